This is an optimization exercise on Yosys and OpenROAD, whose aim is small area, not a production implementation.
Only simulation tests tie the RTL to the original design; equivalence was not proved.
Order is by start time. A run may have started before the one above it ended, and the first run may already hold edits.
The series may have gaps, and a smaller design here may also do less where the tests do not look.
The flow treats the clock pin as an ideal source, which a real chip does not have.

[flow/config.mk]
export PLATFORM = sky130hd
export DESIGN_NAME = cfs
export DESIGN_NICKNAME = cfs
export VERILOG_FILES = /design/flow/design.v
export SDC_FILE = /design/flow/constraint.sdc
export NUM_CORES = 4
export LEC_CHECK = 0
export CAP_MARGIN = 20
export CORE_MARGIN = 2
export CORE_UTILIZATION = 40
export SLEW_MARGIN = 20
[flow/constraint.sdc]
create_clock -name core_clock -period 6.0 [get_ports {clk}]
set_input_delay 1.2000 -clock core_clock [delete_from_list [all_inputs] [get_ports {clk}]]
set_output_delay 1.2000 -clock core_clock [all_outputs]
set_load 0.01 [all_outputs]
[flow/design.v]
module cfs (
    input  wire        clk,
    input  wire        rst,         
    input  wire        start,
    output wire        busy,
    output reg         done,
    output reg  [2:0]  status,
    output reg  [2:0]  cause,
    output reg  [15:0] reading,
    output reg  [2:0]  ev,
    output wire        rx_req,
    input  wire        rx_valid,
    input  wire [7:0]  rx_data,
    input  wire        rx_timeout,
    input  wire        rx_error,
    output wire        tx_valid,
    output reg  [7:0]  tx_data,
    input  wire        tx_ready,
    input  wire        tx_error
);
    localparam [2:0] S_IDLE = 3'd0,
                     S_SEND = 3'd1,
                     S_HUNT = 3'd2,
                     S_ECHO = 3'd3,
                     S_BODY = 3'd4;
    localparam [2:0] ST_NONE    = 3'd0,
                     ST_OK      = 3'd1,
                     ST_WARMUP  = 3'd2,
                     ST_TIMEOUT = 3'd3,
                     ST_FAIL    = 3'd4;
    localparam [2:0] CA_NONE       = 3'd0,
                     CA_WRITE      = 3'd1,
                     CA_HUNT_READ  = 3'd2,
                     CA_ECHO_READ  = 3'd3,
                     CA_BODY_SHORT = 3'd4,
                     CA_BODY_READ  = 3'd5;
    localparam [2:0] EV_NONE    = 3'd0,
                     EV_TIMEOUT = 3'd1,
                     EV_CKSUM   = 3'd2,
                     EV_WARMUP  = 3'd3,
                     EV_FAIL    = 3'd4;
    localparam [7:0] START_BYTE = 8'hFF;
    localparam [7:0] CMD_BYTE   = 8'h86;
    reg [2:0] st;
    reg [3:0] txi;
    reg [2:0] idx;
    reg [7:0] frame [0:7];
    assign busy     = (st != S_IDLE);
    assign tx_valid = (st == S_SEND);
    assign rx_req   = (st == S_HUNT) || (st == S_ECHO) || (st == S_BODY);
    always @(*) begin
        case (txi)
            4'd0:    tx_data = 8'hFF;
            4'd1:    tx_data = 8'h01;
            4'd2:    tx_data = 8'h86;
            4'd8:    tx_data = 8'h79;
            default: tx_data = 8'h00;
        endcase
    end
    wire ev_err  = rx_req && rx_error;
    wire ev_byte = rx_req && !rx_error && rx_valid;
    wire ev_tmo  = rx_req && !rx_error && !rx_valid && rx_timeout;
    wire ev_txe  = tx_valid && tx_error;
    wire ev_txa  = tx_valid && !tx_error && tx_ready;
    wire [7:0] sum7 = frame[0] + frame[1] + frame[2] + frame[3]
                    + frame[4] + frame[5] + frame[6];
    wire [7:0] cksum = 8'd0 - sum7;
    wire       valid = (rx_data == cksum);
    wire [15:0] value = {8'd0, frame[2]} * 16'd255 + {8'd0, frame[3]};
    wire       sentinel = (value == 16'd409) || (value == 16'd499) ||
                          (value == 16'd515);
    always @(posedge clk) begin
        if (rst) begin
            st     <= S_IDLE;
            txi    <= 4'd0;
            idx    <= 3'd2;
            status <= ST_NONE;
            cause  <= CA_NONE;
            done   <= 1'b0;
            ev     <= EV_NONE;
        end else begin
            done <= 1'b0;
            ev   <= EV_NONE;
            case (st)
                S_IDLE: begin
                    if (start) begin
                        txi <= 4'd0;
                        st  <= S_SEND;
                    end
                end
                S_SEND: begin
                    if (ev_txe) begin
                        status <= ST_FAIL;
                        cause  <= CA_WRITE;
                        ev     <= EV_FAIL;
                        done   <= 1'b1;
                        st     <= S_IDLE;
                    end else if (ev_txa) begin
                        if (txi == 4'd8)
                            st <= S_HUNT;
                        else
                            txi <= txi + 4'd1;
                    end
                end
                S_HUNT: begin
                    if (ev_err) begin
                        status <= ST_FAIL;
                        cause  <= CA_HUNT_READ;
                        ev     <= EV_FAIL;
                        done   <= 1'b1;
                        st     <= S_IDLE;
                    end else if (ev_byte) begin
                        if (rx_data == START_BYTE) begin
                            frame[0] <= rx_data;
                            st       <= S_ECHO;
                        end
                    end else if (ev_tmo) begin
                        status <= ST_TIMEOUT;
                        cause  <= CA_NONE;
                        ev     <= EV_TIMEOUT;
                        done   <= 1'b1;
                        st     <= S_IDLE;
                    end
                end
                S_ECHO: begin
                    if (ev_err) begin
                        status <= ST_FAIL;
                        cause  <= CA_ECHO_READ;
                        ev     <= EV_FAIL;
                        done   <= 1'b1;
                        st     <= S_IDLE;
                    end else if (ev_byte) begin
                        if (rx_data == CMD_BYTE) begin
                            frame[1] <= rx_data;
                            idx      <= 3'd2;
                            st       <= S_BODY;
                        end else begin
                            st <= S_HUNT;
                        end
                    end else if (ev_tmo) begin
                        status <= ST_TIMEOUT;
                        cause  <= CA_NONE;
                        ev     <= EV_TIMEOUT;
                        done   <= 1'b1;
                        st     <= S_IDLE;
                    end
                end
                S_BODY: begin
                    if (ev_err) begin
                        status <= ST_FAIL;
                        cause  <= CA_BODY_READ;
                        ev     <= EV_FAIL;
                        done   <= 1'b1;
                        st     <= S_IDLE;
                    end else if (ev_byte) begin
                        frame[idx] <= rx_data;
                        if (idx != 3'd7) begin
                            idx <= idx + 3'd1;
                        end else if (!valid) begin
                            ev <= EV_CKSUM;
                            st <= S_HUNT;
                        end else begin
                            reading <= value;
                            status  <= sentinel ? ST_WARMUP : ST_OK;
                            cause   <= CA_NONE;
                            ev      <= sentinel ? EV_WARMUP : EV_NONE;
                            done    <= 1'b1;
                            st      <= S_IDLE;
                        end
                    end else if (ev_tmo) begin
                        status <= ST_FAIL;
                        cause  <= CA_BODY_SHORT;
                        ev     <= EV_FAIL;
                        done   <= 1'b1;
                        st     <= S_IDLE;
                    end
                end
                default: st <= S_IDLE;
            endcase
        end
    end
endmodule
[flow/run.sh]
#!/bin/bash
# synth_recipe.tcl (not shown) runs the flow's synth.tcl, then flattens the netlist and writes it again
# the make line also repeats each setting of config.mk as NAME=value (left out here)
make -C /OpenROAD-flow-scripts/flow DESIGN_CONFIG=/design/flow/config.mk WORK_HOME=/design/flow/orfs CLKGATE_MAP_FILE= SYNTH_SCRIPT=/design/flow/synth_recipe.tcl finish
==> summary.txt, run 1 <==
Drt
  • Wirelength, routed: between 10 and 15 mm
  • Drt drc: 0
  • Avg Vias per Cell: 4.90
  • DRT antenna net count: 0
  • Vias post-DR: 4,427
  • Initial DRC Count: about 250
  • Routed length per instance: ~15 um
  • DRT Pass-1 Iters: 5

Run
  • MaxCap Viol Count: 0

CTS
  • Root buf cell: clkbuf_16
  • CTS H-tree lvls: 3
  • Clock tree sinks: between 90 and 100
  • Post-CTS sizing: 0
  • Post-CTS setup buffers: 0
  • CTS Buffer Depth: 2
  • Clock slew at reported path FFs: 0.08 ns
  • Clock latency on the worst-skew pair: 0.36 ns
  • CTS Buf Count: 9
  • CTS tree: done
  • # hold bufs at CTS: 0

STA
  • RSZ-0062 raised after global routing: false
  • Final sum of negative setup slack: 0 ns
  • Pins Over Slew Limit: 0
  • Slew at the pin closest to its max-slew limit: ~1.1 ns
  • Tmin final: 5.47 ns
  • Max Fclk: 183 MHz
  • Final Hold Fails: 0
  • Hold_ws: 0.486 ns
  • Final setup fails: 0
  • Tcrit/Tclk final: between 90% and 100%
  • Slew headroom: a little over a quarter
  • Final Skew: 0.0125 ns

Global route
  • First-pass GRT wire length: 22.6 mm
  • Number of antenna violations at the first check in global routing: 0
  • Total track usage: between 10% and 20%
  • Largest net degree at the start of global routing: 22
  • Vias in the first global route: 4,594
  • Overflow left after global routing: 0

Hold path
  • Worst hold path type: register to register
  • Worst hold stages: 2

Layout
  • Layout cell share with drive strength beyond 1: 5.12%
  • Post-route cell area: roughly 8000 um2
  • Area grow syn2layout: 15.8%
  • Antenna cells: 0
  • Nets: 822

Placed design
  • Routability Congestion: 0.855
  • Placed inst area: 7650 um2
  • Input/output buffers: between 50 and 60
  • Detailed Place HPWL: 10.5 mm

Logic synthesis
  • Synthesized flop and latch total: between 90 and 100
  • Asr flop ratio synth: 0%
  • Syn nets: between 700 and 800
  • Yosys top cell by area: edfxtp_1
  • Most frequent cell after synthesis: inv_1
  • Synth warn: 1
  • Cells after Synth: 625
  • Top FF cell, synth: edfxtp_1
  • Area share of the largest cell type after synthesis: 31.5%
  • Synth unique cells: 56
  • Register area share after synthesis: 37.3%
  • Post-synth EDFFs: 72
  • Cell area after synthesis: 6870 um2
  • Average cell area after synthesis: approximately 11 um2
  • Synth area leaders: edfxtp_1 31%, fa_1 20%, ha_1 11%
  • Top cells by count, synth: 148 x inv_1, 72 x edfxtp_1, 68 x fa_1

Worst setup path
  • CP Capture Type: register
  • Crit path max fanout: 5
  • Worst setup path endpoint: ev[0]
  • R2R Path Start: frame[2][5]
  • Crit start category: register
  • CP Launch Point: frame[2][5]
  • Setup slack, reg-to-reg: 0.53 ns
  • Data required, critical path: about 6.3 ns
  • Reg-to-Reg End: ev[0]
  • R2R depth: 15
  • Critical Path AT: approximately 5.7 ns
  • Setup Crit Path Kind: register to register

Floorplan
  • Num rows: 47
  • Top Ports: 53
  • Die ar.: ~18,000 um2
  • Starting Density: 41.1%
  • Area of the core: 16,700 um2
  • Die Ht: 135 um
  • Die width: roughly 140 um

Outcome
  • Outcome: complete, no violations
critical path: stages (launching register included):
cell,delay (ns)
edfxtp_1,0.50
inv_1,0.21
fa_1,0.62
fa_1,0.45
fa_1,0.50
fa_1,0.42
inv_1,0.06
ha_1,0.28
and2_1,0.20
a221o_1,0.36
a2111oi_2,0.51
o31ai_1,0.15
nor3_1,0.20
o2111ai_2,0.25
or2_4,0.32
a2111oi_4,0.32
registers in the layout (all words and copies together), names as in the netlist:
name     count
frame       56
reading     16
txi          4
cause        3
ev           3
idx          3
st           3
status       3
done         1
area by class of cell:
type                    count  area (um2)
inverters                 148         556
clock inverters             6        62.6
fillers                  1544        8740
clock buffers              10         250
multi-input cells         371        3700
repair buffers             56         551
flip-flops and latches     92        2560
well taps                 220         275
cell families (layout without fill, tap and decap cells):
family	Yosys count	count (layout)	share of synthesized area [%]
AOI/OAI and AO/OA	87	87	8.83
xor gates and xnor gates	36	36	4.99
adders and majority gates	128	128	30.7
buffers and inverters	162	220	9.12
DFF	92	92	37.3
muxes	1	1	0.146
and+or+nand+nor	119	119	8.87
routing by layer:
metal / global-route usage (%) / wire [um] / vias up
li1: - / - / 2158
met1: 21.9 / 6260 / 2170
met2: 26.1 / 6550 / 88
met3: 2.10 / 395 / 11
met4: 5.79 / 247 / 0
met5: 0 / 0 / -
stage by stage:
| stage | std cells | setup WS (ns) | utilization (%) |
|---|---|---|---|
| after detailed placement | 887 | 0.529 | 45.8 |
| final | 903 | 0.531 | 47.7 |
| after CTS | 903 | 0.512 | 47.7 |
| after floorplan | 625 | 0.225 | - |
| after global placement | 887 | 0.525 | 45.8 |
| after global routing | 903 | 0.195 | 47.7 |
cell usage in the layout (no fill, tap or decap), drive strengths merged, types with 3 or more instances in the layout:
cell type      instances
inv                  151
edfxtp                72
fa                    68
ha                    60
clkdlybuf4s50         52
nor2                  35
a21oi                 31
xnor2                 21
dfxtp                 20
nand2                 19
nor3                  18
o21ai                 18
xor2                  13
clkbuf                10
nor2b                  7
nand2b                 6
nand3                  6
a21o                   4
a31oi                  4
buf                    4
a211oi                 4
nor4                   4
nor3b                  4
and3                   3
a221oi                 3
nand4                  3
nand4b                 3
or2                    3
a2111oi                3
o31ai                  3
clkinv                 3
worst min-delay path by stage:
stage                   start        end  slack (ns)
detailed placement  status[0]  status[0]        0.47
global placement    status[0]  status[0]        0.46
CTS                 status[1]  status[1]        0.49
floorplan           status[0]  status[0]        0.49
finish              status[0]  status[0]        0.49
global route        status[0]  status[0]        0.52
Power of run 1 is not shown: the default activity estimate is doubtful for this run.
==> run 2, diff against run 1 <==
==> flow/design.v (replaced) <==
module cfs (
    input  wire        clk,
    input  wire        rst,         
    input  wire        start,
    output wire        busy,
    output wire        done,
    output wire [2:0]  status,
    output wire [2:0]  cause,
    output wire [15:0] reading,
    output wire [2:0]  ev,
    output wire        rx_req,
    input  wire        rx_valid,
    input  wire [7:0]  rx_data,
    input  wire        rx_timeout,
    input  wire        rx_error,
    output wire        tx_valid,
    output wire [7:0]  tx_data,
    input  wire        tx_ready,
    input  wire        tx_error
);
    reg        tx;
    reg  [3:0] c;
    reg  [3:0] r;
    reg        dn;       
    reg        ckp;      
    reg  [7:0] hi, lo;   
    reg  [7:0] acc;      
    reg  [15:0] rd;      
    wire rx = ~tx & ~c[3];
    assign busy     = tx | ~c[3];
    assign tx_valid = tx;
    assign rx_req   = rx;
    assign done     = dn;
    assign status   = {r[3], r[1] & ~r[3], r[0] & ~r[3]};
    assign cause    = r[3] ? r[2:0] : 3'd0;
    assign ev       = {dn & r[3], ckp | (dn & ~r[3] & r[1] & ~r[0]), dn & ~r[3] & r[1]};
    wire t_a = c[2] & c[1] & c[0];         
    wire t_b = ~c[2] & ~c[1];
    wire t_0 = t_b & ~c[0];                
    wire t_2 = ~c[3] | (t_b & c[0]);       
    assign tx_data = {t_2, t_a, t_a, t_a, t_a, t_2, t_2, t_a | t_0};
    assign reading = rd - {8'd0, rd[15:8]};
    wire [7:0] sum  = acc + (rx_valid ? rx_data : 8'd0);
    wire       good = (sum == 8'd0);
    wire       sentinel = (hi == 8'd1 && (lo == 8'h9A || lo == 8'hF4)) ||
                          (hi == 8'd2 && lo == 8'h05);
    wire       byte_in = ~rx_error & rx_valid;
    always @(posedge clk) begin
        if (rx_valid && c[2:0] == 3'd2)
            hi <= rx_data;
        if (rx_valid && c[2:0] == 3'd3)
            lo <= rx_data;
        acc <= (c[2:1] == 2'b00) ? 8'h85 : sum;
        if (rx && byte_in && c[2:0] == 3'd7 && good)
            rd <= {hi, lo};
    end
    always @(posedge clk) begin
        dn  <= 1'b0;
        ckp <= 1'b0;
        if (rst) begin
            tx   <= 1'b0;
            c[3] <= 1'b1;
            r    <= 4'd0;
        end else if (tx) begin
            if (tx_error) begin
                tx   <= 1'b0;
                c[3] <= 1'b1;
                r    <= 4'b1001;
                dn   <= 1'b1;
            end else if (tx_ready) begin
                c <= c + 4'd1;
                if (c == 4'd15)
                    tx <= 1'b0;
            end
        end else if (c[3]) begin
            if (start) begin
                tx <= 1'b1;
                c  <= 4'd7;
            end
        end else begin
            if (rx_error) begin
                c[3] <= 1'b1;
                dn   <= 1'b1;
                r    <= (c[2:1] != 2'b00) ? 4'b1101 : {3'b101, c[0]};
            end else if (rx_valid) begin
                case (c[2:0])
                    3'd0: if (rx_data == 8'hFF) c[2:0] <= 3'd1;
                    3'd1: c[2:0] <= (rx_data == 8'h86) ? 3'd2 : 3'd0;
                    3'd7: begin
                        c[2:0] <= 3'd0;
                        if (good) begin
                            c[3] <= 1'b1;
                            dn   <= 1'b1;
                            r    <= sentinel ? 4'b0010 : 4'b0001;
                        end else begin
                            ckp  <= 1'b1;
                        end
                    end
                    default: c[2:0] <= c[2:0] + 3'd1;
                endcase
            end else if (rx_timeout) begin
                c[3] <= 1'b1;
                dn   <= 1'b1;
                r    <= (c[2:1] != 2'b00) ? 4'b1100 : 4'b0011;
            end
        end
    end
endmodule
==> run 2 against run 1 <==
Compared with the run above: still clean; critical path depth down 5; global-route usage decreased by 0.061 points; synthesized area fell by 55%; cell area shrank 53%; register-to-register slack gained 2.7 ns; wire length down 52%; fmax grew 23%; die area is 54% lower; first-iteration DRC count shrank 69%; clock skew down 0.0017 ns; synthesized cell count fell by 51%; sequential share of layout area grew 4.3 points; largest cell class unchanged.
==> summary.txt, run 2 <==
CTS
  • # hold bufs at CTS: 0 (unchanged)
  • Root buf cell: clkbuf_8
  • Clock slew at reported path FFs: 0.09 ns (about the same)
  • CTS H-tree lvls: 2 (-1)
  • Clock tree sinks: 51 (-45%)
  • CTS Buffer Depth: 2 (unchanged)
  • Post-CTS setup buffers: 0 (unchanged)
  • CTS tree: done
  • Clock latency on the worst-skew pair: 0.30 ns (-0.06 ns)
  • Post-CTS sizing: 0 (unchanged)
  • CTS Buf Count: 5 (-4)

Drt
  • Vias post-DR: 2,316 (-48%)
  • Drt drc: 0 (unchanged)
  • Initial DRC Count: 77 (-69%)
  • Routed length per instance: 14.2 um (-4.4%)
  • Wirelength, routed: 6.43 mm (-52%)
  • DRT antenna net count: 0 (unchanged)
  • Avg Vias per Cell: 5.12 (+4.5%)
  • DRT Pass-1 Iters: 5 (unchanged)

Run
  • MaxCap Viol Count: 0 (unchanged)

Layout
  • Nets: 391 (-52%)
  • Area grow syn2layout: 22.4%
  • Max FFs per register: 16 (-71%)
  • Antenna cells: 0 (unchanged)
  • Fillers: 679 (-56%)
  • Multi-input gate area: 1530 um2 (-59%)
  • Leading cell type in the layout, fill and taps excluded: clkdlybuf4s50_1
  • Reg area: 1370 um2 (-46%)
  • Largest Register: rd
  • Most frequent cells in the layout: 52 x clkdlybuf4s50_1, 35 x edfxtp_1, 26 x inv_1, 26 x nor2_1, 21 x ha_1
  • Final Core Density: 51.3% (+3.6 points)
  • Layout cell share with drive strength beyond 1: 6.23% (+1.1 points)

Outcome
  • Outcome: complete, no violations

STA
  • Setup slack after layout: 1.54 ns (+1.01 ns)
  • Tcrit/Tclk final: 74.3% (-17 points)
  • RSZ-0062 raised after global routing: false
  • Final Skew: 0.0108 ns (-0.00171 ns)
  • Final Hold Fails: 0 (unchanged)
  • Max Fclk: 224 MHz (+23%)
  • Tmin final: 4.46 ns (-1.01 ns)
  • Slew headroom: 48.1% (+21 points)
  • Final setup fails: 0 (unchanged)
  • Hold_ws: 0.454 ns (-0.0317 ns)
  • Final sum of negative setup slack: 0 ns (unchanged)
  • Slew at the pin closest to its max-slew limit: 0.776 ns (-0.314 ns)
  • Pins Over Slew Limit: 0 (unchanged)

Worst setup path
  • Critical Path AT: 3.26 ns (-2.47 ns)
  • Worst path max stage delay: 0.55 ns (-0.07 ns)
  • CP max-delay cell: clkdlybuf4s50_1
  • CP cell instances: inv_1, ha_1, nor2b_1, o21ai_0, a21boi_0, o211ai_1, nand4b_1, a211oi_1, xnor2_1, clkdlybuf4s50_1
  • Setup Crit Path Kind: register to output port
  • Crit path max fanout: 5 (unchanged)
  • CP Capture Type: output port
  • Crit start category: register
  • Data required, critical path: 4.80 ns (-1.46 ns)

Logic synthesis
  • Syn nets: 344 (-55%)
  • Most frequent cell after synthesis: edfxtp_1
  • Cell area after synthesis: 3070 um2 (-55%)
  • Synth warn: 1 (unchanged)
  • Top cells by count, synth: 35 x edfxtp_1, 26 x inv_1, 26 x nor2_1
  • Synth unique cells: 57 (+1.8%)
  • Yosys top cell by area: edfxtp_1
  • Top FF cell, synth: edfxtp_1
  • Synthesized flop and latch total: 51 (-45%)
  • Synth area leaders: edfxtp_1 34%, dfxtp_1 10%, ha_1 8.6%
  • Area share of the largest cell type after synthesis: 34.2% (+2.7 points)
  • Average cell area after synthesis: 10.1 um2 (-8.4%)
  • Post-synth EDFFs: 35 (-51%)
  • Cells after Synth: 305 (-51%)
  • Register area share after synthesis: 44.6% (+7.3 points)
  • Asr flop ratio synth: 0% (unchanged)

Floorplan
  • Die Ht: 91.6 um (-32%)
  • Top Ports: 53 (unchanged)
  • Starting Density: 41.9% (+0.76 points)
  • Die ar.: 8400 um2 (-54%)
  • Area of the core: 7330 um2 (-56%)
  • Num rows: 31 (-34%)
  • Die width: 91.6 um (-32%)

Hold path
  • Worst hold path type: register to register

Placed design
  • Routability Congestion: 0.844 (-1.3%)
  • Pre-CTS WS: 1.42 ns (+0.893 ns)
  • Detailed Place HPWL: 5.14 mm (-51%)
  • Input/output buffers: 52 (unchanged)

Global route
  • Largest net degree at the start of global routing: 17 (-23%)
  • Overflow left after global routing: 0 (unchanged)
  • Total track usage: 15.9% (-0.061 points)
  • Vias in the first global route: 2,240 (-51%)
  • First-pass GRT wire length: 10.8 mm (-52%)
  • Number of antenna violations at the first check in global routing: 0 (unchanged)
[run 2: cells by family (layout without fill, tap and decap cells)]
logic type	count (synthesis)	count (layout)	share of synthesized area (%)
simple gates	116	116	20.4
compound gates	59	59	14.3
flops	51	51	44.6
buf+inv	39	87	5.78
fa+ha+maj	23	23	9.86
xor+xnor	16	16	4.56
mux	1	1	0.367
[run 2: area by class of cell]
type	instances	area share (%)
multi-input combinational	215	40.6
tap	99	3.30
inverter	26	2.60
clock buffer	6	1.93
timing repair buffer	53	14.0
clock inverter	2	0.999
sequential	51	36.5
[run 2: critical path, delay by kind of cell, from the launching register on]
family	cells	cell delay, ns
xor gates and xnor gates	1	0.15
AOI/OAI and AO/OA	4	1.00
buffers and inverters	2	0.74
DFF	1	0.46
adders and majority gates	1	0.25
and+or+nand+nor	2	0.37
[run 2: worst paths after layout]
path / from / to / slack, ns / cells past startpoint
worst min register to register: hi[5] / rd[13] / 0.45 / 0
worst max-delay path: rd[9] / reading[11] / 1.54 / 10
worst min-delay path: hi[5] / rd[13] / 0.45 / 0
worst max register to register: acc[0] / r[3] / 3.21 / 10
[run 2: metal layers]
layer / track usage (%) / up-vias / wire, um / part of all wire [%]
met1: 20.1 / 1063 / 2820 / 44
li1: - / 1184 / - / -
met3: 2.22 / 6 / 285 / 4.4
met2: 28.5 / 63 / 3270 / 51
met5: 0 / - / 0 / 0
met4: 3.79 / 0 / 62 / 0.96
[run 2: per-stage QoR]
| step | std cells | instance area, um2 |
|---|---|---|
| after CTS | 452 | 3760 |
| after floorplan | 305 | 3070 |
| after detailed placement | 444 | 3650 |
| final | 452 | 3760 |
| after global placement | 444 | 3650 |
| after global routing | 452 | 3760 |
Power of run 2 is not shown: the default activity estimate is doubtful for this run.
==> run 3, diff against run 2 <==
--- a/flow/design.v
+++ b/flow/design.v
@@ -6,7 +6,7 @@
     output wire        done,
     output wire [2:0]  status,
     output wire [2:0]  cause,
-    output wire [15:0] reading,
+    output reg  [15:0] reading,
     output wire [2:0]  ev,
     output wire        rx_req,
     input  wire        rx_valid,
@@ -23,9 +23,8 @@
     reg  [3:0] r;
     reg        dn;       
     reg        ckp;      
-    reg  [7:0] hi, lo;   
-    reg  [7:0] acc;      
-    reg  [15:0] rd;      
+    reg  [7:0] nh, lo;   
+    reg  [7:0] nacc;     
     wire rx = ~tx & ~c[3];
     assign busy     = tx | ~c[3];
     assign tx_valid = tx;
@@ -39,20 +38,44 @@
     wire t_0 = t_b & ~c[0];                
     wire t_2 = ~c[3] | (t_b & c[0]);       
     assign tx_data = {t_2, t_a, t_a, t_a, t_a, t_2, t_2, t_a | t_0};
-    assign reading = rd - {8'd0, rd[15:8]};
-    wire [7:0] sum  = acc + (rx_valid ? rx_data : 8'd0);
-    wire       good = (sum == 8'd0);
-    wire       sentinel = (hi == 8'd1 && (lo == 8'h9A || lo == 8'hF4)) ||
-                          (hi == 8'd2 && lo == 8'h05);
+    genvar i;
+    wire [7:0] ng = ~(rx_data & {8{rx_valid}});
+    wire [8:0] dc;
+    wire [7:0] dl, dz;
+    assign dc[0] = 1'b1;
+    generate
+        for (i = 0; i < 8; i = i + 1) begin : g_dec
+            assign dl[i]   = lo[i] ^ nh[i] ^ dc[i];
+            assign dc[i+1] = (lo[i] & nh[i]) | (dc[i] & (lo[i] ^ nh[i]));
+            if (i == 0) begin : g_z0
+                assign dz[i] = ~dc[8];
+            end else begin : g_z
+                assign dz[i] = dz[i-1] & nh[i-1];
+            end
+        end
+    endgenerate
+    wire [15:0] value = {nh ~^ dz, dl};
+    wire [8:0] ac;
+    wire [7:0] nsum;
+    assign ac[0] = 1'b1;
+    generate
+        for (i = 0; i < 8; i = i + 1) begin : g_acc
+            assign nsum[i]  = nacc[i] ^ ng[i] ^ ac[i];
+            assign ac[i+1] = (nacc[i] & ng[i]) | (ac[i] & (nacc[i] ^ ng[i]));
+        end
+    endgenerate
+    wire       good = &nsum;
+    wire       sentinel = (nh == 8'hFE && (lo == 8'h9A || lo == 8'hF4)) ||
+                          (nh == 8'hFD && lo == 8'h05);
     wire       byte_in = ~rx_error & rx_valid;
     always @(posedge clk) begin
         if (rx_valid && c[2:0] == 3'd2)
-            hi <= rx_data;
+            nh <= ng;
         if (rx_valid && c[2:0] == 3'd3)
             lo <= rx_data;
-        acc <= (c[2:1] == 2'b00) ? 8'h85 : sum;
+        nacc <= (c[2:1] == 2'b00) ? 8'h7A : nsum;
         if (rx && byte_in && c[2:0] == 3'd7 && good)
-            rd <= {hi, lo};
+            reading <= value;
     end
     always @(posedge clk) begin
         dn  <= 1'b0;
==> flow/flow/run.sh (new file) <==
#!/bin/bash
set -euo pipefail
export BUFFER_PORTS_ARGS="-buffer_cell sky130_fd_sc_hd__buf_1"
bash standard.sh > standard_flow.log 2>&1
==> flow/standard.sh (new file) <==
#!/bin/bash
# synth_recipe.tcl (not shown) runs the flow's synth.tcl, then flattens the netlist and writes it again
# the make line also repeats each setting of config.mk as NAME=value (left out here)
make -C /OpenROAD-flow-scripts/flow DESIGN_CONFIG=/design/flow/config.mk WORK_HOME=/design/flow/orfs CLKGATE_MAP_FILE= SYNTH_SCRIPT=/design/flow/synth_recipe.tcl "${@:-finish}"
removed: flow/run.sh
==> run 3 against run 2 <==
Compared with the run above: via count down 22%; die area fell by 12%; sequential share of layout area up 8.8 points; cell count shrank 21%; worst hold slack better by 0.044 ns; critical path type is now primary input to register; synthesized area fell by 12%.
==> summary.txt, run 3 <==
Outcome
  • Outcome: complete, no violations

Drt
  • Routed length per instance: 14.4 um (+1.2%)
  • Vias post-DR: 1,801 (-22%)
  • DRT Pass-1 Iters: 4 (-1)
  • Wirelength, routed: 5.17 mm (-20%)
  • Initial DRC Count: 69 (-10%)
  • DRT antenna net count: 0 (unchanged)
  • Avg Vias per Cell: 5.02 (-2.1%)
  • Drt drc: 0 (unchanged)

STA
  • Hold_ws: 0.498 ns (+0.0439 ns)
  • Tcrit/Tclk final: 82.1% (+7.8 points)
  • Setup slack after layout: 1.08 ns (-0.466 ns)
  • Max Fclk: 203 MHz (-9.5%)
  • Pins Over Slew Limit: 0 (unchanged)
  • Final sum of negative setup slack: 0 ns (unchanged)
  • Slew headroom: 60.9% (+13 points)
  • Slew at the pin closest to its max-slew limit: 0.583 ns (-0.193 ns)
  • Final Hold Fails: 0 (unchanged)
  • Final Skew: 0.00742 ns (-0.00337 ns)
  • Final setup fails: 0 (unchanged)
  • Tmin final: 4.92 ns (+0.466 ns)
  • RSZ-0062 raised after global routing: false

Hold path
  • Worst hold path type: register to register
  • Hold endpoint: r[1]
  • Hold_sp: r[1]
  • Worst hold stages: 2 (+2)

CTS
  • Clock latency on the worst-skew pair: 0.31 ns (about the same)
  • CTS H-tree lvls: 2 (unchanged)
  • Clock tree sinks: 51 (unchanged)
  • CTS Buf Count: 5 (unchanged)
  • Post-CTS sizing: 0 (unchanged)
  • CTS tree: done
  • Clock slew at reported path FFs: 0.09 ns (about the same)
  • Post-CTS setup buffers: 0 (unchanged)
  • Root buf cell: clkbuf_8
  • # hold bufs at CTS: 0 (unchanged)
  • CTS Buffer Depth: 2 (unchanged)

Floorplan
  • Area of the core: 6460 um2 (-12%)
  • Top Ports: 53 (unchanged)
  • Die ar.: 7430 um2 (-12%)
  • Num rows: 29 (-6.5%)
  • Starting Density: 41.8% (-0.076 points)
  • Die Ht: 86.2 um (-5.9%)
  • Die width: 86.2 um (-5.9%)

Logic synthesis
  • Register area share after synthesis: 50.8% (+6.1 points)
  • Syn nets: 277 (-19%)
  • Area share of the largest cell type after synthesis: 38.9% (+4.7 points)
  • Yosys top cell by area: edfxtp_1
  • Asr flop ratio synth: 0% (unchanged)
  • Most frequent cell after synthesis: edfxtp_1
  • Synth warn: 1 (unchanged)
  • Top cells by count, synth: 35 x edfxtp_1, 27 x inv_1, 17 x nand2_1
  • Cells after Synth: 233 (-24%)
  • Synth area leaders: edfxtp_1 39%, dfxtp_1 12%, fa_1 9.6%
  • Synth unique cells: 45 (-21%)
  • Cell area after synthesis: 2700 um2 (-12%)
  • Synthesized flop and latch total: 51 (unchanged)
  • Average cell area after synthesis: 11.6 um2 (+15%)
  • Post-synth EDFFs: 35 (unchanged)
  • Top FF cell, synth: edfxtp_1

Global route
  • Largest net degree at the start of global routing: 19 (+2)
  • Overflow left after global routing: 0 (unchanged)
  • Vias in the first global route: 1,686 (-25%)
  • First-pass GRT wire length: 8.42 mm (-22%)
  • Number of antenna violations at the first check in global routing: 0 (unchanged)
  • Total track usage: 14.7% (-1.2 points)

Layout
  • Leading cell type in the layout, fill and taps excluded: buf_1
  • Nets: 325 (-17%)
  • Max FFs per register: 16 (unchanged)
  • Antenna cells: 0 (unchanged)
  • Most frequent cells in the layout: 52 x buf_1, 35 x edfxtp_1, 27 x inv_1, 17 x nand2_1, 16 x dfxtp_1
  • Fillers: 638 (-6.0%)
  • Post-route cell area: 3030 um2 (-19%)
  • Layout cell share with drive strength beyond 1: 6.03% (-0.20 points)
  • Largest Register: reading
  • Area grow syn2layout: 12.1%

Worst setup path
  • Data required, critical path: 6.18 ns (+1.38 ns)
  • Critical Path AT: 5.10 ns (+1.84 ns)
  • CP Capture Type: register
  • Setup Crit Path Kind: primary input to register
  • Reg-to-Reg End: reading[15]
  • Crit start category: primary input
  • R2R depth: 19 (+9)
  • Setup slack, reg-to-reg: 1.13 ns (-2.08 ns)
  • R2R Path Start: nh[0]
  • CP Launch Point: rx_valid
  • Crit path max fanout: 15 (+10)

Run
  • MaxCap Viol Count: 0 (unchanged)

Placed design
  • Routability Congestion: 0.797 (-5.6%)
  • Input/output buffers: 52 (unchanged)
  • Placed inst area: 2940 um2 (-19%)
  • Pre-CTS WS: 0.739 ns (-0.684 ns)
  • Detailed Place HPWL: 4.00 mm (-22%)
[run 3: cell count changes after synthesis, moves of 4 or more]
cell / delta
nor2b_1: -4
nor2_1: -11
xnor2_1: -12
fa_1: +11
ha_1: -6
nand3_1: -7
nand3b_1: -4
a21oi_1: -6
o21ai_0: -4
nand2b_1: +7
nor3_1: -8
[run 3: area by class of cell]
cell class | instances | area (um2) | area share [%]
flip-flops and latches | 51 | 1370 | 45.3
clock buffers | 6 | 72.6 | 2.40
clock inverters | 2 | 12.5 | 0.413
inverters | 27 | 101 | 3.35
well taps | 77 | 96.3 | 3.18
multi-input cells | 142 | 1160 | 38.5
repair buffers | 54 | 210 | 6.94
[run 3: how the worst max path moves through the flow]
stage	endpoint	slack, ns	cells after the start
floorplan	reading[0]	0.28	15
global placement	r[3]	0.82	16
detailed placement	r[0]	0.74	17
CTS	r[0]	1.10	17
global route	c[3]	0.78	17
finish	r[3]	1.08	16
[run 3: routing by layer]
layer  track usage [%]  share of wire (%)  vias up  wire (um)
met5                 0                  0        -          0
met3              3.43                3.8        7        198
met1              19.8                 47      850       2420
li1                  -                  -      900          -
met4              5.11                1.7        0         86
met2              23.4                 48       44       2460
[run 3: stage by stage]
stage / cells / util, %
6_report: 359 / 46.9
3_5_place_dp: 351 / 45.6
4_1_cts: 359 / 46.9
5_1_grt: 359 / 46.9
3_3_place_gp: 351 / 45.6
2_1_floorplan: 233 / -
[run 3: kinds of logic (layout without fill, tap and decap cells)]
kind of cell	after synthesis	in the layout	synth area share, %
DFF	51	51	50.8
adders and majority gates	28	28	16.6
AOI/OAI and AO/OA	32	32	8.38
xor gates and xnor gates	3	3	0.973
buffers and inverters	40	89	6.67
and+or+nand+nor	79	79	16.6
[run 3: worst max-delay path: stages]
cell and delay, ns:
buf_1 0.14, buf_4 0.23, nand2_1 0.11, fa_1 0.42, fa_1 0.39, fa_1 0.39
fa_1 0.36, inv_1 0.07, fa_1 0.16, inv_1 0.05, fa_1 0.49, nand2_1 0.05
or3_4 0.36, o31a_4 0.39, nor4_2 0.22, a211oi_1 0.07
Power of run 3 is not shown: the default activity estimate is doubtful for this run.
==> run 4, diff against run 3 <==
==> flow/design.v (replaced) <==
module cfs (
    input  wire        clk,
    input  wire        rst,         
    input  wire        start,
    output wire        busy,
    output wire        done,
    output wire [2:0]  status,
    output wire [2:0]  cause,
    output reg  [15:0] reading,
    output wire [2:0]  ev,
    output wire        rx_req,
    input  wire        rx_valid,
    input  wire [7:0]  rx_data,
    input  wire        rx_timeout,
    input  wire        rx_error,
    output wire        tx_valid,
    output wire [7:0]  tx_data,
    input  wire        tx_ready,
    input  wire        tx_error
);
    reg        tx;
    reg  [3:0] c;
    reg  [3:0] r;
    reg        dn;       
    reg        ckp;      
    reg  [7:0] nh, lo;   
    reg  [7:0] nacc;     
    wire rx = ~tx & c[3];
    wire dn_w;
    assign busy     = tx | c[3];
    assign tx_valid = tx;
    assign rx_req   = rx;
    assign done     = dn_w;
    assign status   = {r[3], r[1] & ~r[3], r[0] & ~r[3]};
    assign cause    = r[3] ? r[2:0] : 3'd0;
    assign ev       = {dn_w & r[3], ckp | (dn_w & ~r[3] & r[1] & ~r[0]), dn_w & ~r[3] & r[1]};
    wire t_a = ~c[2] & ~c[1] & ~c[0];      
    wire t_b = ~c[3] & ~c[2] & ~c[0];      
    wire t_c = ~c[2] & ~c[1];              
    assign tx_data = {t_b, t_a, t_a, t_a, t_a, t_b, t_b, t_c};
    genvar i;
    wire [7:0] ng = ~(rx_data & {8{rx_valid}});
    wire [8:0] dc;
    wire [7:0] dl, dz;
    assign dc[0] = 1'b1;
    generate
        for (i = 0; i < 8; i = i + 1) begin : g_dec
            assign dl[i]   = lo[i] ^ nh[i] ^ dc[i];
            assign dc[i+1] = (lo[i] & nh[i]) | (dc[i] & (lo[i] ^ nh[i]));
            if (i == 0) begin : g_z0
                assign dz[i] = ~dc[8];
            end else begin : g_z
                assign dz[i] = dz[i-1] & nh[i-1];
            end
        end
    endgenerate
    wire [15:0] value = {nh ~^ dz, dl};
    wire [8:0] ac;
    wire [7:0] nsum;
    assign ac[0] = 1'b1;
    generate
        for (i = 0; i < 8; i = i + 1) begin : g_acc
            assign nsum[i]  = nacc[i] ^ ng[i] ^ ac[i];
            assign ac[i+1] = (nacc[i] & ng[i]) | (ac[i] & (nacc[i] ^ ng[i]));
        end
    endgenerate
    wire       good = &nsum;
    wire sentinel = (nh == 8'hFE && (lo == 8'h9A || lo == 8'hF4)) ||
                          (nh == 8'hFD && lo == 8'h05);
    wire       byte_in = ~rx_error & rx_valid;
    always @(posedge clk) begin
        if (rx_valid && c[2:0] == 3'd2)
            nh <= ng;
        if (rx_valid && c[2:0] == 3'd3)
            lo <= rx_data;
        nacc <= (c[2:1] == 2'b00) ? 8'h7A : nsum;
        if (rx && !rx_error && rx_valid && c[2:0] == 3'd7 && good)
            reading <= value;
    end
    wire [2:0] sub  = c[2:0];
    wire s_send = tx;
    wire s_idle = ~tx & ~c[3];
    wire e_txe  = s_send & tx_error;
    wire e_txa  = s_send & ~tx_error & tx_ready;
    wire e_err  = rx & rx_error;
    wire e_byte = rx & ~rx_error & rx_valid;
    wire e_tmo  = rx & ~rx_error & ~rx_valid & rx_timeout;
    wire body   = sub[2] | sub[1];
    wire last   = &sub;
    wire e_ok   = e_byte & last & good;
    wire e_bad  = e_byte & last & ~good;
    wire e_end  = e_txe | e_err | e_tmo | e_ok;
    wire adv    = (sub == 3'd0) ? (rx_data == 8'hFF) :
                  (sub == 3'd1) ? (rx_data == 8'h86) :
                  last ? good : 1'b1;
    wire inc    = (e_txa & ~c[3]) | (e_byte & adv);
    wire clr    = rst | e_txe | e_err | e_tmo;
    wire rehunt = e_byte & ~adv;
    wire [3:0] rv;
    assign rv[3] = e_txe | e_err | (e_tmo & body);
    assign rv[2] = (e_err | e_tmo) & body;
    assign rv[1] = ((e_err | e_tmo) & ~body) | (e_ok & sentinel);
    assign rv[0] = e_txe | (e_err & (body | sub[0])) | (e_tmo & ~body) | (e_ok & ~sentinel);
    always @(posedge clk) begin
        dn  <= ~rst & e_end;
        ckp <= ~rst & e_bad;
        if (rst)
            r <= 4'd0;
        else if (e_end)
            r <= rv;
        tx <= ~rst & (tx ? ~tx_error & ~(tx_ready & c[3]) : (~c[3] & start));
        if (clr)
            c <= 4'd0;
        else if (inc)
            c <= c + 4'd1;
        else if (rehunt)
            c[2:0] <= 3'd0;
    end
    assign dn_w = dn;
endmodule
==> flow/flow/run.sh (replaced) <==
#!/bin/bash
set -euo pipefail
export BUFFER_PORTS_ARGS="-buffer_cell sky130_fd_sc_hd__buf_1"
export CTS_ARGS="-sink_clustering_enable -repair_clock_nets -dont_use_dummy_load"
bash standard.sh > standard_flow.log 2>&1
--- a/flow/config.mk
+++ b/flow/config.mk
@@ -7,5 +7,5 @@
 export LEC_CHECK = 0
 export CAP_MARGIN = 20
 export CORE_MARGIN = 2
-export CORE_UTILIZATION = 40
+export CORE_UTILIZATION = 60
 export SLEW_MARGIN = 20
==> run 4 against run 3 <==
Compared with the run above: still clean on timing, DRC and antenna; wire length is 5.3% lower; via count is 2.7% lower; critical path type unchanged; cell count shrank 11%; highest routed layer unchanged; clock-buffer cell count decreased by 1; cell area down 4.9%; synthesized cell count decreased by 5.2%; worst hold slack improved by 0.0070 ns.
==> summary.txt, run 4 <==
Worst setup path
  • Crit start category: primary input
  • Data required, critical path: 5.93 ns (-0.25 ns)
  • Crit path max fanout: 16 (+1)
  • CP Capture Type: register
  • Setup Crit Path Kind: primary input to register
  • Critical Path AT: 5.05 ns (-0.05 ns)
  • CP max-delay cell: inv_1
  • Delay-heaviest family, CP: adder cells
  • CP most frequent cell: fa_1
  • Bufs and invs on worst path: 3 (-1)
  • Worst path max stage delay: 0.49 ns (about the same)
  • CP cell instances: buf_1, and2_2, ha_1, inv_1, fa_1, fa_1, fa_1, fa_1, fa_1, fa_1, xnor2_1, xnor2_1, nand4_1, inv_1

Logic synthesis
  • Average cell area after synthesis: 11.8 um2 (+2.1%)
  • Synth warn: 1 (unchanged)
  • Area share of the largest cell type after synthesis: 36.7% (-2.2 points)
  • Synthesized flop and latch total: 51 (unchanged)
  • Asr flop ratio synth: 0% (unchanged)
  • Cell area after synthesis: 2620 um2 (-3.2%)
  • Synth area leaders: edfxtp_1 37%, dfxtp_1 15%, fa_1 10%
  • Mux share of post-synthesis cell area: 0% (unchanged)
  • Area share of fa/ha/maj cells after synthesis: 17.1% (+0.55 points)
  • Most frequent cell after synthesis: edfxtp_1
  • Largest family of logic cells by synthesized area: adder cells
  • Top FF cell, synth: edfxtp_1
  • Cells after Synth: 221 (-5.2%)
  • Simple-gate portion of the synthesized area: 15.9% (-0.74 points)
  • Synth unique cells: 50 (+11%)
  • Syn nets: 265 (-4.3%)
  • Post-synth EDFFs: 32 (-8.6%)
  • Post-synthesis compound-gate area fraction: 8.04% (-0.35 points)
  • Yosys top cell by area: edfxtp_1
  • Top cells by count, synth: 32 x edfxtp_1, 23 x inv_1, 19 x dfxtp_1
  • Register area share after synthesis: 51.3% (+0.53 points)
  • Xor-xnor portion of the synthesized cell area: 1.34% (+0.37 points)

STA
  • Final Hold Fails: 0 (unchanged)
  • Final setup fails: 0 (unchanged)
  • Hold_ws: 0.505 ns (+0.00703 ns)
  • Max Fclk: 195 MHz (-3.9%)
  • Slew at the pin closest to its max-slew limit: 0.593 ns (+0.0103 ns)
  • Tcrit/Tclk final: 85.4% (+3.4 points)
  • Slew headroom: 60.4% (-0.45 points)
  • Final sum of negative setup slack: 0 ns (unchanged)
  • Final Skew: 0.0225 ns (+0.0151 ns)
  • RSZ-0062 raised after global routing: false
  • Pins Over Slew Limit: 0 (unchanged)
  • Tmin final: 5.13 ns (+0.202 ns)

Placed design
  • Routability Congestion: 0.802 (+0.68%)
  • # placed instances: 315 (-10%)
  • Detailed Place HPWL: 3.86 mm (-3.5%)
  • Input/output buffers: 52 (unchanged)

CTS
  • CTS tree: done
  • Post-CTS setup buffers: 0 (unchanged)
  • Post-CTS sizing: 0 (unchanged)
  • Clock slew at reported path FFs: 0.07 ns (-0.02 ns)
  • CTS Buffer Depth: 2 (unchanged)
  • Clock latency on the worst-skew pair: 0.30 ns (about the same)
  • Root buf cell: clkbuf_8
  • Clock tree sinks: 51 (unchanged)
  • # hold bufs at CTS: 0 (unchanged)
  • CTS H-tree lvls: 2 (unchanged)
  • CTS Buf Count: 5 (unchanged)

Floorplan
  • Num rows: 24 (-17%)
  • Die Ht: 70.0 um (-19%)
  • Top Ports: 53 (unchanged)
  • Starting Density: 61.3% (+20 points)
  • Die width: 70.0 um (-19%)
  • Area of the core: 4260 um2 (-34%)
  • Die ar.: 4900 um2 (-34%)

Hold path
  • Worst hold path type: register to register

Layout
  • Final Core Density: 67.5% (+21 points)
  • Nets: 314 (-3.4%)
  • Max FFs per register: 16 (unchanged)
  • Leading cell type in the layout, fill and taps excluded: buf_1
  • Largest Register: reading
  • Multi-input gate area: 1110 um2 (-4.8%)
  • Reg area: 1340 um2 (-2.2%)
  • Fillers: 343 (-46%)
  • Layout Cells excl Fill: 320 (-11%)
  • Most frequent cells in the layout: 52 x buf_1, 32 x edfxtp_1, 23 x inv_1, 19 x dfxtp_1, 16 x nand2_1
  • Antenna cells: 0 (unchanged)
  • Layout cell share with drive strength beyond 1: 5.22% (-0.80 points)
  • Area grow syn2layout: 10.1%

Drt
  • Vias post-DR: 1,752 (-2.7%)
  • Routed length per instance: 15.3 um (+6.2%)
  • DRT antenna net count: 0 (unchanged)
  • Initial DRC Count: 112 (+62%)
  • Avg Vias per Cell: 5.48 (+9.1%)
  • Wirelength, routed: 4.89 mm (-5.3%)
  • Drt drc: 0 (unchanged)
  • DRT Pass-1 Iters: 4 (unchanged)

Run
  • MaxCap Viol Count: 0 (unchanged)

Outcome
  • Outcome: complete, no violations

Global route
  • Total track usage: 21.1% (+6.5 points)
  • Vias in the first global route: 1,665 (-1.2%)
  • Largest net degree at the start of global routing: 17 (-2)
  • Number of antenna violations at the first check in global routing: 0 (unchanged)
  • Overflow left after global routing: 0 (unchanged)
  • First-pass GRT wire length: 8.02 mm (-4.7%)
-- run 4: cell types whose count changed in the layout (fill, tap and decap cells not counted), moves of 3 or more --
cell | before | now
nor2_1 | 15 | 10
edfxtp_1 | 35 | 32
o21ai_0 | 7 | 4
nand4b_1 | 4 | 1
dfxtp_1 | 16 | 19
inv_1 | 27 | 23
nand3_1 | 2 | 6
-- run 4: worst min-delay path, stage by stage (launching register included) --
cell     delay (ns)
dfxtp_1        0.33
nand3_1        0.07
a21oi_1        0.06
-- run 4: final timing paths --
kind,startpoint,to,slack [ns],depth (start not counted)
max,rx_data[0],reading[9],0.87,14
min,r[1],r[1],0.51,2
max reg2reg,nh[0],reading[15],1.04,19
min reg2reg,r[1],r[1],0.51,2
-- run 4: routing by layer --
layer	GRT usage, %	vias up	routed length [um]
li1	-	862	-
met1	27.8	823	2180
met2	35.0	60	2370
met3	5.48	7	276
met4	5.77	0	71
met5	0	-	0
-- run 4: final cells by class --
cell class | instances | area share [%]
Inverter | 23 | 3.00
Timing Repair Buffer | 54 | 7.30
Tap cell | 52 | 2.26
Clock buffer | 5 | 2.39
Multi-Input combinational cell | 135 | 38.5
Sequential cell | 51 | 46.6
-- run 4: logic make-up (layout without fill, tap and decap cells) --
group / count (synthesis) / after routing
AO/OA/AOI/OAI: 30 / 30
XOR/XNOR: 4 / 4
adder cells (fa/ha/maj): 28 / 28
buffers and inverters: 35 / 82
flip-flops: 51 / 51
AND/OR/NAND/NOR: 73 / 73
-- run 4: through the flow --
stage	area [um2]	setup slack, ns
3_3_place_gp	2810	0.671
2_1_floorplan	2620	0.586
5_1_grt	2880	0.672
6_report	2880	0.875
3_5_place_dp	2810	0.518
4_1_cts	2880	0.847
Power of run 4 is not shown: the default activity estimate is doubtful for this run.
==> run 5, diff against run 4 <==
--- a/flow/design.v
+++ b/flow/design.v
@@ -20,7 +20,7 @@
 );
     reg        tx;
     reg  [3:0] c;
-    reg  [3:0] r;
+    reg  [2:0] r;
     reg        dn;       
     reg        ckp;      
     reg  [7:0] nh, lo;   
@@ -31,9 +31,12 @@
     assign tx_valid = tx;
     assign rx_req   = rx;
     assign done     = dn_w;
-    assign status   = {r[3], r[1] & ~r[3], r[0] & ~r[3]};
-    assign cause    = r[3] ? r[2:0] : 3'd0;
-    assign ev       = {dn_w & r[3], ckp | (dn_w & ~r[3] & r[1] & ~r[0]), dn_w & ~r[3] & r[1]};
+    wire q    = r[2] & r[1];
+    wire fail = ~q & (r != 3'd0);
+    wire warm = (reading == 16'd409) || (reading == 16'd499) || (reading == 16'd515);
+    assign status   = {fail, q & (r[0] | warm), q & (r[0] | ~warm)};
+    assign cause    = q ? 3'd0 : r;
+    assign ev       = {dn_w & fail, ckp | (dn_w & q & ~r[0] & warm), dn_w & q & (r[0] | warm)};
     wire t_a = ~c[2] & ~c[1] & ~c[0];      
     wire t_b = ~c[3] & ~c[2] & ~c[0];      
     wire t_c = ~c[2] & ~c[1];              
@@ -65,8 +68,6 @@
         end
     endgenerate
     wire       good = &nsum;
-    wire sentinel = (nh == 8'hFE && (lo == 8'h9A || lo == 8'hF4)) ||
-                          (nh == 8'hFD && lo == 8'h05);
     wire       byte_in = ~rx_error & rx_valid;
     always @(posedge clk) begin
         if (rx_valid && c[2:0] == 3'd2)
@@ -74,7 +75,7 @@
         if (rx_valid && c[2:0] == 3'd3)
             lo <= rx_data;
         nacc <= (c[2:1] == 2'b00) ? 8'h7A : nsum;
-        if (rx && !rx_error && rx_valid && c[2:0] == 3'd7 && good)
+        if (e_ok)
             reading <= value;
     end
     wire [2:0] sub  = c[2:0];
@@ -96,16 +97,15 @@
     wire inc    = (e_txa & ~c[3]) | (e_byte & adv);
     wire clr    = rst | e_txe | e_err | e_tmo;
     wire rehunt = e_byte & ~adv;
-    wire [3:0] rv;
-    assign rv[3] = e_txe | e_err | (e_tmo & body);
-    assign rv[2] = (e_err | e_tmo) & body;
-    assign rv[1] = ((e_err | e_tmo) & ~body) | (e_ok & sentinel);
-    assign rv[0] = e_txe | (e_err & (body | sub[0])) | (e_tmo & ~body) | (e_ok & ~sentinel);
+    wire [2:0] rv;
+    assign rv[2] = (e_err & body) | e_tmo | e_ok;
+    assign rv[1] = (e_err & ~body) | (e_tmo & ~body) | e_ok;
+    assign rv[0] = e_txe | (e_err & (body | sub[0])) | (e_tmo & ~body);
     always @(posedge clk) begin
         dn  <= ~rst & e_end;
         ckp <= ~rst & e_bad;
         if (rst)
-            r <= 4'd0;
+            r <= 3'd0;
         else if (e_end)
             r <= rv;
         tx <= ~rst & (tx ? ~tx_error & ~(tx_ready & c[3]) : (~c[3] & start));
==> run 5 against run 4 <==
Compared with the run above: still clean; synthesized area shrank 1.6%; setup slack improved by 0.0034 ns; clock-buffer cell count unchanged; clock skew down 0.00087 ns; fmax barely moved; critical path type unchanged.
==> summary.txt, run 5 <==
Floorplan
  • Num rows: 23 (-4.2%)
  • Die ar.: 4830 um2 (-1.5%)
  • Die width: 69.5 um (-0.74%)
  • Starting Density: 63.4% (+2.1 points)
  • Top Ports: 53 (unchanged)
  • Die Ht: 69.5 um (-0.74%)
  • Area of the core: 4060 um2 (-4.8%)

Logic synthesis
  • Post-synth EDFFs: 32 (unchanged)
  • Synth unique cells: 47 (-6.0%)
  • Synthesized flop and latch total: 50 (-2.0%)
  • Top FF cell, synth: edfxtp_1
  • Syn nets: 258 (-2.6%)
  • Most frequent cell after synthesis: edfxtp_1
  • Asr flop ratio synth: 0% (unchanged)
  • Cell area after synthesis: 2570 um2 (-1.6%)
  • Register area share after synthesis: 51.3% (about the same)
  • Synth area leaders: edfxtp_1 37%, dfxtp_1 14%, fa_1 10%
  • Synth warn: 1 (unchanged)
  • Yosys top cell by area: edfxtp_1
  • Cells after Synth: 214 (-3.2%)
  • Area share of the largest cell type after synthesis: 37.3% (+0.59 points)
  • Top cells by count, synth: 32 x edfxtp_1, 18 x dfxtp_1, 18 x inv_1
  • Average cell area after synthesis: 12.0 um2 (+1.6%)

Worst setup path
  • Crit start category: primary input
  • Critical Path AT: 5.08 ns (+0.03 ns)
  • Setup Crit Path Kind: primary input to register
  • CP Capture Type: register
  • Crit path max fanout: 16 (unchanged)
  • Data required, critical path: 5.96 ns (+0.03 ns)

CTS
  • # hold bufs at CTS: 0 (unchanged)
  • CTS Buffer Depth: 2 (unchanged)
  • Clock latency on the worst-skew pair: 0.30 ns (about the same)
  • Root buf cell: clkbuf_8
  • Post-CTS sizing: 0 (unchanged)
  • Clock slew at reported path FFs: 0.07 ns (about the same)
  • Post-CTS setup buffers: 0 (unchanged)
  • Clock tree sinks: 50 (-2.0%)
  • CTS Buf Count: 5 (unchanged)
  • CTS tree: done
  • CTS H-tree lvls: 2 (unchanged)

Placed design
  • Detailed Place HPWL: 3.46 mm (-10%)
  • Input/output buffers: 52 (unchanged)
  • # placed instances: 305 (-3.2%)
  • Routability Congestion: 0.862 (+7.5%)

Layout
  • Layout cell share with drive strength beyond 1: 5.38% (+0.16 points)
  • Most frequent cells in the layout: 52 x buf_1, 32 x edfxtp_1, 18 x inv_1, 18 x dfxtp_1, 15 x ha_1
  • Layout Cells excl Fill: 310 (-3.1%)
  • Leading cell type in the layout, fill and taps excluded: buf_1
  • Largest Register: reading
  • Antenna cells: 0 (unchanged)
  • Max FFs per register: 16 (unchanged)
  • Nets: 306 (-2.5%)
  • Area grow syn2layout: 9.77%

Drt
  • Met2 wire length: 2.03 mm (-14%)
  • M1 WL: 2.03 mm (-7.0%)
  • Avg Vias per Cell: 5.37 (-1.9%)
  • DRT Pass-1 Iters: 4 (unchanged)
  • Met3 Wirelength: 232 um (-16%)
  • Wirelength, routed: 4.40 mm (-10%)
  • Drt drc: 0 (unchanged)
  • DRT antenna net count: 0 (unchanged)
  • Routed length per instance: 14.2 um (-7.1%)
  • Uppermost layer routed: met4
  • Initial DRC Count: 95 (-15%)
  • Vias post-DR: 1,665 (-5.0%)

Outcome
  • Outcome: complete, no violations

Hold path
  • Worst hold path type: register to register

Global route
  • Number of antenna violations at the first check in global routing: 0 (unchanged)
  • Vias in the first global route: 1,600 (-3.9%)
  • Largest net degree at the start of global routing: 17 (unchanged)
  • Total track usage: 20.4% (-0.73 points)
  • Overflow left after global routing: 0 (unchanged)
  • First-pass GRT wire length: 7.71 mm (-4.0%)

STA
  • Pins Over Slew Limit: 0 (unchanged)
  • Slew headroom: 54.3% (-6.2 points)
  • Final Skew: 0.0217 ns (-0.000867 ns)
  • Tmin final: 5.12 ns (-0.00338 ns)
  • Max Fclk: 195 MHz (about the same)
  • Final setup fails: 0 (unchanged)
  • Final Hold Fails: 0 (unchanged)
  • Slew at the pin closest to its max-slew limit: 0.684 ns (+0.0907 ns)
  • RSZ-0062 raised after global routing: false
  • Final sum of negative setup slack: 0 ns (unchanged)
  • Tcrit/Tclk final: 85.4% (about the same)

Run
  • MaxCap Viol Count: 0 (unchanged)
==> run 5: final timing paths <==
path              slack, ns           to  cells after the start  startpoint
hold reg to reg        0.57         r[0]                      2        r[0]
setup reg to reg       1.05  reading[15]                     19       nh[0]
hold / removal         0.57         r[0]                      2        r[0]
setup / recovery       0.88   reading[1]                     14  rx_data[0]
==> run 5: routing by layer <==
metal / vias up / track usage (%)
met5: - / 0
met4: 0 / 7.63
met3: 11 / 4.80
met2: 56 / 31.7
met1: 760 / 28.1
li1: 838 / -
==> run 5: cells by family (layout without fill, tap and decap cells) <==
family	count (synthesis)	in the layout	synth area share (%)
and+or+nand+nor	76	76	16.9
DFF	50	50	51.3
buffers and inverters	32	78	6.13
adders and majority gates	28	28	17.4
AOI/OAI and AO/OA	24	24	6.85
xor gates and xnor gates	3	3	1.02
muxes	1	1	0.389
==> run 5: final cells by class <==
| type | count | area, um2 |
|---|---|---|
| clock buffers | 5 | 68.8 |
| inverters | 20 | 75.1 |
| multi-input cells | 132 | 1090 |
| well taps | 50 | 62.6 |
| flip-flops and latches | 50 | 1320 |
| fillers | 329 | 1230 |
| repair buffers | 53 | 203 |
==> run 5: metrics by stage <==
| step | hold slack, ns | area, um2 | util [%] | worst slack [ns] |
|---|---|---|---|---|
| after CTS | 0.561 | 2830 | 69.6 | 0.869 |
| after floorplan | 0.487 | 2570 | - | 0.800 |
| after global routing | 0.591 | 2830 | 69.6 | 0.555 |
| after global placement | 0.551 | 2760 | 67.9 | 0.651 |
| final | 0.566 | 2830 | 69.6 | 0.878 |
| after detailed placement | 0.553 | 2760 | 67.9 | 0.557 |
==> run 5: critical path, stage by stage <==
cell and delay (ns):
buf_1 0.13, and2_1 0.20, ha_1 0.15, inv_1 0.04
fa_1 0.37, fa_1 0.40, fa_1 0.40, fa_1 0.40
fa_1 0.39, fa_1 0.39, xnor2_1 0.19, xnor2_1 0.17
nand4b_1 0.30, inv_2 0.35
Power of run 5 is not shown: the default activity estimate is doubtful for this run.
==> run 6, diff against run 5 <==
==> flow/flow/run.sh (replaced) <==
#!/bin/bash
set -euo pipefail
here=$(pwd)
export BUFFER_PORTS_ARGS="-buffer_cell sky130_fd_sc_hd__buf_1"
export CTS_ARGS="-sink_clustering_enable -repair_clock_nets -dont_use_dummy_load"
export PRE_CTS_TCL="$here/flow/kbuf.tcl"
export KBUF_N=3
export KBUF_CELL=sky130_fd_sc_hd__clkbuf_8
bash standard.sh > standard_flow.log 2>&1
==> flow/flow/kbuf.tcl (new file) <==
# Split the registers into KBUF_N groups by position (k-means) and drive each
# group's clock pins from its own clock buffer, fed directly by the clock port.
set block [ord::get_db_block]
set dbu [$block getDbUnitsPerMicron]
set regs {}
foreach inst [$block getInsts] {
  if {[string match "*df*" [[$inst getMaster] getName]]} {
    set bb [$inst getBBox]
    lappend regs [list [$inst getName] [expr {([$bb xMin] + [$bb xMax]) / 2.0 / $dbu}] [expr {([$bb yMin] + [$bb yMax]) / 2.0 / $dbu}]]
  }
}
set k $::env(KBUF_N)
# initial centers: spread over sorted x
set sorted [lsort -real -index 1 $regs]
set n [llength $sorted]
set cx {}; set cy {}
for {set i 0} {$i < $k} {incr i} {
  set r [lindex $sorted [expr {int(($i + 0.5) * $n / $k)}]]
  lappend cx [lindex $r 1]; lappend cy [lindex $r 2]
}
for {set it 0} {$it < 50} {incr it} {
  set asg {}
  foreach r $regs {
    set best 0; set bd 1e18
    for {set i 0} {$i < $k} {incr i} {
      set d [expr {pow([lindex $r 1] - [lindex $cx $i], 2) + pow([lindex $r 2] - [lindex $cy $i], 2)}]
      if {$d < $bd} {set bd $d; set best $i}
    }
    lappend asg $best
  }
  set nx {}; set ny {}
  for {set i 0} {$i < $k} {incr i} {
    set sx 0.0; set sy 0.0; set c 0
    foreach r $regs a $asg { if {$a == $i} { set sx [expr {$sx + [lindex $r 1]}]; set sy [expr {$sy + [lindex $r 2]}]; incr c } }
    if {$c > 0} { lappend nx [expr {$sx / $c}]; lappend ny [expr {$sy / $c}] } else { lappend nx [lindex $cx $i]; lappend ny [lindex $cy $i] }
  }
  set cx $nx; set cy $ny
}
for {set i 0} {$i < $k} {incr i} {
  set pins {}
  foreach r $regs a $asg { if {$a == $i} { lappend pins [get_pins [lindex $r 0]/CLK] } }
  if {[llength $pins] == 0} continue
  puts "clock buffer $i: [llength $pins] registers at [lindex $cx $i] [lindex $cy $i]"
  insert_buffer -buffer_cell $::env(KBUF_CELL) -net clk -load_pins $pins -location [list [lindex $cx $i] [lindex $cy $i]] -buffer_name clkbuf_leaf_$i -net_name clknet_leaf_$i
}
==> run 6 against run 5 <==
Compared with the run above: critical path depth stayed put; sequential share of layout area grew 0.46 points; core utilization is 0.68 points lower; synthesized area stayed put; wire length shrank 2.3%; register-to-register slack better by 0.02 ns; worst hold slack better by 0.0027 ns; highest routed layer unchanged; global-route usage shrank 1.6 points; clock skew up 0.0016 ns; cell count fell by 0.65%.
==> summary.txt, run 6 <==
Worst setup path
  • R2R depth: 19 (unchanged)
  • Crit start category: primary input
  • CP Capture Type: register
  • Crit path max fanout: 16 (unchanged)
  • Data required, critical path: 5.86 ns (-0.10 ns)
  • Critical Path AT: 5.07 ns (about the same)
  • Setup Crit Path Kind: primary input to register

Floorplan
  • Die Ht: 69.5 um (unchanged)
  • Area of the core: 4060 um2 (unchanged)
  • Die ar.: 4830 um2 (unchanged)
  • Num rows: 23 (unchanged)
  • Starting Density: 63.4% (unchanged)
  • Top Ports: 53 (unchanged)
  • Die width: 69.5 um (unchanged)

STA
  • Slew at the pin closest to its max-slew limit: 0.676 ns (-0.00770 ns)
  • Final Hold Fails: 0 (unchanged)
  • Slew headroom: 54.8% (+0.51 points)
  • Tmin final: 5.21 ns (+0.0928 ns)
  • Final Skew: 0.0233 ns (+0.00163 ns)
  • Setup slack after layout: 0.785 ns (-0.0928 ns)
  • RSZ-0062 raised after global routing: false
  • Final setup fails: 0 (unchanged)
  • Max Fclk: 192 MHz (-1.8%)
  • Pins Over Slew Limit: 0 (unchanged)
  • Final sum of negative setup slack: 0 ns (unchanged)
  • Hold_ws: 0.568 ns (+0.00274 ns)
  • Tcrit/Tclk final: 86.9% (+1.5 points)

Logic synthesis
  • Syn nets: 258 (unchanged)
  • Cells after Synth: 214 (unchanged)
  • Register area share after synthesis: 51.3% (unchanged)
  • Synth warn: 1 (unchanged)
  • Average cell area after synthesis: 12.0 um2 (unchanged)
  • Most frequent cell after synthesis: edfxtp_1
  • Asr flop ratio synth: 0% (unchanged)
  • Synth area leaders: edfxtp_1 37%, dfxtp_1 14%, fa_1 10%
  • Top cells by count, synth: 32 x edfxtp_1, 18 x dfxtp_1, 18 x inv_1
  • Yosys top cell by area: edfxtp_1
  • Top FF cell, synth: edfxtp_1
  • Synthesized flop and latch total: 50 (unchanged)
  • Post-synth EDFFs: 32 (unchanged)
  • Cell area after synthesis: 2570 um2 (unchanged)
  • Synth unique cells: 47 (unchanged)
  • Area share of the largest cell type after synthesis: 37.3% (unchanged)

Drt
  • DRT Pass-1 Iters: 4 (unchanged)
  • Routed length per instance: 14.0 um (-1.7%)
  • Wirelength, routed: 4.30 mm (-2.3%)
  • Initial DRC Count: 89 (-6.3%)
  • Vias post-DR: 1,633 (-1.9%)
  • DRT antenna net count: 0 (unchanged)
  • Drt drc: 0 (unchanged)
  • Avg Vias per Cell: 5.30 (-1.3%)

Global route
  • Total track usage: 18.8% (-1.6 points)
  • Largest net degree at the start of global routing: 23 (+6)
  • First-pass GRT wire length: 7.52 mm (-2.4%)
  • Vias in the first global route: 1,591 (-0.56%)
  • Overflow left after global routing: 0 (unchanged)
  • Number of antenna violations at the first check in global routing: 0 (unchanged)

Placed design
  • Pre-CTS WS: 0.557 ns (unchanged)
  • Detailed Place HPWL: 3.46 mm (unchanged)
  • Routability Congestion: 0.862 (unchanged)
  • Input/output buffers: 52 (unchanged)

Layout
  • Most frequent cells in the layout: 52 x buf_1, 32 x edfxtp_1, 18 x inv_1, 18 x dfxtp_1, 15 x ha_1
  • Nets: 304 (-0.65%)
  • Largest Register: reading
  • Layout cell share with drive strength beyond 1: 4.65% (-0.73 points)
  • Final Core Density: 68.9% (-0.68 points)
  • Antenna cells: 0 (unchanged)
  • Leading cell type in the layout, fill and taps excluded: buf_1
  • Area grow syn2layout: 8.70%
  • Fillers: 330 (+0.30%)
  • Max FFs per register: 16 (unchanged)

Outcome
  • Outcome: complete, no violations

CTS
  • Post-CTS setup buffers: 0 (unchanged)
  • Clock slew at reported path FFs: 0.11 ns (+0.04 ns)
  • # hold bufs at CTS: 0 (unchanged)
  • Post-CTS sizing: 0 (unchanged)
  • Clock latency on the worst-skew pair: 0.17 ns (-0.13 ns)

Hold path
  • Worst hold stages: 2 (unchanged)
  • Worst hold path type: register to register

Run
  • MaxCap Viol Count: 0 (unchanged)
[run 6: cell counts after synthesis]
No cell type changed its count.
[run 6: path summary, 6_finish.rpt]
kind	to	start	slack (ns)
max	reading[15]	rx_data[0]	0.79
min	r[0]	r[0]	0.57
max reg2reg	reading[15]	nh[0]	1.07
min reg2reg	r[0]	r[0]	0.57
[run 6: cell type report, without the clock buffers]
cell class | instances | area, um2 | share of cell area (%)
well taps | 50 | 62.6 | 2.24
repair buffers | 53 | 203 | 7.25
flip-flops and latches | 50 | 1320 | 47.2
inverters | 20 | 75.1 | 2.68
multi-input cells | 132 | 1090 | 39.1
[run 6: per-stage QoR]
step | std cells | instance area (um2)
after floorplan | 214 | 2570
after global routing | 308 | 2800
after global placement | 305 | 2760
after CTS | 308 | 2800
final | 308 | 2800
after detailed placement | 305 | 2760
[run 6: layer usage]
| layer | GRT usage, % | part of all wire [%] |
|---|---|---|
| met1 | 28.0 | 48 |
| met2 | 30.9 | 45 |
| met3 | 1.45 | 5.3 |
| met4 | 3.49 | 2.0 |
| met5 | 0 | 0 |
[run 6: logic make-up after synthesis]
kind of cell,count (synthesis),synth area share (%)
mux,1,0.389
compound gates,24,6.85
buf+inv,32,6.13
fa+ha+maj,28,17.4
flops,50,51.3
simple gates,76,16.9
xor+xnor,3,1.02
[run 6: worst max-delay path: stages]
cell	delay [ns]
buf_1	0.13
and2_1	0.19
ha_1	0.15
inv_1	0.04
fa_1	0.37
fa_1	0.40
fa_1	0.39
fa_1	0.40
fa_1	0.39
fa_1	0.39
xnor2_1	0.19
xnor2_1	0.17
nand4b_1	0.29
inv_2	0.35
Power of run 6 is not shown: the default activity estimate is doubtful for this run.
==> run 7, diff against run 6 <==
--- a/flow/design.v
+++ b/flow/design.v
@@ -91,9 +91,10 @@
     wire e_ok   = e_byte & last & good;
     wire e_bad  = e_byte & last & ~good;
     wire e_end  = e_txe | e_err | e_tmo | e_ok;
-    wire adv    = (sub == 3'd0) ? (rx_data == 8'hFF) :
-                  (sub == 3'd1) ? (rx_data == 8'h86) :
-                  last ? good : 1'b1;
+    wire mk_c   = rx_data[7] & rx_data[2] & rx_data[1];
+    wire mk_1   = rx_data[6] & rx_data[5] & rx_data[4] & rx_data[3] & rx_data[0];
+    wire mk_0   = ~(rx_data[6] | rx_data[5] | rx_data[4] | rx_data[3] | rx_data[0]);
+    wire adv    = body ? (~last | good) : (mk_c & (sub[0] ? mk_0 : mk_1));
     wire inc    = (e_txa & ~c[3]) | (e_byte & adv);
     wire clr    = rst | e_txe | e_err | e_tmo;
     wire rehunt = e_byte & ~adv;
==> run 7 against run 6 <==
Compared with the run above: first-iteration DRC count down 25%; critical path depth up 5; still clean on timing, DRC and antenna; register-to-register slack better by 0.03 ns; wire length down 0.49%; cell area down 0.98%; cell count up 1.6%; synthesized area down 1.3%; sequential share of layout area up 0.47 points; via count down 0.98%; synthesized cell count up 1.9%.
==> summary.txt, run 7 <==
Outcome
  • Outcome: complete, no violations

CTS
  • Clock latency on the worst-skew pair: 0.16 ns (about the same)
  • # hold bufs at CTS: 0 (unchanged)
  • Post-CTS sizing: 0 (unchanged)
  • Post-CTS setup buffers: 0 (unchanged)
  • Clock slew at reported path FFs: 0.11 ns (about the same)

Global route
  • Total track usage: 18.6% (-0.23 points)
  • Vias in the first global route: 1,581 (-0.63%)
  • Number of antenna violations at the first check in global routing: 0 (unchanged)
  • Most Crowded Layer GR: met2
  • Largest net degree at the start of global routing: 20 (-13%)
  • First-pass GRT wire length: 7.36 mm (-2.1%)
  • Overflow left after global routing: 0 (unchanged)
  • Met3 Use GR: 1.46% (+0.0085 points)
  • GR Layer Usage met2: 32.9% (+2.0 points)
  • GR Util met1: 25.7% (-2.2 points)

Layout
  • Most frequent cells in the layout: 52 x buf_1, 32 x edfxtp_1, 28 x inv_1, 20 x nand2_1, 18 x dfxtp_1
  • Antenna cells: 0 (unchanged)
  • Layout cell share with drive strength beyond 1: 4.18% (-0.47 points)
  • Max FFs per register: 16 (unchanged)
  • Area grow syn2layout: 9.01%
  • Leading cell type in the layout, fill and taps excluded: buf_1
  • Nets: 307 (+0.99%)
  • Largest Register: reading

Floorplan
  • Top Ports: 53 (unchanged)
  • Die ar.: 4770 um2 (-1.2%)
  • Area of the core: 4030 um2 (-0.71%)
  • Num rows: 23 (unchanged)
  • Die Ht: 69.1 um (-0.60%)
  • Die width: 69.1 um (-0.60%)
  • Starting Density: 63.1% (-0.35 points)

Logic synthesis
  • Synth unique cells: 43 (-8.5%)
  • Cells after Synth: 218 (+1.9%)
  • Post-synth EDFFs: 32 (unchanged)
  • Top FF cell, synth: edfxtp_1
  • Register area share after synthesis: 52.0% (+0.66 points)
  • Asr flop ratio synth: 0% (unchanged)
  • Post-synthesis compound-gate area fraction: 6.20% (-0.65 points)
  • Most frequent cell after synthesis: edfxtp_1
  • Syn nets: 260 (+0.78%)
  • Cell area after synthesis: 2540 um2 (-1.3%)
  • Xor-xnor portion of the synthesized cell area: 1.38% (+0.36 points)
  • Synth area leaders: edfxtp_1 38%, dfxtp_1 14%, fa_1 10%
  • Synthesized flop and latch total: 50 (unchanged)
  • Simple-gate portion of the synthesized area: 16.1% (-0.72 points)
  • Top cells by count, synth: 32 x edfxtp_1, 28 x inv_1, 20 x nand2_1
  • Synth warn: 1 (unchanged)
  • Area share of the largest cell type after synthesis: 37.8% (+0.48 points)
  • Mux share of post-synthesis cell area: 0.443% (+0.054 points)
  • Average cell area after synthesis: 11.7 um2 (-3.1%)
  • Largest family of logic cells by synthesized area: adder cells
  • Yosys top cell by area: edfxtp_1
  • Area share of fa/ha/maj cells after synthesis: 16.6% (-0.76 points)

Worst setup path
  • Crit path max fanout: 17 (+1)
  • Setup Crit Path Kind: primary input to register
  • Data required, critical path: 6.05 ns (+0.19 ns)
  • CP Capture Type: register
  • Critical Path AT: 5.40 ns (+0.33 ns)
  • Crit start category: primary input

Drt
  • DRT Pass-1 Iters: 4 (unchanged)
  • Wirelength, routed: 4.28 mm (-0.49%)
  • Vias post-DR: 1,617 (-0.98%)
  • Initial DRC Count: 67 (-25%)
  • DRT antenna net count: 0 (unchanged)
  • Drt drc: 0 (unchanged)
  • Routed length per instance: 13.7 um (-2.1%)
  • Avg Vias per Cell: 5.17 (-2.6%)

STA
  • Final sum of negative setup slack: 0 ns (unchanged)
  • Slew headroom: 61.1% (+6.3 points)
  • RSZ-0062 raised after global routing: false
  • Final Skew: 0.0174 ns (-0.00588 ns)
  • Final Hold Fails: 0 (unchanged)
  • Slew at the pin closest to its max-slew limit: 0.583 ns (-0.0933 ns)
  • Tcrit/Tclk final: 89.0% (+2.1 points)
  • Final setup fails: 0 (unchanged)
  • Tmin final: 5.34 ns (+0.128 ns)
  • Max Fclk: 187 MHz (-2.4%)
  • Pins Over Slew Limit: 0 (unchanged)

Placed design
  • Routability Congestion: 0.793 (-8.0%)
  • Input/output buffers: 52 (unchanged)
  • Detailed Place HPWL: 3.59 mm (+3.6%)

Run
  • MaxCap Viol Count: 0 (unchanged)

Hold path
  • Worst hold path type: register to register
run 7: changes by cell type in the layout (fill, tap and decap cells not counted), sizes merged, moves of 3 or more:
cell,change
o21ai,+3
nand2b,+3
nand4b,-3
or2,-4
nor3,-3
and3,-3
nand2,+7
inv,+8
run 7: area by class of cell, without the clock buffers:
type	count	area, um2
flip-flops and latches	50	1320
fillers	326	1260
multi-input cells	129	1040
repair buffers	53	203
inverters	28	105
well taps	50	62.6
run 7: final timing paths:
check	depth (start not counted)	slack [ns]	end	start
worst max-delay path	19	0.66	r[0]	rx_data[0]
worst min-delay path	2	0.55	c[1]	c[1]
worst max register to register	19	1.10	reading[15]	nh[0]
worst min register to register	2	0.55	c[1]	c[1]
run 7: metrics by stage:
stage	hold slack (ns)	area [um2]	setup WS (ns)	instances	util, %
6_report	0.548	2770	0.657	313	68.8
5_1_grt	0.573	2770	0.352	313	68.8
4_1_cts	0.530	2770	0.448	313	68.8
3_5_place_dp	0.530	2730	0.452	310	67.7
3_3_place_gp	0.516	2730	0.508	310	67.7
2_1_floorplan	0.482	2540	0.782	218	-
run 7: per-layer routing:
| layer | up-vias | share of wire [%] |
|---|---|---|
| li1 | 829 | - |
| met3 | 7 | 4.2 |
| met5 | - | 0 |
| met4 | 0 | 1.8 |
| met2 | 41 | 50 |
| met1 | 740 | 44 |
run 7: critical path, cell delays in order:
cell,delay [ns]
buf_1,0.13
and2_1,0.18
ha_1,0.15
inv_1,0.05
fa_1,0.37
fa_1,0.39
fa_1,0.39
fa_1,0.36
inv_1,0.08
fa_1,0.15
inv_1,0.05
fa_1,0.37
xor2_1,0.16
xnor2_1,0.14
or3_1,0.44
inv_1,0.46
nor2_1,0.13
nand2_1,0.09
a31oi_1,0.07
run 7: kinds of logic (layout without fill, tap and decap cells):
kind of cell | Yosys count | after routing
flip-flops | 50 | 50
AND/OR/NAND/NOR | 73 | 73
multiplexers | 1 | 1
XOR/XNOR | 4 | 4
AO/OA/AOI/OAI | 25 | 25
adder cells (fa/ha/maj) | 26 | 26
buffers and inverters | 39 | 84
Power of run 7 is not shown: the default activity estimate is doubtful for this run.
==> run 8, diff against run 7 <==
--- a/flow/flow/run.sh
+++ b/flow/flow/run.sh
@@ -6,4 +6,5 @@
 export PRE_CTS_TCL="$here/flow/kbuf.tcl"
 export KBUF_N=3
 export KBUF_CELL=sky130_fd_sc_hd__clkbuf_8
+export RECOVER_POWER=100
 bash standard.sh > standard_flow.log 2>&1
==> run 8 against run 7 <==
Compared with the run above: cell count unchanged; wire length about the same; register-to-register slack about the same; synthesized area unchanged; synthesized cell count unchanged; cell area decreased by 0.50%; fmax decreased by 0.49%; largest cell class unchanged.
==> summary.txt, run 8 <==
Worst setup path
  • R2R Path Start: nh[0]
  • CP Launch Point: rx_data[0]
  • Critical Path AT: 5.42 ns (+0.02 ns)
  • Setup slack, reg-to-reg: 1.10 ns (about the same)
  • Crit path max fanout: 17 (unchanged)
  • R2R depth: 19 (unchanged)
  • CP most frequent cell: fa_1
  • CP Capture Type: register
  • CP cell instances: buf_1, and2_0, ha_1, inv_1, fa_1, fa_1, fa_1, fa_1, inv_1, fa_1, inv_1, fa_1, xor2_1, xnor2_1, or3_1, inv_1, nor2_1, nand2_1, a31oi_1
  • Setup Crit Path Kind: primary input to register
  • Crit start category: primary input
  • Data required, critical path: 6.05 ns (about the same)
  • Worst path max stage delay: 0.46 ns (about the same)
  • Reg-to-Reg End: reading[15]
  • CP max-delay cell: inv_1

STA
  • RSZ-0062 raised after global routing: false
  • Final Skew: 0.0175 ns (+0.000130 ns)
  • Final Hold Fails: 0 (unchanged)
  • Max Fclk: 186 MHz (-0.49%)
  • Final sum of negative setup slack: 0 ns (unchanged)
  • Pins Over Slew Limit: 0 (unchanged)
  • Slew at the pin closest to its max-slew limit: 0.583 ns (+0.000521 ns)
  • Final setup fails: 0 (unchanged)
  • Slew headroom: 61.1% (about the same)
  • Tcrit/Tclk final: 89.5% (+0.44 points)
  • Tmin final: 5.37 ns (+0.0262 ns)
  • Setup slack after layout: 0.631 ns (-0.0262 ns)

Layout
  • Leading cell type in the layout, fill and taps excluded: buf_1
  • Area grow syn2layout: 8.47%
  • Reg area: 1320 um2 (unchanged)
  • Antenna cells: 0 (unchanged)
  • Layout cell share with drive strength beyond 1: 3.42% (-0.76 points)
  • Max FFs per register: 16 (unchanged)
  • Most frequent cells in the layout: 52 x buf_1, 32 x edfxtp_1, 28 x inv_1, 20 x nand2_1, 18 x dfxtp_1
  • Nets: 307 (unchanged)
  • Largest Register: reading
  • Fillers: 330 (+1.2%)
  • Multi-input gate area: 1020 um2 (-1.3%)

Global route
  • Overflow left after global routing: 0 (unchanged)
  • Largest net degree at the start of global routing: 20 (unchanged)
  • Total track usage: 18.6% (unchanged)
  • First-pass GRT wire length: 7.36 mm (unchanged)
  • Vias in the first global route: 1,581 (unchanged)
  • Number of antenna violations at the first check in global routing: 0 (unchanged)

Placed design
  • Input/output buffers: 52 (unchanged)
  • Pre-CTS WS: 0.452 ns (unchanged)
  • Routability Congestion: 0.793 (unchanged)
  • Detailed Place HPWL: 3.59 mm (unchanged)

Logic synthesis
  • Synth warn: 1 (unchanged)
  • Top FF cell, synth: edfxtp_1
  • Syn nets: 260 (unchanged)
  • Asr flop ratio synth: 0% (unchanged)
  • Top cells by count, synth: 32 x edfxtp_1, 28 x inv_1, 20 x nand2_1
  • Post-synth EDFFs: 32 (unchanged)
  • Cell area after synthesis: 2540 um2 (unchanged)
  • Synth unique cells: 43 (unchanged)
  • Yosys top cell by area: edfxtp_1
  • Synthesized flop and latch total: 50 (unchanged)
  • Most frequent cell after synthesis: edfxtp_1
  • Synth area leaders: edfxtp_1 38%, dfxtp_1 14%, fa_1 10%
  • Average cell area after synthesis: 11.7 um2 (unchanged)
  • Register area share after synthesis: 52.0% (unchanged)
  • Cells after Synth: 218 (unchanged)
  • Area share of the largest cell type after synthesis: 37.8% (unchanged)

CTS
  • # hold bufs at CTS: 0 (unchanged)
  • Clock slew at reported path FFs: 0.11 ns (about the same)
  • Post-CTS setup buffers: 0 (unchanged)
  • Post-CTS sizing: 0 (unchanged)
  • Clock latency on the worst-skew pair: 0.16 ns (about the same)

Floorplan
  • Num rows: 23 (unchanged)
  • Top Ports: 53 (unchanged)
  • Die ar.: 4770 um2 (unchanged)
  • Starting Density: 63.1% (unchanged)
  • Die width: 69.1 um (unchanged)
  • Die Ht: 69.1 um (unchanged)
  • Area of the core: 4030 um2 (unchanged)

Drt
  • Routed length per instance: 13.7 um (about the same)
  • DRT Pass-1 Iters: 4 (unchanged)
  • Wirelength, routed: 4.28 mm (about the same)
  • DRT antenna net count: 0 (unchanged)
  • Initial DRC Count: 51 (-24%)
  • Avg Vias per Cell: 5.20 (+0.62%)
  • Drt drc: 0 (unchanged)
  • Vias post-DR: 1,627 (+0.62%)

Hold path
  • Worst hold path type: register to register
  • Hold_sp: r[0]
  • Worst hold stages: 2 (unchanged)
  • Hold endpoint: r[0]

Run
  • MaxCap Viol Count: 0 (unchanged)

Outcome
  • Outcome: complete, no violations
-- run 8: metrics by stage --
step / area, um2 / cells / hold slack, ns / util (%)
3_3_place_gp: 2730 / 310 / 0.516 / 67.7
5_1_grt: 2760 / 313 / 0.573 / 68.4
2_1_floorplan: 2540 / 218 / 0.482 / -
4_1_cts: 2770 / 313 / 0.530 / 68.8
6_report: 2760 / 313 / 0.544 / 68.4
3_5_place_dp: 2730 / 310 / 0.530 / 67.7
-- run 8: worst max path at each step --
stage	endpoint	slack (ns)
floorplan	r[0]	0.78
global placement	r[0]	0.51
detailed placement	r[0]	0.45
CTS	r[0]	0.45
global route	r[0]	0.32
finish	r[0]	0.63
-- run 8: kinds of logic after synthesis --
kind of cell	synth area share (%)
simple gates	16.1
flops	52.0
buf+inv	7.19
fa+ha+maj	16.6
compound gates	6.20
xor+xnor	1.38
mux	0.443
-- run 8: layout make-up, without the clock buffers --
type                    instances  share of cell area (%)
inverters                      28                    3.81
multi-input cells             129                    37.1
flip-flops and latches         50                    47.9
well taps                      50                    2.27
repair buffers                 53                    7.35
-- run 8: worst max-delay path: cells and delay by family --
family                     cells  cell delay [ns]
adders and majority gates      7             2.19
and+or+nand+nor                4             0.85
buffers and inverters          5             0.78
xor gates and xnor gates       2             0.30
AOI/OAI and AO/OA              1             0.07
-- run 8: routing by layer --
metal  vias up  GRT usage (%)  wire (um)
met5         -              0          0
met4         0           2.61         75
met3         7           1.46        166
met2        39           32.9       2130
met1       752           25.7       1900
li1        829              -          -
Power of run 8 is not shown: the default activity estimate is doubtful for this run.

==> re-timing with driven ports <==
Ports are ideal in the flow. The routed layouts listed here were re-timed in OpenROAD.
Step 1 (the two cells are an assumption about what drives the block):
set clk [get_ports {clk}]
set_driving_cell -lib_cell sky130_fd_sc_hd__clkbuf_16 $clk
set_driving_cell -lib_cell sky130_fd_sc_hd__buf_2 [delete_from_list [all_inputs] $clk]
Step 2 adds t to the input delays and takes it off the output delays; t is the mean of the earliest and latest rising clock arrival at the registers after step 1. Input paths then give back, and output paths get back, about the clock's delay inside the block.
a / b / c = no drivers / after step 1 / after step 2; a / b = the first two.
| run | shift t [ns] | setup slack, ns | cell pins on the clock port's net |
|---|---|---|---|
| run 1 | 0.395 | 0.531 / 0.531 / 0.531 | 1 |
| run 2 | 0.326 | 1.543 / 1.513 / 1.382 | 1 |
| run 3 | 0.332 | 1.077 / 1.052 / 0.720 | 1 |
| run 4 | 0.314 | 0.875 / 0.873 / 0.559 | 1 |
| run 5 | 0.317 | 0.878 / 0.883 / 0.566 | 1 |
| run 6 | 0.200 | 0.785 / 0.807 / 0.608 | 3 |
| run 7 | 0.201 | 0.657 / 0.682 / 0.481 | 3 |
| run 8 | 0.201 | 0.631 / 0.656 / 0.455 | 3 |
After both steps every run listed still meets setup and hold. For run 3, which loses most, drivers alone change the setup slack by -0.025 ns; drivers and shift together by -0.357 ns.
